This is an optimization exercise on Yosys and OpenROAD, whose aim is small area, not a production implementation.
The RTL was checked by simulation tests, not by an equivalence proof against the original design.
Runs are listed by start time; runs that overlapped did not see each other's results, and the first one shown may already differ from the original design.
Not every run is shown, and edits may drop behaviour that the tests do not exercise.

===== design/flow/config.mk =====
export PLATFORM = sky130hd
export DESIGN_NAME = apds9930_bb
export DESIGN_NICKNAME = apds9930_bb
export VERILOG_FILES = /design/flow/design.v
export SDC_FILE = /design/flow/constraint.sdc
export NUM_CORES = 4
export LEC_CHECK = 0
export CAP_MARGIN = 20
export CORE_MARGIN = 2
export CORE_UTILIZATION = 40
export SLEW_MARGIN = 20

===== design/flow/constraint.sdc =====
create_clock -name core_clock -period 190.0 [get_ports {clk}]
set_input_delay 38.0000 -clock core_clock [delete_from_list [all_inputs] [get_ports {clk}]]
set_output_delay 38.0000 -clock core_clock [all_outputs]
set_load 0.01 [all_outputs]

===== design/flow/design.v =====
`default_nettype none
module apds9930_bb #(
    parameter integer T_DELAY = 4
) (
    input  wire        clk,
    input  wire        rst,
    input  wire        cmd_valid,
    output wire        cmd_ready,
    input  wire [47:0] cmd_word,
    output reg         rsp_valid,
    output reg  [1:0]  rsp_err,
    output reg  [5:0]  rsp_nack,
    output reg  [31:0] rsp_data,
    output wire        scl_out,
    output wire        sda_out,
    input  wire        scl_in,
    input  wire        sda_in
);
    localparam [3:0] OP_START = 4'h1, OP_STOP = 4'h2, OP_SEND = 4'h3,
                     OP_WACK  = 4'h4, OP_READ = 4'h5, OP_CHECK = 4'h6,
                     OP_WRREG = 4'h8, OP_RDREG = 4'h9, OP_WRCMD = 4'hA,
                     OP_WRPAIR = 4'hB, OP_RDPAIR = 4'hC, OP_LUX = 4'hD,
                     OP_RDST  = 4'hE, OP_CLRF = 4'hF;
    localparam [2:0] SEG_START = 3'd0,    
                     SEG_STOP  = 3'd1,    
                     SEG_SEND  = 3'd2,    
                     SEG_WACK  = 3'd3,    
                     SEG_RECV  = 3'd4;    
    localparam [7:0] DEVW = 8'h72, DEVR = 8'h73;
    localparam [7:0] PFX_REPEAT = 8'h80, PFX_AUTOINC = 8'hA0;
    localparam [1:0] E_OK = 2'd0, E_ILLEGAL = 2'd1, E_STATE = 2'd2;
    function [15:0] seg_desc;
        input [3:0] op;
        input [3:0] f;
        input [7:0] a;
        input [15:0] b;
        input [4:0] idx;
        reg   [4:0] i;
        reg   [7:0] ra;
        reg   [7:0] rv;
        reg   [2:0] k0;
        reg         j0;
        begin
            seg_desc = {SEG_STOP, 8'h00, 3'd0, 1'b0, 1'b0};
            case (op)
                OP_START: seg_desc = {SEG_START, 8'h00, 3'd0, 1'b0, 1'b0};
                OP_STOP:  seg_desc = {SEG_STOP,  8'h00, 3'd0, 1'b0, 1'b0};
                OP_SEND:  seg_desc = {SEG_SEND,  a,     3'd0, 1'b0, 1'b0};
                OP_WACK:  seg_desc = {SEG_WACK,  8'h00, 3'd0, 1'b0, 1'b0};
                OP_READ:  seg_desc = {SEG_RECV,  8'h00, 3'd0, 1'b0, f[0]};
                OP_CHECK: begin
                    case (idx[1:0])
                        2'd0: seg_desc = {SEG_START, 8'h00, 3'd0, 1'b0, 1'b0};
                        2'd1: seg_desc = {SEG_SEND, a[6:0], 1'b0, 3'd0, 1'b0, 1'b0};
                        2'd2: seg_desc = {SEG_WACK,  8'h00, 3'd0, 1'b0, 1'b0};
                        default: seg_desc = {SEG_STOP, 8'h00, 3'd0, 1'b0, 1'b0};
                    endcase
                end
                OP_WRCMD: begin
                    case (idx[2:0])
                        3'd0: seg_desc = {SEG_START, 8'h00, 3'd0, 1'b0, 1'b0};
                        3'd1: seg_desc = {SEG_SEND,  DEVW,  3'd0, 1'b0, 1'b0};
                        3'd2: seg_desc = {SEG_WACK,  8'h00, 3'd0, 1'b0, 1'b0};
                        3'd3: seg_desc = {SEG_SEND,  a,     3'd0, 1'b0, 1'b0};
                        3'd4: seg_desc = {SEG_WACK,  8'h00, 3'd1, 1'b0, 1'b0};
                        default: seg_desc = {SEG_STOP, 8'h00, 3'd0, 1'b0, 1'b0};
                    endcase
                end
                OP_WRREG, OP_WRPAIR: begin
                    if (op == OP_WRPAIR && idx >= 5'd8) begin
                        i  = idx - 5'd8;
                        ra = a + 8'd1;
                        rv = b[15:8];
                        k0 = 3'd3;
                    end else begin
                        i  = idx;
                        ra = a;
                        rv = b[7:0];
                        k0 = 3'd0;
                    end
                    case (i[2:0])
                        3'd0: seg_desc = {SEG_START, 8'h00, 3'd0, 1'b0, 1'b0};
                        3'd1: seg_desc = {SEG_SEND,  DEVW,  3'd0, 1'b0, 1'b0};
                        3'd2: seg_desc = {SEG_WACK,  8'h00, k0,   1'b0, 1'b0};
                        3'd3: seg_desc = {SEG_SEND,  PFX_REPEAT | ra, 3'd0, 1'b0, 1'b0};
                        3'd4: seg_desc = {SEG_WACK,  8'h00, k0 + 3'd1, 1'b0, 1'b0};
                        3'd5: seg_desc = {SEG_SEND,  rv,    3'd0, 1'b0, 1'b0};
                        3'd6: seg_desc = {SEG_WACK,  8'h00, k0 + 3'd2, 1'b0, 1'b0};
                        default: seg_desc = {SEG_STOP, 8'h00, 3'd0, 1'b0, 1'b0};
                    endcase
                end
                OP_RDREG, OP_RDPAIR: begin
                    if (op == OP_RDPAIR && idx >= 5'd10) begin
                        i  = idx - 5'd10;
                        ra = a + 8'd1;
                        k0 = 3'd3;
                        j0 = 1'b1;
                    end else begin
                        i  = idx;
                        ra = a;
                        k0 = 3'd0;
                        j0 = 1'b0;
                    end
                    case (i[3:0])
                        4'd0: seg_desc = {SEG_START, 8'h00, 3'd0, 1'b0, 1'b0};
                        4'd1: seg_desc = {SEG_SEND,  DEVW,  3'd0, 1'b0, 1'b0};
                        4'd2: seg_desc = {SEG_WACK,  8'h00, k0,   1'b0, 1'b0};
                        4'd3: seg_desc = {SEG_SEND,  PFX_AUTOINC | ra, 3'd0, 1'b0, 1'b0};
                        4'd4: seg_desc = {SEG_WACK,  8'h00, k0 + 3'd1, 1'b0, 1'b0};
                        4'd5: seg_desc = {SEG_START, 8'h00, 3'd0, 1'b0, 1'b0};
                        4'd6: seg_desc = {SEG_SEND,  DEVR,  3'd0, 1'b0, 1'b0};
                        4'd7: seg_desc = {SEG_WACK,  8'h00, k0 + 3'd2, 1'b0, 1'b0};
                        4'd8: seg_desc = {SEG_RECV,  8'h00, 3'd0, j0,   1'b0};
                        default: seg_desc = {SEG_STOP, 8'h00, 3'd0, 1'b0, 1'b0};
                    endcase
                end
                default: ;
            endcase
        end
    endfunction
    function [4:0] seg_count;
        input [3:0] op;
        begin
            case (op)
                OP_CHECK:  seg_count = 5'd4;
                OP_WRCMD:  seg_count = 5'd6;
                OP_WRREG:  seg_count = 5'd8;
                OP_RDREG:  seg_count = 5'd10;
                OP_WRPAIR: seg_count = 5'd16;
                OP_RDPAIR: seg_count = 5'd20;
                default:   seg_count = 5'd1;
            endcase
        end
    endfunction
    function [4:0] seg_len;
        input [2:0] t;
        begin
            case (t)
                SEG_START: seg_len = 5'd4;
                SEG_STOP:  seg_len = 5'd4;
                SEG_SEND:  seg_len = 5'd25;
                SEG_WACK:  seg_len = 5'd3;
                default:   seg_len = 5'd21;
            endcase
        end
    endfunction
    function [3:0] step_action;
        input [2:0] t;
        input [7:0] v;
        input       ack;
        input [4:0] s;
        reg   [4:0] q;
        reg   [4:0] r;
        begin
            step_action = 4'b0000;
            case (t)
                SEG_START: case (s[1:0])
                    2'd0: step_action = 4'b0011;    
                    2'd1: step_action = 4'b1100;    
                    2'd2: step_action = 4'b0010;    
                    default: step_action = 4'b1000;  
                endcase
                SEG_STOP: case (s[1:0])
                    2'd0: step_action = 4'b1000;    
                    2'd1: step_action = 4'b0010;    
                    2'd2: step_action = 4'b1100;    
                    default: step_action = 4'b0011;  
                endcase
                SEG_SEND: begin
                    if (s == 5'd24) begin
                        step_action = 4'b0011;       
                    end else begin
                        q = s / 5'd3;
                        r = s % 5'd3;
                        case (r[1:0])
                            2'd0: step_action = {2'b00, 1'b1, v[3'd7 - q[2:0]]};
                            2'd1: step_action = 4'b1100;
                            default: step_action = 4'b1000;
                        endcase
                    end
                end
                SEG_WACK: case (s[1:0])
                    2'd0: step_action = 4'b0011;    
                    2'd1: step_action = 4'b1100;    
                    default: step_action = 4'b1000;  
                endcase
                default: begin  
                    if (s == 5'd0)
                        step_action = 4'b0011;       
                    else if (s <= 5'd16)
                        step_action = s[0] ? 4'b1100 : 4'b1000;  
                    else case (s)
                        5'd17: step_action = {2'b00, 1'b1, ~ack};  
                        5'd18: step_action = 4'b1100;
                        5'd19: step_action = 4'b1000;
                        default: step_action = 4'b0011;
                    endcase
                end
            endcase
        end
    endfunction
    reg        busy;
    reg [3:0]  c_op;
    reg [3:0]  c_f;
    reg [7:0]  c_a;
    reg [15:0] c_b;
    reg [4:0]  seg;
    reg [4:0]  step;
    reg [7:0]  dly;
    reg        scl_r, sda_r;
    reg        active;
    reg        nakf;
    reg [5:0]  nackv;
    reg [7:0]  rxb0, rxb1;
    assign cmd_ready = ~busy;
    assign scl_out   = scl_r;
    assign sda_out   = sda_r;
    wire [3:0]  in_op = cmd_word[47:44];
    wire [3:0]  in_f  = cmd_word[43:40];
    wire [7:0]  in_a  = cmd_word[39:32];
    wire [15:0] in_b  = cmd_word[31:16];
    wire [15:0] in_c  = cmd_word[15:0];
    reg in_legal;
    always @(*) begin
        case (in_op)
            OP_START, OP_STOP, OP_WACK, OP_RDST, OP_CLRF:
                in_legal = (cmd_word[43:0] == 44'd0);
            OP_SEND, OP_RDREG, OP_WRCMD:
                in_legal = (in_f == 4'd0) && (in_b == 16'd0) && (in_c == 16'd0);
            OP_READ:
                in_legal = (in_f[3:1] == 3'd0) && (in_a == 8'd0) && (in_b == 16'd0) && (in_c == 16'd0);
            OP_CHECK:
                in_legal = (in_f == 4'd0) && !in_a[7] && (in_b == 16'd0) && (in_c == 16'd0);
            OP_WRREG:
                in_legal = (in_f == 4'd0) && (in_b[15:8] == 8'd0) && (in_c == 16'd0);
            OP_WRPAIR:
                in_legal = (in_f == 4'd0) && (in_c == 16'd0);
            OP_RDPAIR:
                in_legal = (in_f[3:1] == 3'd0) && (in_b == 16'd0) && (in_c == 16'd0);
            OP_LUX:
                in_legal = (in_f[3:2] == 2'd0);
            default:
                in_legal = 1'b0;
        endcase
    end
    wire in_need_active = (in_op == OP_SEND) || (in_op == OP_WACK) || (in_op == OP_READ);
    wire in_need_idle   = (in_op == OP_CHECK) || (in_op == OP_WRREG) || (in_op == OP_RDREG) ||
                          (in_op == OP_WRCMD) || (in_op == OP_WRPAIR) || (in_op == OP_RDPAIR);
    wire in_state_ok    = !((in_need_active && !active) || (in_need_idle && active));
    wire in_has_steps   = (in_op != OP_LUX) && (in_op != OP_RDST) && (in_op != OP_CLRF);
    wire [8:0]         lux_n  = 9'd256 - {1'b0, in_a};
    wire signed [29:0] cand1  = $signed({14'd0, in_b}) * 30'sd1000 - $signed({14'd0, in_c}) * 30'sd1862;
    wire signed [29:0] cand2  = $signed({14'd0, in_b}) * 30'sd746  - $signed({14'd0, in_c}) * 30'sd1291;
    wire signed [29:0] cmax   = (cand1 > cand2) ? cand1 : cand2;
    wire [25:0]        inc_m  = cmax[29] ? 26'd0 : cmax[25:0];
    wire [39:0]        num    = {14'd0, inc_m} * 40'd14336;
    reg  [6:0]         gm;
    always @(*) begin
        case (in_f[1:0])
            2'd0: gm = 7'd1;
            2'd1: gm = 7'd8;
            2'd2: gm = 7'd16;
            default: gm = 7'd120;
        endcase
    end
    wire [23:0]        den    = 24'd375 * {15'd0, lux_n} * {17'd0, gm};
    wire [39:0]        quo    = num / {16'd0, den};
    wire [31:0]        lux_q  = quo[31:0];
    wire [15:0] cur_d    = seg_desc(c_op, c_f, c_a, c_b, seg);
    wire [2:0]  cur_t    = cur_d[15:13];
    wire [2:0]  cur_k    = cur_d[4:2];
    wire        cur_j    = cur_d[1];
    wire        seg_end  = (step == seg_len(cur_t) - 5'd1);
    wire        cmd_end  = seg_end && (seg == seg_count(c_op) - 5'd1);
    wire [4:0]  nxt_seg  = seg_end ? seg + 5'd1 : seg;
    wire [4:0]  nxt_step = seg_end ? 5'd0 : step + 5'd1;
    wire [15:0] nxt_d    = seg_desc(c_op, c_f, c_a, c_b, nxt_seg);
    wire [3:0]  nxt_act  = step_action(nxt_d[15:13], nxt_d[12:5], nxt_d[0], nxt_step);
    wire [15:0] new_d    = seg_desc(in_op, in_f, in_a, in_b, 5'd0);
    wire [3:0]  new_act  = step_action(new_d[15:13], new_d[12:5], new_d[0], 5'd0);
    wire        smp_ack  = (cur_t == SEG_WACK) && (step == 5'd1);
    wire        smp_bit  = (cur_t == SEG_RECV) && step[0] && (step <= 5'd15);
    wire [2:0]  bit_idx  = 3'd7 - step[3:1];
    reg [15:0] pair_val;
    always @(*) begin
        if (c_f[0]) pair_val = {rxb0, rxb1};
        else        pair_val = {rxb1, rxb0};
    end
    wire accept = cmd_valid && !busy;
    always @(posedge clk) begin
        if (rst) begin
            busy      <= 1'b0;
            c_op      <= 4'd0;
            c_f       <= 4'd0;
            c_a       <= 8'd0;
            c_b       <= 16'd0;
            seg       <= 5'd0;
            step      <= 5'd0;
            dly       <= 8'd0;
            scl_r     <= 1'b1;
            sda_r     <= 1'b1;
            active    <= 1'b0;
            nakf      <= 1'b0;
            nackv     <= 6'd0;
            rxb0      <= 8'd0;
            rxb1      <= 8'd0;
            rsp_valid <= 1'b0;
            rsp_err   <= 2'd0;
            rsp_nack  <= 6'd0;
            rsp_data  <= 32'd0;
        end else begin
            rsp_valid <= 1'b0;
            if (!busy) begin
                if (accept) begin
                    c_op <= in_op;
                    c_f  <= in_f;
                    c_a  <= in_a;
                    c_b  <= in_b;
                    if (!in_legal) begin
                        rsp_valid <= 1'b1;
                        rsp_err   <= E_ILLEGAL;
                        rsp_nack  <= 6'd0;
                        rsp_data  <= 32'd0;
                    end else if (!in_state_ok) begin
                        rsp_valid <= 1'b1;
                        rsp_err   <= E_STATE;
                        rsp_nack  <= 6'd0;
                        rsp_data  <= 32'd0;
                    end else if (!in_has_steps) begin
                        rsp_valid <= 1'b1;
                        rsp_err   <= E_OK;
                        rsp_nack  <= 6'd0;
                        case (in_op)
                            OP_LUX:  rsp_data <= lux_q;
                            OP_RDST: rsp_data <= {26'd0, sda_in, scl_in, sda_r, scl_r, nakf, active};
                            default: rsp_data <= 32'd0;
                        endcase
                        if (in_op == OP_CLRF)
                            nakf <= 1'b0;
                    end else begin
                        busy  <= 1'b1;
                        seg   <= 5'd0;
                        step  <= 5'd0;
                        dly   <= T_DELAY[7:0];
                        nackv <= 6'd0;
                        if (new_act[3]) scl_r <= new_act[2];
                        if (new_act[1]) sda_r <= new_act[0];
                    end
                end
            end else if (dly != 8'd1) begin
                dly <= dly - 8'd1;
            end else begin
                if (smp_ack) begin
                    nackv[cur_k] <= sda_in;
                    if (sda_in)
                        nakf <= 1'b1;
                end
                if (smp_bit) begin
                    if (cur_j) rxb1[bit_idx] <= sda_in;
                    else       rxb0[bit_idx] <= sda_in;
                end
                if (seg_end && cur_t == SEG_START) active <= 1'b1;
                if (seg_end && cur_t == SEG_STOP)  active <= 1'b0;
                if (cmd_end) begin
                    busy      <= 1'b0;
                    rsp_valid <= 1'b1;
                    rsp_err   <= E_OK;
                    rsp_nack  <= nackv;
                    case (c_op)
                        OP_WACK:   rsp_data <= {31'd0, nackv[0]};
                        OP_READ,
                        OP_RDREG:  rsp_data <= {24'd0, rxb0};
                        OP_CHECK:  rsp_data <= {31'd0, ~nackv[0]};
                        OP_RDPAIR: rsp_data <= {16'd0, pair_val};
                        default:   rsp_data <= 32'd0;
                    endcase
                end else begin
                    seg  <= nxt_seg;
                    step <= nxt_step;
                    dly  <= T_DELAY[7:0];
                    if (nxt_act[3]) scl_r <= nxt_act[2];
                    if (nxt_act[1]) sda_r <= nxt_act[0];
                end
            end
        end
    end
endmodule
`default_nettype wire

===== design/flow/run.sh =====
#!/bin/bash
# synth_recipe.tcl (not shown) runs the flow's synth.tcl, then flattens the netlist and writes it again
# the make line also repeats each setting of config.mk as NAME=value (left out here)
make -C /OpenROAD-flow-scripts/flow DESIGN_CONFIG=/design/flow/config.mk WORK_HOME=/design/flow/orfs CLKGATE_MAP_FILE= SYNTH_SCRIPT=/design/flow/synth_recipe.tcl finish

==> flow_summary.toml, run 1 <==
[synth]
synth.top_cell.area_share_pct = 21.38
synth-async-reset-ratio_pct = 0
synth_edf_count = 0
synth_top_cell_by_area = "ha_1"
synth_ff_type = "dfxtp_1"
ys_types = 130
yosysMostFrequentCell = "ha_1"
syn-num-nets = 10930
syn_avg_cell_area_um2 = 7.316
synth_seq_cells = 115
synthTopCellsByArea = "ha_1 (21%), fa_1 (8.9%), a21oi_1 (6.0%)"
yosysSeqAreaShare_pct = 3.348
yosysWarnings = 1
synth_common_cells = "ha_1 (1175), a21oi_1 (831), nor2_1 (831), inv_1 (829), nand2_1 (724)"
synthCells = 9400
synth_area_um2 = 68770

[route]
drc = 0
drtPass1Iterations = 6
vias = 69990
antenna_left = 0
routed_via_density = 6.004
wl_mm = 248.2
drtIter0Drc = 5988
wl_per_cell_um = 21.29

[sta]
slew_viol_final = 0
finalCriticalPeriod_ns = 177.93
max_freq_mhz = 5.620
timing.hold.ws_ns = 0.4572
relSlewSlack_pct = 29.18
finalHoldViolCount = 0
tightest_slew_ns = 1.035
finClkSkew_ns = 0.01898
period_share_pct = 93.65
setup_ws_ns = 12.07
setup_violations = 0

[worst_setup_path]
reg2reg_depth = 38
critical_path_class = "input pin to register"
cp_top_family = "compound AO/OA/AOI/OAI gates"
cp_slowest_cell = "nor4_1"
r2r_end = "sda_r"
worstSetupStartpoint = "cmd_word[28]"
rrSetupSlack_ns = 179.52
path_buf_inv = 36
cp-end-kind = "register"
crit_cells = 674
cp-endpoint = "rsp_data[0]"
r2r-start = "seg[0]"
worst_path_largest_cell_delay_ns = 0.76
path_max_fanout = 44
timing.critical_path.mode_cell = "o21ai_0"
required_ns = 190.36
worstPathArrival_ns = 178.29
cp-start-kind = "input pin"

[status]
status = "timing/DRC/antenna clean"

[grt]
grt_pass1_vias = 66560
grt_overflow = 0
gr-usage-all-layers_pct = 27.48
grt_max_degree = 58
grt_pass1_wl_mm = 383.4
antenna_found_initial = 7

[floorplanning]
die_w_um = 418.6
ioPinCount = 97
core_area_um2 = 171200
initial_core_util_pct = 40.18
placementRows = 152
die_height_um = 418.6
die_area_um2 = 175300

[place]
dp_cells = 11570
dpl_cell_area_um2 = 72410
io_buffers = 96
pre_cts_ws_ns = -0.3213
gp_congestion = 0.9949
hpwl_mm = 200.9

[clocking]
htree_levels = 4
clk_pin_slew_ns = 0.07
ctsRootBufferMaster = "clkbuf_16"
cts_tree = "done"
clockBufferDepth = 2
clock_sinks = 115
cts_buffers = 17
insertion_delay_ns = 0.51

[run]
maxCapViolCount = 0

[hold_path]
hp-class = "register to register"
hp-start = "c_b[7]"
min_to = "c_b[7]"
whs_path_depth = 2

[final_layout]
postLayoutCellArea_um2 = 74060
final_nets = 10930
fin_cells = 11660
drive_above_1_share_pct = 7.535
area.growth.synth_to_final_pct = 7.692
-- area by class of cell --
type / instances / area, um2
repair buffers: 236 / 2034
diodes: 14 / 35.03
inverters: 837 / 3146
fillers: 17690 / 97100
multi-input cells: 8190 / 63160
clock inverters: 14 / 146.4
flip-flops and latches: 115 / 2302
clock buffers: 18 / 439.2
well taps: 2233 / 2794
-- layer usage --
metal	vias to the layer above	GRT usage [%]	routed length, um
met5	-	0	13
met4	2	8.952	9605
met3	411	3.154	16860
met2	2337	44.45	109900
met1	33290	37.82	111800
li1	33950	-	-
-- cells by family after synthesis --
family | share of synthesized area [%]
AND/OR/NAND/NOR | 21.34
AO/OA/AOI/OAI | 26.56
adder cells (fa/ha/maj) | 30.27
buffers and inverters | 6.142
XOR/XNOR | 8.311
multiplexers | 4.032
flip-flops | 3.348
-- state kept, by name, indices dropped and copies added, names as in the netlist, 2 cells and up --
signal / count
rsp_data: 32
c_b: 16
c_a: 8
dly: 8
rxb0: 8
rxb1: 8
nackv: 6
rsp_nack: 6
seg: 5
step: 5
c_op: 4
rsp_err: 2
-- stage by stage --
stage	setup TNS, ns	utilization, %
after floorplan	0	-
after global placement	0	42.30
after detailed placement	-0.3213	42.30
after CTS	0	42.65
after global routing	-0.3811	43.25
final	0	43.27
-- placed cells by master, fill, tap and decap left out, types with 35 or more instances in the layout --
cell,Yosys,final
or2_2,88,88
a21oi_1,831,814
nor2_1,831,819
nor4_1,62,55
buf_4,7,132
xor2_1,230,228
a21o_1,235,233
o21a_1,253,252
nand3_1,231,223
clkdlybuf4s50_1,0,84
a21boi_0,51,46
nand2b_1,171,171
fa_1,305,304
dfxtp_1,115,115
xnor2_1,417,415
mux2_2,172,172
and3_1,81,78
nor3_1,265,255
or3_1,78,77
mux2i_1,74,74
o31ai_1,95,84
ha_1,1175,1175
a22oi_1,45,44
o21ai_1,29,35
inv_1,829,825
nand2_1,724,715
a211oi_1,64,59
o211ai_1,76,76
nand4_1,118,118
o21ai_0,515,505
a31oi_1,93,87
and2_1,120,119
nor2b_1,102,100
o21bai_1,88,87
-- what timing repair did --
action | 4_1_cts | 5_1_grt
cloned | 0 | 3
pin swaps | 0 | 20
hold buffers | 0 | 0
setup buffers | 0 | 36
setup endpoints to repair | 1 | 4
resized for setup | 4 | 185
Power of run 1 is not shown: the default activity estimate is doubtful for this run.
==> run 2, diff against run 1 <==
==> design/flow/design.v (replaced) <==
`default_nettype none
module apds9930_bb (
    input  wire        clk,
    input  wire        rst,
    input  wire        cmd_valid,
    output wire        cmd_ready,
    input  wire [47:0] cmd_word,
    output reg         rsp_valid,
    output wire [1:0]  rsp_err,
    output wire [5:0]  rsp_nack,
    output wire [31:0] rsp_data,
    output wire        scl_out,
    output wire        sda_out,
    input  wire        scl_in,
    input  wire        sda_in
);
    localparam [3:0] OP_START = 4'h1, OP_STOP = 4'h2, OP_SEND = 4'h3,
                     OP_WACK  = 4'h4, OP_READ = 4'h5, OP_CHECK = 4'h6,
                     OP_WRREG = 4'h8, OP_RDREG = 4'h9, OP_WRCMD = 4'hA,
                     OP_WRPAIR = 4'hB, OP_RDPAIR = 4'hC, OP_LUX = 4'hD,
                     OP_RDST  = 4'hE, OP_CLRF = 4'hF;
    localparam [2:0] T_S = 3'd0, T_P = 3'd1, T_D = 3'd2, T_W = 3'd3, T_R = 3'd4;
    reg        busy;
    reg [3:0]  op;
    reg [1:0]  fr;
    reg [7:0]  ra;        
    reg [15:0] rb;        
    reg [31:0] R;         
    reg [3:0]  seg;       
    reg        hf;        
    reg [4:0]  stp;       
    reg [1:0]  ph;        
    reg        fin;       
    reg        scl_r, sda_r, active, nakf;
    reg [5:0]  nackv;
    reg [1:0]  err;
    assign cmd_ready = ~busy;
    assign scl_out   = scl_r;
    assign sda_out   = sda_r;
    assign rsp_err   = err;
    assign rsp_nack  = nackv;
    assign rsp_data  = R;
    wire [3:0]  in_op = cmd_word[47:44];
    wire [3:0]  in_f  = cmd_word[43:40];
    wire [7:0]  in_a  = cmd_word[39:32];
    wire [15:0] in_b  = cmd_word[31:16];
    wire [15:0] in_c  = cmd_word[15:0];
    reg in_legal;
    always @(*) begin
        case (in_op)
            OP_START, OP_STOP, OP_WACK, OP_RDST, OP_CLRF:
                in_legal = (cmd_word[43:0] == 44'd0);
            OP_SEND, OP_RDREG, OP_WRCMD:
                in_legal = (in_f == 4'd0) && (in_b == 16'd0) && (in_c == 16'd0);
            OP_READ:
                in_legal = (in_f[3:1] == 3'd0) && (in_a == 8'd0) && (in_b == 16'd0) && (in_c == 16'd0);
            OP_CHECK:
                in_legal = (in_f == 4'd0) && !in_a[7] && (in_b == 16'd0) && (in_c == 16'd0);
            OP_WRREG:
                in_legal = (in_f == 4'd0) && (in_b[15:8] == 8'd0) && (in_c == 16'd0);
            OP_WRPAIR:
                in_legal = (in_f == 4'd0) && (in_c == 16'd0);
            OP_RDPAIR:
                in_legal = (in_f[3:1] == 3'd0) && (in_b == 16'd0) && (in_c == 16'd0);
            OP_LUX:
                in_legal = (in_f[3:2] == 2'd0);
            default:
                in_legal = 1'b0;
        endcase
    end
    wire in_need_active = (in_op == OP_SEND) || (in_op == OP_WACK) || (in_op == OP_READ);
    wire in_need_idle   = (in_op == OP_CHECK) || (in_op[3] && in_op <= OP_RDPAIR);
    wire in_state_ok    = !((in_need_active && !active) || (in_need_idle && active));
    wire in_ok          = in_legal && in_state_ok;
    wire in_bus         = (in_op <= OP_RDPAIR);
    wire in_lux         = (in_op == OP_LUX);
    wire pair = (op == OP_WRPAIR) || (op == OP_RDPAIR);
    function [2:0] seg_type;
        input [3:0] o;
        input [3:0] i;
        begin
            case (o)
                OP_START: seg_type = T_S;
                OP_STOP:  seg_type = T_P;
                OP_SEND:  seg_type = T_D;
                OP_WACK:  seg_type = T_W;
                OP_READ:  seg_type = T_R;
                default:
                    case (i)
                        4'd0: seg_type = T_S;
                        4'd1: seg_type = T_D;
                        4'd2: seg_type = T_W;
                        4'd3: seg_type = (o == OP_CHECK) ? T_P : T_D;
                        4'd4: seg_type = T_W;
                        4'd5: seg_type = (o == OP_WRCMD) ? T_P :
                                         (o == OP_WRREG || o == OP_WRPAIR) ? T_D : T_S;
                        4'd6: seg_type = (o == OP_WRREG || o == OP_WRPAIR) ? T_W : T_D;
                        4'd7: seg_type = (o == OP_WRREG || o == OP_WRPAIR) ? T_P : T_W;
                        4'd8: seg_type = T_R;
                        default: seg_type = T_P;
                    endcase
            endcase
        end
    endfunction
    wire [6:0] a_inc = ra[6:0] + {6'd0, hf};
    reg  [7:0] cbyte;
    always @(*) begin
        if (op == OP_SEND) cbyte = ra;
        else case (seg)
            4'd1: cbyte = (op == OP_CHECK) ? {ra[6:0], 1'b0} : 8'h72;
            4'd3: cbyte = (op == OP_WRCMD) ? ra :
                          (op == OP_WRREG || op == OP_WRPAIR) ? {1'b1, a_inc} :
                          {1'b1, a_inc[6], 1'b1, a_inc[4:0]};
            4'd5: cbyte = hf ? rb[15:8] : rb[7:0];
            default: cbyte = 8'h73;
        endcase
    end
    function [3:0] step_act;
        input [2:0] t;
        input [4:0] s;
        input [7:0] v;
        input       ack;
        begin
            case (t)
                T_S: step_act = s[0] ? {2'b11 ^ {1'b0, s[1]}, 2'b00} : {2'b00, 1'b1, ~s[1]};
                T_P: step_act = s[0] ? {2'b00, 1'b1, s[1]} : {1'b1, s[1], 2'b00};
                T_W: step_act = (s[1:0] == 2'd0) ? 4'b0011 : {1'b1, ~s[1], 2'b00};
                T_D: case (s[1:0])
                        2'd0: step_act = {3'b001, v[3'd7 - s[4:2]]};
                        2'd1: step_act = 4'b1100;
                        2'd2: step_act = 4'b1000;
                        default: step_act = 4'b0011;
                     endcase
                default: begin
                    if (s == 5'd0 || s == 5'd20) step_act = 4'b0011;
                    else if (s <= 5'd16) step_act = {1'b1, s[0], 2'b00};
                    else if (s == 5'd17) step_act = {3'b001, ~ack};
                    else step_act = {1'b1, ~s[0], 2'b00};
                end
            endcase
        end
    endfunction
    wire [2:0] ct      = seg_type(op, seg);
    wire [3:0] c_act   = step_act(ct, stp, cbyte, fr[0] && op == OP_READ);
    wire [3:0] f_act   = step_act(seg_type(in_op, 4'd0), 5'd0, in_a, 1'b0);
    wire       last_st = (ct == T_S || ct == T_P) ? (stp == 5'd3) :
                         (ct == T_W) ? (stp == 5'd2) :
                         (ct == T_D) ? (stp == 5'd31) : (stp == 5'd20);
    wire       last_sg = (op <= OP_READ) || (ct == T_P && (!pair || hf));
    wire [4:0] stp_inc = (ct == T_D && stp[1:0] == 2'd2 && stp[4:2] != 3'd7) ? stp + 5'd2 : stp + 5'd1;
    wire       smp_ack = (ct == T_W) && (stp == 5'd2);
    wire       smp_bit = (ct == T_R) && !stp[0] && (stp != 5'd0) && (stp <= 5'd16);
    wire [2:0] kidx    = (op == OP_WACK || seg == 4'd2) ? 3'd0 : (seg == 4'd4) ? 3'd1 : 3'd2;
    wire [2:0] k       = hf ? kidx + 3'd3 : kidx;
    wire [6:0]  lc  = {stp, ph};
    wire        sgn = hf;
    wire        p1  = ~lc[4];
    reg  [15:0] k0, k1;
    always @(*) begin
        if (p1)       begin k0 = 16'd254;  k1 = 16'd571;   end
        else if (sgn) begin k0 = 16'd7000; k1 = 16'd13034; end
        else          begin k0 = 16'd5222; k1 = 16'd9037;  end
    end
    wire [15:0] tt  = (rb[0] ? k0 : 16'd0) - (R[0] ? k1 : 16'd0);
    wire [15:0] ss  = R[31:16] + tt;
    wire [8:0]  r1  = rb[8:0];
    wire [7:0]  r2  = {fin, rb[15:9]};
    wire [3:0]  r3  = seg;
    wire        g3  = (fr == 2'd3);
    wire        dx  = ~lc[6] & R[31] & ~sgn;
    wire [9:0]  r1p = {r1, dx};
    wire        q1  = (r1p >= 10'd375);
    wire [9:0]  r1n = q1 ? r1p - 10'd375 : r1p;
    wire [4:0]  r3p = {r3, q1};
    wire        q3  = g3 ? (r3p >= 5'd15) : q1;
    wire [4:0]  r3n = (g3 && q3) ? r3p - 5'd15 : r3p;
    wire [8:0]  r2p = {r2, q3};
    wire [9:0]  r2s = {1'b0, r2p} + {2'b0, ra};
    wire        q2  = r2s[9] | r2s[8];
    wire [7:0]  r2n = q2 ? r2s[7:0] : r2p[7:0];
    reg  [6:0]  lend;
    always @(*) begin
        case (fr)
            2'd0: lend = 7'd74;
            2'd1: lend = 7'd71;
            2'd2: lend = 7'd70;
            default: lend = 7'd71;
        endcase
    end
    wire accept = cmd_valid && !busy;
    always @(posedge clk) begin
        if (rst) begin
            busy      <= 1'b0;
            rsp_valid <= 1'b0;
            scl_r     <= 1'b1;
            sda_r     <= 1'b1;
            active    <= 1'b0;
            nakf      <= 1'b0;
        end else begin
            rsp_valid <= 1'b0;
            if (!busy) begin
                if (accept) begin
                    op    <= in_op;
                    fr    <= in_f[1:0];
                    ra    <= in_a;
                    rb    <= in_b;
                    nackv <= 6'd0;
                    seg   <= 4'd0;
                    hf    <= 1'b0;
                    stp   <= {4'd0, in_bus};
                    ph    <= 2'd0;
                    fin   <= 1'b0;
                    R     <= {16'd0, (in_ok && in_lux) ? in_c[15:6] : 10'd0,
                              (in_ok && in_lux) ? in_c[5:0] :
                              (in_ok && in_op == OP_RDST) ? {sda_in, scl_in, sda_r, scl_r, nakf, active} : 6'd0};
                    err   <= !in_legal ? 2'd1 : !in_state_ok ? 2'd2 : 2'd0;
                    if (!in_ok || (!in_bus && !in_lux)) begin
                        rsp_valid <= 1'b1;
                        if (in_ok && in_op == OP_CLRF) nakf <= 1'b0;
                    end else begin
                        busy <= 1'b1;
                        if (in_bus) begin
                            if (in_op == OP_START) active <= 1'b1;
                            if (in_op == OP_STOP)  active <= 1'b0;
                            if (f_act[3]) scl_r <= f_act[2];
                            if (f_act[1]) sda_r <= f_act[0];
                        end
                    end
                end
            end else if (op == OP_LUX) begin
                ph  <= ph + 2'd1;
                if (ph == 2'd3) stp <= stp + 5'd1;
                if (!lc[5] && !lc[6]) begin
                    R[31:16] <= (lc == 7'd15) ? 16'd0 : {ss[15], ss[15:1]};
                    R[15:0]  <= {p1 ? R[0] : ss[0], R[15:1]};
                    rb       <= {p1 & rb[0], rb[15:1]};
                    if (lc == 7'd15) hf <= ~ss[15];
                    if (lc == 7'd31) hf <= ss[15];
                end else begin
                    rb[8:0]  <= r1n[8:0];
                    {fin, rb[15:9]} <= r2n;
                    seg      <= r3n[3:0];
                    R        <= {R[30:0], q2};
                    if (lc == lend) begin
                        busy      <= 1'b0;
                        rsp_valid <= 1'b1;
                    end
                end
            end else begin
                ph <= ph + 2'd1;
                if (ph == 2'd3) begin
                    if (smp_ack) begin
                        nackv[k] <= sda_in;
                        if (sda_in) nakf <= 1'b1;
                        if (op == OP_WACK || op == OP_CHECK)
                            R <= {R[30:0], sda_in ^ (op == OP_CHECK)};
                    end
                    if (smp_bit) begin
                        if (op == OP_RDPAIR && hf && !fr[0])
                            R[15:8] <= {R[14:8], sda_in};
                        else
                            R <= {R[30:0], sda_in};
                    end
                    if (fin) begin
                        busy      <= 1'b0;
                        rsp_valid <= 1'b1;
                    end else begin
                        if (c_act[3]) scl_r <= c_act[2];
                        if (c_act[1]) sda_r <= c_act[0];
                        if (last_st) begin
                            stp <= 5'd0;
                            if (last_sg) fin <= 1'b1;
                            if (ct == T_P) begin
                                seg <= 4'd0;
                                hf  <= 1'b1;
                            end else begin
                                seg <= seg + 4'd1;
                            end
                        end else begin
                            stp <= stp_inc;
                        end
                    end
                end
            end
        end
    end
endmodule
`default_nettype wire
--- a/design/flow/config.mk
+++ b/design/flow/config.mk
@@ -5,6 +5,7 @@
 export SDC_FILE = /design/flow/constraint.sdc
 export NUM_CORES = 4
 export LEC_CHECK = 0
+export ABC_AREA = 1
 export CAP_MARGIN = 20
 export CORE_MARGIN = 2
 export CORE_UTILIZATION = 40
==> run 2 against run 1 <==
Effect of this change:
- synthesized cell count is 87% lower
- final cell count decreased by 86%
- global-route usage decreased by 3.1 points
- critical path depth shrank 667
- worst setup slack better by 140 ns
- utilization rose by 4.7 points
- wire length decreased by 89%
- area after synthesis down 88%
- sequential share of layout area grew 23 points
- critical endpoint is now R[13]
==> flow_summary.toml, run 2 <==
[clocking]
cts_tree = "done"
htree_levels = 3
ctsRootBufferMaster = "clkbuf_16"
clock_sinks = 89
cts_resized = 0
insertion_delay_ns = 0.36
hold_buffers = 0
clockBufferDepth = 2
cts_setup_buffers = 0
cts_buffers = 9
clk_pin_slew_ns = 0.07

[hold_path]
hp-class = "register to register"
hp-start = "nakf"
whs_path_depth = 2
min_to = "nakf"

[final_layout]
largest_register_ffs = 32
final.fill_count = 2132
fin_cells = 1607
mostFrequentLayoutCell = "nand2_1"
drive_above_1_share_pct = 6.306
layout_common_cells = "nand2_1 (269), inv_1 (203), nor2_1 (113)"
largestRegisters = "R: 32 flops, rb: 16 flops, ra: 8 flops"
final_nets = 1437
diodes = 0
area.growth.synth_to_final_pct = 17.72
top_register = "R"

[worst_setup_path]
r2r_end = "rb[10]"
r2r-start = "stp[4]"
required_ns = 189.98
cp-end-kind = "register"
reg2reg_depth = 26
timing.critical_path.mode_cell = "inv_1"
cp-start-kind = "input pin"
cp_slowest_cell = "a31oi_1"
rrSetupSlack_ns = 184.58
crit_chain = "clkdlybuf4s50_1 -> nor2_1 -> inv_1 -> o21ai_2 -> buf_4 -> inv_1 -> a31oi_1"
critical_path_class = "input pin to register"
path_max_fanout = 26
worst_path_largest_cell_delay_ns = 0.71
path_buf_inv = 4
cp_top_family = "buffers and inverters"
worstPathArrival_ns = 40.39

[route]
antenna_left = 0
wl_per_cell_um = 16.73
drtIter0Drc = 635
routed_via_density = 5.306
drc = 0
drtPass1Iterations = 5
wl_mm = 26.89
vias = 8526

[synth]
synth.top_cell.area_share_pct = 29.10
synthTopCellsByArea = "edfxtp_1 (29%), nand2_1 (12%), inv_1 (8.9%)"
ys_types = 53
yosysMostFrequentCell = "nand2_1"
synth_edf_count = 83
synth-async-reset-ratio_pct = 0
synth_seq_cells = 89
syn-num-nets = 1352
synth_area_um2 = 8564
yosysSeqAreaShare_pct = 30.50
synthCells = 1242
synth_ff_type = "edfxtp_1"
synth_top_cell_by_area = "edfxtp_1"
synth_common_cells = "nand2_1 (269), inv_1 (203), nor2_1 (114), o21ai_0 (109), a21oi_1 (94)"
yosysWarnings = 1
syn_avg_cell_area_um2 = 6.896

[sta]
tightest_slew_ns = 1.090
tns_ns = 0
slew_viol_final = 0
finalCriticalPeriod_ns = 40.41
rsz0062_at_grt = "no"
max_freq_mhz = 24.75
finalHoldViolCount = 0
relSlewSlack_pct = 27.35
setup_violations = 0
period_share_pct = 21.27
finClkSkew_ns = 0.006859

[floorplanning]
ioPinCount = 97
initial_core_util_pct = 40.74
core_area_um2 = 21020
die_w_um = 150.3
die_area_um2 = 22600
placementRows = 53
die_height_um = 150.3

[run]
maxCapViolCount = 0

[grt]
grt_overflow = 0
grt_pass1_vias = 8170
antenna_found_initial = 0
grt_max_degree = 42
gr-usage-all-layers_pct = 24.41
grt_pass1_wl_mm = 43.18

[status]
status = "timing/DRC/antenna clean"

[place]
hpwl_mm = 20.84
io_buffers = 96
dp_cells = 1591
gp_congestion = 0.8980
## run 2: per-stage QoR
stage          util [%]  hold slack, ns  cell area (um2)  worst slack (ns)
5_1_grt           47.96          0.5439            10080            149.43
3_3_place_gp      46.52          0.4792             9779            149.35
4_1_cts           47.96          0.5239            10080            149.58
3_5_place_dp      46.52          0.5081             9779            149.23
6_report          47.96          0.5200            10080            149.59
2_1_floorplan         -          0.4519             8564            148.61
## run 2: kinds of logic (layout without fill, tap and decap cells)
group	count (synthesis)	in the layout	share of synthesized area (%)
simple gates	545	545	28.02
compound gates	285	285	18.88
buf+inv	248	338	11.38
flops	89	89	30.50
fa+ha+maj	57	57	9.379
xor+xnor	18	18	1.841
## run 2: final cells by class
cell class	count	area [um2]	share of cell area [%]
Tap cell	275	344.1	3.413
Timing Repair Buffer	104	1021	10.13
Multi-Input combinational cell	905	4984	49.43
Clock buffer	9	225.2	2.234
Inverter	218	818.3	8.116
Sequential cell	89	2613	25.91
Clock inverter	7	77.57	0.7694
## run 2: tightest hold or removal path, stage by stage, from the launching register on
cell     delay (ns)
dfxtp_1        0.34
a21oi_1        0.04
nor2_1         0.10
## run 2: worst max path at each step
| stage | endpoint | startpoint | slack, ns | depth (start not counted) |
|---|---|---|---|---|
| after floorplan | R[10] | cmd_valid | 148.61 | 6 |
| after global placement | R[14] | rst | 149.35 | 7 |
| after detailed placement | R[11] | rst | 149.23 | 7 |
| after CTS | R[10] | rst | 149.58 | 7 |
| after global routing | R[10] | rst | 149.43 | 7 |
| final | R[13] | rst | 149.59 | 7 |
## run 2: layer usage
layer	vias to the layer above	wire length, um	share of wire, %	global-route usage, %
met2	255	12070	45	39.11
met3	38	1418	5.3	3.848
met1	3919	12820	48	33.94
li1	4314	-	-	-
met4	0	589	2.2	7.358
met5	-	0	0	0
Power of run 2 is not shown: the default activity estimate is doubtful for this run.
==> run 3, diff against run 2 <==
--- a/design/flow/design.v
+++ b/design/flow/design.v
@@ -33,11 +33,10 @@
     reg        fin;       
     reg        scl_r, sda_r, active, nakf;
     reg [5:0]  nackv;
-    reg [1:0]  err;
     assign cmd_ready = ~busy;
     assign scl_out   = scl_r;
     assign sda_out   = sda_r;
-    assign rsp_err   = err;
+    assign rsp_err   = {op == 4'h7, op == 4'h0};
     assign rsp_nack  = nackv;
     assign rsp_data  = R;
     wire [3:0]  in_op = cmd_word[47:44];
@@ -102,23 +101,21 @@
             endcase
         end
     endfunction
-    wire [6:0] a_inc = ra[6:0] + {6'd0, hf};
-    reg  [7:0] cbyte;
-    always @(*) begin
-        if (op == OP_SEND) cbyte = ra;
+    wire [2:0] bj = stp[4:2];
+    reg        cbit;
+    always @(*) begin
+        if (op == OP_SEND) cbit = ra[7];
         else case (seg)
-            4'd1: cbyte = (op == OP_CHECK) ? {ra[6:0], 1'b0} : 8'h72;
-            4'd3: cbyte = (op == OP_WRCMD) ? ra :
-                          (op == OP_WRREG || op == OP_WRPAIR) ? {1'b1, a_inc} :
-                          {1'b1, a_inc[6], 1'b1, a_inc[4:0]};
-            4'd5: cbyte = hf ? rb[15:8] : rb[7:0];
-            default: cbyte = 8'h73;
+            4'd1: cbit = (op == OP_CHECK) ? ra[6] : (bj == 3'd1 || bj == 3'd2 || bj == 3'd3 || bj == 3'd6);
+            4'd3: cbit = ra[7] | ((op != OP_WRCMD) && (bj == 3'd0 || (bj == 3'd2 && (op == OP_RDREG || op == OP_RDPAIR))));
+            4'd5: cbit = rb[7];
+            default: cbit = (bj == 3'd1 || bj == 3'd2 || bj == 3'd3 || bj == 3'd6 || bj == 3'd7);
         endcase
     end
     function [3:0] step_act;
         input [2:0] t;
         input [4:0] s;
-        input [7:0] v;
+        input       v;
         input       ack;
         begin
             case (t)
@@ -126,7 +123,7 @@
                 T_P: step_act = s[0] ? {2'b00, 1'b1, s[1]} : {1'b1, s[1], 2'b00};
                 T_W: step_act = (s[1:0] == 2'd0) ? 4'b0011 : {1'b1, ~s[1], 2'b00};
                 T_D: case (s[1:0])
-                        2'd0: step_act = {3'b001, v[3'd7 - s[4:2]]};
+                        2'd0: step_act = {3'b001, v};
                         2'd1: step_act = 4'b1100;
                         2'd2: step_act = 4'b1000;
                         default: step_act = 4'b0011;
@@ -141,8 +138,8 @@
         end
     endfunction
     wire [2:0] ct      = seg_type(op, seg);
-    wire [3:0] c_act   = step_act(ct, stp, cbyte, fr[0] && op == OP_READ);
-    wire [3:0] f_act   = step_act(seg_type(in_op, 4'd0), 5'd0, in_a, 1'b0);
+    wire [3:0] c_act   = step_act(ct, stp, cbit, fr[0] && op == OP_READ);
+    wire [3:0] f_act   = step_act(seg_type(in_op, 4'd0), 5'd0, in_a[7], 1'b0);
     wire       last_st = (ct == T_S || ct == T_P) ? (stp == 5'd3) :
                          (ct == T_W) ? (stp == 5'd2) :
                          (ct == T_D) ? (stp == 5'd31) : (stp == 5'd20);
@@ -200,7 +197,7 @@
             rsp_valid <= 1'b0;
             if (!busy) begin
                 if (accept) begin
-                    op    <= in_op;
+                    op    <= !in_legal ? 4'h0 : !in_state_ok ? 4'h7 : in_op;
                     fr    <= in_f[1:0];
                     ra    <= in_a;
                     rb    <= in_b;
@@ -213,7 +210,6 @@
                     R     <= {16'd0, (in_ok && in_lux) ? in_c[15:6] : 10'd0,
                               (in_ok && in_lux) ? in_c[5:0] :
                               (in_ok && in_op == OP_RDST) ? {sda_in, scl_in, sda_r, scl_r, nakf, active} : 6'd0};
-                    err   <= !in_legal ? 2'd1 : !in_state_ok ? 2'd2 : 2'd0;
                     if (!in_ok || (!in_bus && !in_lux)) begin
                         rsp_valid <= 1'b1;
                         if (in_ok && in_op == OP_CLRF) nakf <= 1'b0;
@@ -265,6 +261,10 @@
                         busy      <= 1'b0;
                         rsp_valid <= 1'b1;
                     end else begin
+                        if (ct == T_D && stp[1:0] == 2'd1) begin
+                            ra <= {ra[6:0], ra[7]};
+                            rb <= {rb[14:0], rb[15]};
+                        end
                         if (c_act[3]) scl_r <= c_act[2];
                         if (c_act[1]) sda_r <= c_act[0];
                         if (last_st) begin
@@ -273,6 +273,7 @@
                             if (ct == T_P) begin
                                 seg <= 4'd0;
                                 hf  <= 1'b1;
+                                ra[6:0] <= ra[6:0] + 7'd1;
                             end else begin
                                 seg <= seg + 4'd1;
                             end
==> design/flow/flow/run.sh (new file) <==
#!/bin/bash
# Own layout flow: the standard synthesis, then the combinational logic
# of that netlist is re-mapped by ABC with an area script (registers and
# their names/cells untouched), then the standard ORFS layout with
# sky130_fd_sc_hd__buf_1 port buffers.
set -euo pipefail
W=$(pwd)
P=${FLOW_PLATFORM:-sky130hd}
R=$W/orfs/results/$P/apds9930_bb/base
LIB=$FLOW_HOME/platforms/$P/lib/sky130_fd_sc_hd__tt_025C_1v80.lib

bash standard.sh synth > $W/flow_1_standard_synth.log 2>&1

cp $R/1_2_yosys.v $W/std_1_2_yosys.v
DU=""
for c in $(sed -n '/^export DONT_USE_CELLS/,/^$/p' $FLOW_HOME/platforms/$P/config.mk | grep -o 'sky130_fd_sc_hd__[a-z0-9_]*'); do
  DU="$DU -dont_use $c"
done
FF=$(grep -o 'sky130_fd_sc_hd__[a-z0-9_]*' $W/std_1_2_yosys.v | sort -u | grep -E '__(e?df|sdf|dl|dfr|dfs|dfb|edfx)' | tr '\n' ' ')
cat > $W/reabc.ys <<EOS
read_liberty -ignore_miss_func $LIB
blackbox $FF
read_verilog $W/std_1_2_yosys.v
hierarchy -top $FLOW_TOP
flatten
opt -purge
abc -liberty $LIB $DU -script $W/flow/area.abc
opt_clean -purge
hilomap -singleton -hicell sky130_fd_sc_hd__conb_1 HI -locell sky130_fd_sc_hd__conb_1 LO
tee -o $W/reabc_stat.txt stat -liberty $LIB
write_verilog -noattr -nohex -nodec $W/reabc_1_2_yosys.v
EOS
yosys -s $W/reabc.ys > $W/flow_2_reabc_yosys.log 2>&1
yosys -p "read_liberty -lib -ignore_miss_func $LIB; read_verilog $W/reabc_1_2_yosys.v; hierarchy -top $FLOW_TOP; check -assert -mapped" > $W/flow_2b_reabc_check.log 2>&1
diff <(grep -oE '^ *sky130_fd_sc_hd__[a-z0-9_]+ \S+' $W/std_1_2_yosys.v | grep -E '__(e?df|sdf|dl)' | sort) \
     <(grep -oE '^ *sky130_fd_sc_hd__[a-z0-9_]+ \S+' $W/reabc_1_2_yosys.v | grep -E '__(e?df|sdf|dl)' | sort) > $W/flow_2c_reg_diff.log 2>&1
cp $W/reabc_1_2_yosys.v $R/1_2_yosys.v
touch $R/1_2_yosys.v

bash standard.sh finish "BUFFER_PORTS_ARGS=-buffer_cell sky130_fd_sc_hd__buf_1" > $W/flow_3_standard_finish.log 2>&1
==> design/flow/flow/area.abc (new file) <==
strash
&get -n
&deepsyn -T 180
&put
dch -f
amap
==> design/flow/standard.sh (new file) <==
#!/bin/bash
# synth_recipe.tcl (not shown) runs the flow's synth.tcl, then flattens the netlist and writes it again
# the make line also repeats each setting of config.mk as NAME=value (left out here)
make -C /OpenROAD-flow-scripts/flow DESIGN_CONFIG=/design/flow/config.mk WORK_HOME=/design/flow/orfs CLKGATE_MAP_FILE= SYNTH_SCRIPT=/design/flow/synth_recipe.tcl "${@:-finish}"
--- a/design/flow/config.mk
+++ b/design/flow/config.mk
@@ -9,4 +9,5 @@
 export CAP_MARGIN = 20
 export CORE_MARGIN = 2
 export CORE_UTILIZATION = 40
+export CTS_BUF_LIST = sky130_fd_sc_hd__clkbuf_8
 export SLEW_MARGIN = 20
removed: design/flow/run.sh
==> run 3 against run 2 <==
Effect of this change:
- non-clock buffer count increased by 1
- die area shrank 28%
- hold slack better by 0.023 ns
- critical path depth rose by 8
- utilization decreased by 1.5 points
- global-route usage is 0.67 points higher
- final cell count down 32%
- critical endpoint is now sda_r
- largest cell class unchanged
- highest routed layer unchanged
==> flow_summary.toml, run 3 <==
[status]
status = "timing/DRC/antenna clean"

[synth]
syn_avg_cell_area_um2 = 7.780
syn-num-nets = 841
synthCells = 788
synth_area_um2 = 6131
yosysWarnings = 1

[clocking]
cts_tree = "done"
ctsRootBufferMaster = "clkbuf_8"
clock_sinks = 87
hold_buffers = 0
insertion_delay_ns = 0.39
clockBufferDepth = 2
cts_setup_buffers = 0
cts_resized = 0
clk_pin_slew_ns = 0.10
cts_buffers = 9
htree_levels = 3

[sta]
slew_viol_final = 0
setup_violations = 0
max_freq_mhz = 24.65
finalCriticalPeriod_ns = 40.57
finalHoldViolCount = 0
period_share_pct = 21.35
rsz0062_at_grt = "no"
relSlewSlack_pct = 27.00
finClkSkew_ns = 0.01146
tns_ns = 0
tightest_slew_ns = 1.087

[worst_setup_path]
cp-start-kind = "input pin"
required_ns = 190.32
path_buf_inv = 2
cp_slowest_cell = "a2111oi_0"
worst_path_largest_cell_delay_ns = 0.46
worstPathArrival_ns = 40.89
crit_chain = "buf_1 -> clkinv_1 -> nor2_1 -> a32oi_1 -> o211a_1 -> o32a_1 -> a2111oi_0 -> o21a_1 -> nor2_1 -> nor2_1 -> nand3_1 -> o21a_1 -> nor3_1 -> a21oi_1 -> o21ai_0"
cp_top_family = "compound AO/OA/AOI/OAI gates"
critical_path_class = "input pin to register"
path_max_fanout = 7
timing.critical_path.mode_cell = "nor2_1"
cp-end-kind = "register"

[place]
gp_congestion = 0.9164
hpwl_mm = 15.54
io_buffers = 96

[final_layout]
drive_above_1_share_pct = 2.640
largest_register_ffs = 32
layout_common_cells = "nor2_1 (149), clkinv_1 (125), buf_1 (96)"
mostFrequentLayoutCell = "nor2_1"
diodes = 0
largestRegisters = "R: 32 flops, rb: 16 flops, ra: 8 flops"
area.growth.synth_to_final_pct = 14.41
top_register = "R"
final_nets = 957

[grt]
grt_max_degree = 40
use_met3_pct = 4.466
globalRoute.busiestLayer = "met2"
grt_overflow = 0
grt_pass1_wl_mm = 32.26
grtUsageMet1_pct = 35.76
grtUsageMet2_pct = 38.82
antenna_found_initial = 0
gr-usage-all-layers_pct = 25.08
grt_pass1_vias = 6005

[route]
drtIter0Drc = 638
antenna_left = 0
vias = 6524
wl_per_cell_um = 18.47
wl_mm = 20.26
drc = 0
routed_via_density = 5.947
drtPass1Iterations = 8

[floorplanning]
die_w_um = 127.8
die_height_um = 127.8
ioPinCount = 97
core_area_um2 = 15090
initial_core_util_pct = 40.63
die_area_um2 = 16330
placementRows = 45

[run]
maxCapViolCount = 0

[hold_path]
hp-class = "register to register"
==> run 3: stage by stage <==
| stage | utilization [%] | hold slack, ns | setup slack [ns] | instances | cell area, um2 |
|---|---|---|---|---|---|
| floorplan | - | 0.4771 | 149.34 | 788 | 6131 |
| global placement | 45.02 | 0.5233 | 149.08 | 1081 | 6794 |
| detailed placement | 45.02 | 0.5200 | 149.10 | 1081 | 6794 |
| CTS | 46.48 | 0.5427 | 149.49 | 1097 | 7014 |
| global route | 46.48 | 0.5460 | 149.01 | 1097 | 7014 |
| finish | 46.48 | 0.5433 | 149.44 | 1097 | 7014 |
==> run 3: routing by layer <==
metal,up-vias,wire [um]
met3,29,1465
met1,3020,9341
met5,-,0
met2,260,9081
met4,0,372
li1,3215,-
==> run 3: cell type report <==
cell class,instances,area (um2)
clock buffers,9,123.9
clock inverters,7,96.34
fillers,1582,8075
inverters,124,465.4
multi-input cells,577,3113
flip-flops and latches,87,2552
well taps,188,235.2
repair buffers,105,427.9
==> run 3: path summary, 6_finish.rpt <==
| path | startpoint | slack, ns | cells past startpoint | endpoint |
|---|---|---|---|---|
| min | nakf | 0.54 | 1 | nakf |
| max | cmd_word[46] | 149.44 | 15 | sda_r |
| max reg2reg | stp[2] | 181.28 | 42 | hf |
| min reg2reg | nakf | 0.54 | 1 | nakf |
==> run 3: worst register-to-register path, delay by kind of cell, from the launching register on <==
kind                   cells  cell delay, ns
flip-flops                 1            0.74
buffers and inverters      5            1.26
AO/OA/AOI/OAI             20            3.82
AND/OR/NAND/NOR           17            2.64
Power of run 3 is not shown: the default activity estimate is doubtful for this run.
==> run 4, diff against run 3 <==
--- a/design/flow/config.mk
+++ b/design/flow/config.mk
@@ -6,8 +6,8 @@
 export NUM_CORES = 4
 export LEC_CHECK = 0
 export ABC_AREA = 1
-export CAP_MARGIN = 20
+export CAP_MARGIN = 0
 export CORE_MARGIN = 2
 export CORE_UTILIZATION = 40
 export CTS_BUF_LIST = sky130_fd_sc_hd__clkbuf_8
-export SLEW_MARGIN = 20
+export SLEW_MARGIN = 0
==> run 4 against run 3 <==
Effect of this change:
- still clean
- cell area down 1.6%
- register-to-register slack improved by 0.99 ns
- die area shrank 0.50%
- count of clock-buffer cells in the layout did not move
- global-route usage grew 0.13 points
- hold slack worse by 0.052 ns
- synthesized cell count fell by 1.0%
- clock skew barely moved
- maximum frequency is 0.49% lower
- critical endpoint is now R[0]
==> flow_summary.toml, run 4 <==
[grt]
gr-usage-all-layers_pct = 25.21
grt_pass1_wl_mm = 31.88
grt_pass1_vias = 5770
grt_overflow = 0
antenna_found_initial = 0
grt_max_degree = 34

[route]
wl_per_cell_um = 18.68
drc = 0
antenna_left = 0
drtIter0Drc = 683
wl_mm = 20.31
routed_via_density = 5.944
vias = 6461
drtPass1Iterations = 8

[run]
maxCapViolCount = 0

[sta]
tightest_slew_ns = 1.069
tns_ns = 0
period_share_pct = 21.45
timing.hold.ws_ns = 0.4911
finalHoldViolCount = 0
max_freq_mhz = 24.53
finalCriticalPeriod_ns = 40.76
relSlewSlack_pct = 27.96
rsz0062_at_grt = "no"
setup_violations = 0
slew_viol_final = 0
finClkSkew_ns = 0.01100

[final_layout]
drive_above_1_share_pct = 2.113
diodes = 0
mostFrequentLayoutCell = "nor2_1"
final_nets = 947
final.fill_count = 1486
largestRegisters = "R: 32 flops, rb: 16 flops, ra: 8 flops"
top_register = "R"
postLayoutCellArea_um2 = 6905
multiInputGateArea_um2 = 3088
area.growth.synth_to_final_pct = 13.21
layout_common_cells = "nor2_1 (154), clkinv_1 (127), buf_1 (96)"
largest_register_ffs = 32
regArea_um2 = 2552

[clocking]
htree_levels = 3
insertion_delay_ns = 0.38
cts_setup_buffers = 0
cts_resized = 0
cts_buffers = 9
clock_sinks = 87
cts_tree = "done"
clockBufferDepth = 2
hold_buffers = 0
clk_pin_slew_ns = 0.09
ctsRootBufferMaster = "clkbuf_8"

[place]
dpl_cell_area_um2 = 6750
hpwl_mm = 15.56
gp_congestion = 0.9997
io_buffers = 96

[floorplanning]
initial_core_util_pct = 40.57
ioPinCount = 97
core_area_um2 = 15030
placementRows = 45
die_w_um = 127.5
die_height_um = 127.5
die_area_um2 = 16250

[worst_setup_path]
path_max_fanout = 6
critical_path_class = "input pin to register"
worstSetupStartpoint = "cmd_word[26]"
cp-start-kind = "input pin"
reg2reg_depth = 31
r2r-start = "stp[2]"
cp-end-kind = "register"
required_ns = 190.22
rrSetupSlack_ns = 182.27
cp-endpoint = "R[0]"
worstPathArrival_ns = 40.98
r2r_end = "R[30]"

[synth]
synthCells = 780
synth_area_um2 = 6100
yosysWarnings = 1
syn_avg_cell_area_um2 = 7.820
syn-num-nets = 833

[status]
status = "timing/DRC/antenna clean"

[hold_path]
hp-class = "register to register"
-- run 4: cell count changes in the layout (fill, tap and decap cells not counted), moves of 4 or more --
cell       previous run  this run
a31oi_1               7        13
o21a_1               14         7
a222oi_1             13        17
a221oi_1              8         4
nor2_1              149       154
o221ai_1             24        30
o211ai_1              5        12
nor3_1               38        43
nor4_1               10         5
a2111oi_0             7         3
nand2_1              63        53
o22ai_1              16        12
o21ai_0              86        81
-- run 4: worst min path at each step --
stage / start / to / slack [ns] / depth (start not counted)
finish: nakf / nakf / 0.49 / 2
global route: nakf / nakf / 0.51 / 2
CTS: nakf / nakf / 0.49 / 2
detailed placement: nakf / nakf / 0.48 / 2
global placement: nakf / nakf / 0.48 / 2
floorplan: nakf / nakf / 0.45 / 2
-- run 4: layout make-up --
cell class	instances	area share [%]
inverters	123	6.686
flip-flops and latches	87	36.96
clock buffers	9	1.794
repair buffers	103	5.979
multi-input cells	570	44.72
well taps	188	3.406
clock inverters	7	0.4530
-- run 4: per-stage QoR --
step	cells	worst slack, ns	util, %
final	1087	149.24	45.93
after floorplan	780	149.46	-
after CTS	1087	149.25	45.93
after global routing	1087	148.95	45.93
after detailed placement	1071	148.86	44.90
after global placement	1071	148.88	44.90
-- run 4: metal layers --
layer  track usage [%]  routed length (um)  vias up  share of wire [%]
met1             36.37                9226     2962                 45
met2             37.46                8755      291                 43
met3             5.486                1786       36                8.8
li1                  -                   -     3172                  -
met5                 0                   0        -                  0
met4             8.727                 537        0                2.6
-- run 4: critical path, cell delays in order --
cell and delay (ns):
buf_1 0.09, or4_1 0.50, or4_1 0.49, nor3_1 0.23
a31oi_1 0.07, nor3_1 0.26, nand2_1 0.14, nor4_1 0.79
a222oi_1 0.27, o2111ai_1 0.15
Power of run 4 is not shown: the default activity estimate is doubtful for this run.
==> run 5, diff against run 4 <==
--- a/design/flow/design.v
+++ b/design/flow/design.v
@@ -185,6 +185,8 @@
         endcase
     end
     wire accept = cmd_valid && !busy;
+    always @(posedge clk)
+        ph <= accept ? 2'd0 : ph + 2'd1;
     always @(posedge clk) begin
         if (rst) begin
             busy      <= 1'b0;
@@ -205,11 +207,9 @@
                     seg   <= 4'd0;
                     hf    <= 1'b0;
                     stp   <= {4'd0, in_bus};
-                    ph    <= 2'd0;
                     fin   <= 1'b0;
-                    R     <= {16'd0, (in_ok && in_lux) ? in_c[15:6] : 10'd0,
-                              (in_ok && in_lux) ? in_c[5:0] :
-                              (in_ok && in_op == OP_RDST) ? {sda_in, scl_in, sda_r, scl_r, nakf, active} : 6'd0};
+                    R     <= {16'd0, in_legal ? in_c[15:6] : 10'd0,
+                              in_legal ? in_c[5:0] | ((in_op == OP_RDST) ? {sda_in, scl_in, sda_r, scl_r, nakf, active} : 6'd0) : 6'd0};
                     if (!in_ok || (!in_bus && !in_lux)) begin
                         rsp_valid <= 1'b1;
                         if (in_ok && in_op == OP_CLRF) nakf <= 1'b0;
@@ -224,7 +224,6 @@
                     end
                 end
             end else if (op == OP_LUX) begin
-                ph  <= ph + 2'd1;
                 if (ph == 2'd3) stp <= stp + 5'd1;
                 if (!lc[5] && !lc[6]) begin
                     R[31:16] <= (lc == 7'd15) ? 16'd0 : {ss[15], ss[15:1]};
@@ -243,7 +242,6 @@
                     end
                 end
             end else begin
-                ph <= ph + 2'd1;
                 if (ph == 2'd3) begin
                     if (smp_ack) begin
                         nackv[k] <= sda_in;
--- a/design/flow/config.mk
+++ b/design/flow/config.mk
@@ -6,8 +6,8 @@
 export NUM_CORES = 4
 export LEC_CHECK = 0
 export ABC_AREA = 1
-export CAP_MARGIN = 0
+export CAP_MARGIN = 20
 export CORE_MARGIN = 2
 export CORE_UTILIZATION = 40
 export CTS_BUF_LIST = sky130_fd_sc_hd__clkbuf_8
-export SLEW_MARGIN = 0
+export SLEW_MARGIN = 20
==> run 5 against run 4 <==
Effect of this change:
- die area fell by 0.83%
- clock skew rose by 0.0061 ns
- maximum frequency fell by 0.57%
- critical endpoint unchanged
- sequential share of layout area fell by 0.20 points
- final cell count fell by 2.0%
- first-iteration DRC count rose by 24%
- critical path depth did not move
- count of clock-buffer cells in the layout did not move
- non-clock buffer count did not move
==> flow_summary.toml, run 5 <==
[synth]
synth_area_um2 = 6047
yosysWarnings = 1
syn_avg_cell_area_um2 = 7.936
syn-num-nets = 815
synthCells = 762

[final_layout]
largest_register_ffs = 32
largestRegisters = "R: 32 flops, rb: 16 flops, ra: 8 flops"
mostFrequentLayoutCell = "nor2_1"
final.fill_count = 1470
area.growth.synth_to_final_pct = 13.90
top_register = "R"
final_nets = 929
fin_cells = 1065
layout_common_cells = "nor2_1 (147), clkinv_1 (114), buf_1 (96)"
diodes = 0
drive_above_1_share_pct = 2.611

[grt]
antenna_found_initial = 0
grt_pass1_wl_mm = 32.78
grt_overflow = 0
gr-usage-all-layers_pct = 25.85
grt_max_degree = 29
grt_pass1_vias = 6108

[clocking]
clock_sinks = 87
ctsRootBufferMaster = "clkbuf_8"
cts_buffers = 9
hold_buffers = 0
cts_setup_buffers = 0
insertion_delay_ns = 0.39
cts_resized = 0
clk_pin_slew_ns = 0.10
htree_levels = 3
clockBufferDepth = 2
cts_tree = "done"

[route]
drc = 0
drtPass1Iterations = 6
vias = 6565
wl_mm = 20.81
routed_via_density = 6.164
antenna_left = 0
wl_per_cell_um = 19.54
drtIter0Drc = 844

[worst_setup_path]
worstPathArrival_ns = 41.20
rrSetupSlack_ns = 181.80
required_ns = 190.21
critical_path_class = "input pin to register"
path_max_fanout = 16
worstSetupStartpoint = "cmd_word[33]"
cp-start-kind = "input pin"
cp-end-kind = "register"
r2r-start = "rb[0]"

[hold_path]
hp-start = "ph[0]"
hp-class = "register to register"

[place]
hpwl_mm = 15.89
dp_cells = 1048
io_buffers = 96
gp_congestion = 0.9907

[run]
maxCapViolCount = 0

[sta]
max_freq_mhz = 24.39
setup_violations = 0
relSlewSlack_pct = 25.03
rsz0062_at_grt = "no"
tns_ns = 0
finalCriticalPeriod_ns = 41.00
finClkSkew_ns = 0.01713
tightest_slew_ns = 1.113
period_share_pct = 21.58
finalHoldViolCount = 0
slew_viol_final = 0

[floorplanning]
die_height_um = 127.0
ioPinCount = 97
die_w_um = 127.0
initial_core_util_pct = 41.29
die_area_um2 = 16120
placementRows = 44
core_area_um2 = 14640

[status]
status = "timing/DRC/antenna clean"
## run 5: critical path, cell delays in order
cell and delay [ns]:
buf_1 0.08, or4_1 0.53, o41ai_1 0.48, a32o_1 0.24, a31oi_1 0.09, nor3_1 0.28, o21ai_0 0.27, nor2_1 0.90
a222oi_1 0.16, o2111ai_1 0.16
## run 5: worst paths after layout
kind                 to  cells past startpoint
setup reg to reg  R[31]                     41
setup / recovery   R[0]                     10
hold reg to reg   ph[0]                      1
hold / removal    ph[0]                      1
## run 5: stage by stage
stage | hold WS (ns) | area, um2 | utilization (%) | worst slack (ns)
after floorplan | 0.4379 | 6047 | - | 149.16
final | 0.4926 | 6888 | 47.04 | 149.00
after global routing | 0.5286 | 6888 | 47.04 | 148.69
after CTS | 0.4961 | 6883 | 47.00 | 148.99
after global placement | 0.4634 | 6686 | 45.66 | 148.78
after detailed placement | 0.4730 | 6686 | 45.66 | 148.60
## run 5: cell type report
class	instances	area, um2	area share [%]
multi-input cells	562	3094	44.92
flip-flops and latches	87	2532	36.77
clock buffers	9	123.9	1.798
inverters	113	424.2	6.158
repair buffers	103	410.4	5.958
well taps	184	230.2	3.342
clock inverters	7	72.57	1.054
## run 5: layer usage
metal	track usage [%]	vias up	share of wire [%]
met2	41.37	293	46
met5	0	-	0
met3	3.838	33	6.8
li1	-	3118	-
met4	8.920	0	2.0
met1	35.92	3121	45
Power of run 5 is not shown: the default activity estimate is doubtful for this run.
==> run 6, diff against run 5 <==
--- a/design/flow/config.mk
+++ b/design/flow/config.mk
@@ -6,8 +6,8 @@
 export NUM_CORES = 4
 export LEC_CHECK = 0
 export ABC_AREA = 1
-export CAP_MARGIN = 20
+export CAP_MARGIN = 0
 export CORE_MARGIN = 2
 export CORE_UTILIZATION = 40
 export CTS_BUF_LIST = sky130_fd_sc_hd__clkbuf_8
-export SLEW_MARGIN = 20
+export SLEW_MARGIN = 0
==> run 6 against run 5 <==
Effect of this change:
- sequential share of layout area is 0.53 points lower
- register-to-register slack better by 0.80 ns
- cell area is 1.5% higher
- still clean on timing, DRC and antenna
- maximum frequency is 0.58% higher
- flip-flop and latch count stayed put
- area after synthesis is 0.99% higher
- die area is 0.96% higher
- worst setup slack better by 0.24 ns
- via count is 0.24% lower
- critical path depth is 2 higher
==> flow_summary.toml, run 6 <==
[status]
status = "timing/DRC/antenna clean"

[worst_setup_path]
crit_chain = "buf_1 -> or4_1 -> nor2_1 -> a21oi_1 -> nor3_1 -> a31oi_1 -> nor4_1 -> o21ai_0 -> o21bai_1 -> nor2_1 -> a222oi_1 -> o221ai_1"
worstPathArrival_ns = 40.97
critical_path_class = "input pin to register"
r2r-start = "stp[2]"
reg2reg_depth = 33
required_ns = 190.21
cp-start-kind = "input pin"
rrSetupSlack_ns = 182.60
path_max_fanout = 16
cp_slowest_cell = "nor2_1"
timing.critical_path.mode_cell = "nor2_1"
cp-end-kind = "register"
worst_path_largest_cell_delay_ns = 0.88
r2r_end = "hf"

[final_layout]
postLayoutCellArea_um2 = 6989
diodes = 0
mostFrequentLayoutCell = "nor2_1"
final_nets = 951
largestRegisters = "R: 32 flops, rb: 16 flops, ra: 8 flops"
top_register = "R"
layout_common_cells = "nor2_1 (165), clkinv_1 (115), buf_1 (96)"
area.growth.synth_to_final_pct = 14.44
drive_above_1_share_pct = 2.658
fin_cells = 1091
largest_register_ffs = 32

[grt]
gr-usage-all-layers_pct = 24.90
grt_overflow = 0
grt_pass1_vias = 6126
grt_max_degree = 32
antenna_found_initial = 0
grt_pass1_wl_mm = 31.61

[route]
drtIter0Drc = 701
antenna_left = 0
drc = 0
drtPass1Iterations = 6
vias = 6549
wl_mm = 20.06
routed_via_density = 6.003
wl_per_cell_um = 18.39

[clocking]
cts_tree = "done"
clk_pin_slew_ns = 0.09
clockBufferDepth = 2
ctsRootBufferMaster = "clkbuf_8"
cts_resized = 0
htree_levels = 3
clock_sinks = 87
hold_buffers = 0
cts_buffers = 9
cts_setup_buffers = 0
insertion_delay_ns = 0.38

[sta]
tns_ns = 0
slew_viol_final = 0
finalCriticalPeriod_ns = 40.76
relSlewSlack_pct = 24.83
setup_violations = 0
tightest_slew_ns = 1.123
max_freq_mhz = 24.53
finalHoldViolCount = 0
finClkSkew_ns = 0.01012
period_share_pct = 21.45
rsz0062_at_grt = "no"

[floorplanning]
placementRows = 45
ioPinCount = 97
core_area_um2 = 15030
initial_core_util_pct = 40.62
die_w_um = 127.6
die_area_um2 = 16270
die_height_um = 127.6

[hold_path]
min_to = "ph[0]"
hp-start = "ph[0]"
whs_path_depth = 1
hp-class = "register to register"

[synth]
synthCells = 783
synth_area_um2 = 6107
syn_avg_cell_area_um2 = 7.800
syn-num-nets = 836
yosysWarnings = 1

[place]
dp_cells = 1075
dpl_cell_area_um2 = 6766
io_buffers = 96
gp_congestion = 0.9558
hpwl_mm = 15.25

[run]
maxCapViolCount = 0
==> run 6: per-layer routing <==
layer	vias to the layer above	wire (um)	GRT usage (%)
met5	-	0	0
met3	46	1497	3.894
met1	3016	8619	32.38
met2	306	9222	40.67
met4	0	720	11.89
li1	3181	-	-
==> run 6: how the worst max path moves through the flow <==
stage,cells after the start,startpoint,slack [ns],endpoint
final,12,cmd_word[18],149.24,R[4]
after detailed placement,12,cmd_word[18],148.95,R[4]
after CTS,12,cmd_word[18],149.33,R[4]
after global routing,12,cmd_word[18],149.00,R[4]
after floorplan,3,rst,149.16,seg[0]
after global placement,12,cmd_word[18],148.95,R[4]
==> run 6: final cells by class <==
type	count	area, um2
Fill cell	1579	8044
Sequential cell	87	2532
Timing Repair Buffer	104	420.4
Multi-Input combinational cell	581	3147
Clock inverter	6	85.08
Tap cell	188	235.2
Inverter	115	431.7
Clock buffer	10	137.6
==> run 6: worst max-delay path: cells and delay by family <==
family	cells	cell delay (ns)
AOI/OAI and AO/OA	6	0.95
buffers and inverters	1	0.09
and+or+nand+nor	5	1.92
==> run 6: per-stage QoR <==
stage	worst slack (ns)	hold slack (ns)	util (%)
2_1_floorplan	149.16	0.4175	-
3_3_place_gp	148.95	0.4324	45.01
3_5_place_dp	148.95	0.4395	45.01
4_1_cts	149.33	0.4592	46.49
5_1_grt	149.00	0.4938	46.49
6_report	149.24	0.4524	46.49
Power of run 6 is not shown: the default activity estimate is doubtful for this run.
==> run 7, diff against run 6 <==
--- a/design/flow/flow/run.sh
+++ b/design/flow/flow/run.sh
@@ -17,20 +17,33 @@
   DU="$DU -dont_use $c"
 done
 FF=$(grep -o 'sky130_fd_sc_hd__[a-z0-9_]*' $W/std_1_2_yosys.v | sort -u | grep -E '__(e?df|sdf|dl|dfr|dfs|dfb|edfx)' | tr '\n' ' ')
-cat > $W/reabc.ys <<EOS
+# several seeds of ABC's deepsyn, run side by side; the smallest netlist is kept
+best=""; bestarea=""
+for S in 1 2 3 4; do
+  sed "s/@SEED@/$S/" $W/flow/area.abc > $W/area_$S.abc
+  cat > $W/reabc_$S.ys <<EOS
 read_liberty -ignore_miss_func $LIB
 blackbox $FF
 read_verilog $W/std_1_2_yosys.v
 hierarchy -top $FLOW_TOP
 flatten
 opt -purge
-abc -liberty $LIB $DU -script $W/flow/area.abc
+abc -liberty $LIB $DU -script $W/area_$S.abc
 opt_clean -purge
 hilomap -singleton -hicell sky130_fd_sc_hd__conb_1 HI -locell sky130_fd_sc_hd__conb_1 LO
-tee -o $W/reabc_stat.txt stat -liberty $LIB
-write_verilog -noattr -nohex -nodec $W/reabc_1_2_yosys.v
+tee -o $W/reabc_stat_$S.txt stat -liberty $LIB
+write_verilog -noattr -nohex -nodec $W/reabc_$S.v
 EOS
-yosys -s $W/reabc.ys > $W/flow_2_reabc_yosys.log 2>&1
+  yosys -s $W/reabc_$S.ys > $W/flow_2_reabc_yosys_$S.log 2>&1 &
+done
+wait
+for S in 1 2 3 4; do
+  a=$(grep "Chip area" $W/reabc_stat_$S.txt | awk '{print $NF}') || continue
+  [[ -n "$a" && -f $W/reabc_$S.v ]] || continue
+  if [[ -z "$best" ]] || awk "BEGIN{exit !($a < $bestarea)}"; then best=$S; bestarea=$a; fi
+done
+echo "kept seed $best area $bestarea" > $W/flow_2_reabc_choice.log
+cp $W/reabc_$best.v $W/reabc_1_2_yosys.v
 yosys -p "read_liberty -lib -ignore_miss_func $LIB; read_verilog $W/reabc_1_2_yosys.v; hierarchy -top $FLOW_TOP; check -assert -mapped" > $W/flow_2b_reabc_check.log 2>&1
 diff <(grep -oE '^ *sky130_fd_sc_hd__[a-z0-9_]+ \S+' $W/std_1_2_yosys.v | grep -E '__(e?df|sdf|dl)' | sort) \
      <(grep -oE '^ *sky130_fd_sc_hd__[a-z0-9_]+ \S+' $W/reabc_1_2_yosys.v | grep -E '__(e?df|sdf|dl)' | sort) > $W/flow_2c_reg_diff.log 2>&1
==> design/flow/flow/area.abc (replaced) <==
strash
&get -n
&deepsyn -T 300 -S @SEED@
&put
dch -f
amap
==> run 7 against run 6 <==
Effect of this change:
- highest routed layer unchanged
- sequential share of layout area is 0.44 points higher
- utilization rose by 0.66 points
- synthesized cell count is 1.4% lower
- still clean on timing, DRC and antenna
- clock skew rose by 0.014 ns
- hold slack better by 0.043 ns
- critical path type unchanged
- area after synthesis decreased by 0.84%
==> flow_summary.toml, run 7 <==
[final_layout]
final_nets = 938
final_core_util_pct = 47.15
mostFrequentLayoutCell = "nor2_1"
diodes = 0
top_register = "R"
area.growth.synth_to_final_pct = 14.03
layout_common_cells = "nor2_1 (158), clkinv_1 (107), buf_1 (96)"
largest_register_ffs = 32
largestRegisters = "R: 32 flops, rb: 16 flops, ra: 8 flops"
postLayoutCellArea_um2 = 6905
drive_above_1_share_pct = 2.475

[floorplanning]
die_w_um = 127.0
initial_core_util_pct = 41.35
die_area_um2 = 16140
die_height_um = 127.0
core_area_um2 = 14640
placementRows = 44
ioPinCount = 97

[grt]
gr-usage-all-layers_pct = 24.74
antenna_found_initial = 0
grt_pass1_wl_mm = 31.46
grt_max_degree = 38
grt_pass1_vias = 5966
grt_overflow = 0

[worst_setup_path]
crit_chain = "buf_1 -> or4_1 -> nor4_1 -> o21bai_1 -> a2111oi_0 -> nor2_1 -> or4_1 -> nor2_1 -> clkinv_1 -> nor2_1 -> a221oi_1 -> o211ai_1"
r2r_end = "R[31]"
cp-start-kind = "input pin"
crit_cells = 12
worst_path_largest_cell_delay_ns = 0.61
required_ns = 190.22
r2r-start = "stp[2]"
reg2reg_depth = 39
rrSetupSlack_ns = 182.18
timing.critical_path.mode_cell = "nor2_1"
path_buf_inv = 2
cp_top_family = "simple AND/OR/NAND/NOR gates"
cp-end-kind = "register"
worstPathArrival_ns = 41.52
cp_slowest_cell = "nor2_1"
critical_path_class = "input pin to register"
path_max_fanout = 11

[synth]
syn_avg_cell_area_um2 = 7.844
synth_area_um2 = 6056
syn-num-nets = 825
yosysWarnings = 1
synthCells = 772

[status]
status = "timing/DRC/antenna clean"

[sta]
tns_ns = 0
tightest_slew_ns = 1.143
finalHoldViolCount = 0
period_share_pct = 21.73
relSlewSlack_pct = 21.82
max_freq_mhz = 24.22
setup_violations = 0
finClkSkew_ns = 0.02396
finalCriticalPeriod_ns = 41.30
slew_viol_final = 0
rsz0062_at_grt = "no"

[clocking]
cts_resized = 0
cts_setup_buffers = 0
insertion_delay_ns = 0.39
clockBufferDepth = 2
ctsRootBufferMaster = "clkbuf_8"
hold_buffers = 0
cts_tree = "done"
htree_levels = 3
clk_pin_slew_ns = 0.09
cts_buffers = 9
clock_sinks = 87

[hold_path]
hp-start = "ph[0]"
min_to = "ph[0]"
whs_path_depth = 1
hp-class = "register to register"

[route]
drtPass1Iterations = 5
vias = 6579
wl_per_cell_um = 18.53
drtIter0Drc = 659
wl_mm = 19.88
routed_via_density = 6.131
drc = 0
antenna_left = 0

[place]
dpl_cell_area_um2 = 6695
io_buffers = 96
hpwl_mm = 15.11
gp_congestion = 0.9411

[run]
maxCapViolCount = 0
## run 7: layer usage
metal	part of all wire [%]	GRT usage, %	up-vias
li1	-	-	3160
met1	44	33.89	3058
met2	45	39.31	313
met3	7.8	3.811	48
met4	2.9	10.34	0
met5	0	0	-
## run 7: area by class of cell
| cell class | instances | area, um2 |
|---|---|---|
| clock inverters | 6 | 86.33 |
| clock buffers | 9 | 123.9 |
| flip-flops and latches | 87 | 2532 |
| inverters | 107 | 401.6 |
| multi-input cells | 578 | 3126 |
| repair buffers | 102 | 405.4 |
| well taps | 184 | 230.2 |
| fillers | 1498 | 7739 |
## run 7: worst max-delay path by stage
stage | from | end
final | cmd_word[33] | R[0]
after global routing | cmd_word[33] | R[0]
after CTS | cmd_word[33] | R[0]
after detailed placement | cmd_word[33] | R[0]
after global placement | cmd_word[33] | R[0]
after floorplan | rst | nackv[0]
## run 7: stage by stage
step | cells | hold slack (ns) | setup WS, ns
2_1_floorplan | 772 | 0.4378 | 149.15
3_5_place_dp | 1058 | 0.4716 | 148.35
4_1_cts | 1073 | 0.4927 | 148.75
5_1_grt | 1073 | 0.5110 | 148.52
6_report | 1073 | 0.4958 | 148.70
3_3_place_gp | 1058 | 0.4664 | 148.37
Power of run 7 is not shown: the default activity estimate is doubtful for this run.

re-timing with driven ports:
The flow's constraints put no driver on any port. The routed layouts listed below were extracted and timed again, unchanged, in two steps.
Step 1 sets driving cells, clkbuf_16 on the clock port and buf_2 on the other inputs (assumed; they add their load-dependent delay and slew).
Step 2 adds t to the input delays and takes it off the output delays; t is the mean of the earliest and latest rising clock arrival at the registers after step 1. Input paths then give back, and output paths get back, about the clock's delay inside the block.
Slacks: ideal ports / drivers / drivers and shift; pairs: ideal ports / drivers.
run | t (ns) | setup slack, ns | worst setup path at the end | clock arrival spread, ns
run 1 | 0.561 | 12.073 / 12.098 / 11.537 | input to register | 0.020 / 0.020
run 2 | 0.402 | 149.589 / 149.615 / 149.214 | input to register | 0.007 / 0.007
run 3 | 0.422 | 149.435 / 149.436 / 149.013 | input to register | 0.015 / 0.015
run 4 | 0.417 | 149.237 / 149.253 / 148.835 | input to register | 0.011 / 0.011
run 5 | 0.423 | 149.003 / 149.024 / 148.600 | input to register | 0.018 / 0.017
run 6 | 0.414 | 149.240 / 149.256 / 148.841 | input to register | 0.011 / 0.011
run 7 | 0.422 | 148.704 / 148.723 / 148.301 | input to register | 0.024 / 0.024
After both steps every run listed still meets setup and hold. For run 1, which loses most, drivers alone change the setup slack by +0.025 ns; drivers and shift together by -0.536 ns.
